This is an optimization exercise on Yosys and OpenROAD, whose aim is small area, not a production implementation.
At most, simulation tests tie the RTL to the original design; equivalence was not proved.
The runs stand in the order in which they began. Some may have run side by side, so a run need not build on the results above it, and the first need not be the original design.
Some runs may be left out. An edit can pass the tests and still lose a function that they never use.
For run 3, only the layout was checked, not whether the RTL still works.
The clock port is modelled as an ideal driver; clocking choices that lean on that would not hold on a real chip.

--- run.sh ---
#!/bin/bash
# synth_recipe.tcl (not shown) runs the flow's synth.tcl, then flattens the netlist and writes it again
# the make line also repeats each setting of config.mk as NAME=value (left out here)
make -C /OpenROAD-flow-scripts/flow DESIGN_CONFIG=/design/flow/config.mk WORK_HOME=/design/flow/orfs CLKGATE_MAP_FILE= SYNTH_SCRIPT=/design/flow/synth_recipe.tcl finish
--- constraint.sdc ---
create_clock -name core_clock -period 20.0 [get_ports {clk}]
set_input_delay 4.0000 -clock core_clock [delete_from_list [all_inputs] [get_ports {clk}]]
set_output_delay 4.0000 -clock core_clock [all_outputs]
set_load 0.01 [all_outputs]
--- config.mk ---
export PLATFORM = sky130hd
export DESIGN_NAME = dht_fsm
export DESIGN_NICKNAME = dht_fsm
export VERILOG_FILES = /design/flow/design.v
export SDC_FILE = /design/flow/constraint.sdc
export NUM_CORES = 4
export LEC_CHECK = 0
export CAP_MARGIN = 20
export CORE_MARGIN = 2
export CORE_UTILIZATION = 40
export SLEW_MARGIN = 20
--- design.v ---
module dht_reading (
    input  wire [39:0] frame,
    input  wire        unit,       
    output wire [15:0] hum_raw,
    output wire        temp_sign,
    output wire [14:0] temp_mag,
    output wire [15:0] hum_out,    
    output wire [17:0] temp_out    
);
    assign hum_raw   = frame[39:24];
    assign temp_sign = frame[23];
    assign temp_mag  = frame[22:8];
    wire [15:0] hum_whole = hum_raw / 16'd10;
    assign hum_out = hum_whole * 16'd10;
    wire [14:0] c_whole  = temp_mag / 15'd10;
    wire [17:0] c_tenths = {3'b000, c_whole} * 18'd10;
    wire [17:0] f_tenths = {3'b000, c_whole} * 18'd18 + 18'd320;
    wire [17:0] t_abs    = unit ? f_tenths : c_tenths;
    assign temp_out = temp_sign ? (18'd0 - t_abs) : t_abs;
endmodule
module dht_fsm (
    input  wire        clk,
    input  wire        rst,         
    input  wire [1:0]  cmd,         
    input  wire        unit,        
    input  wire        line_in,     
    input  wire [31:0] now,         
    output wire        line_dir,    
    output wire        line_drv,    
    output wire        busy,
    output wire [2:0]  err_out,
    output wire [39:0] frame_out,
    output wire [15:0] hum_raw,
    output wire        temp_sign,
    output wire [14:0] temp_mag,
    output wire [15:0] hum_out,
    output wire [17:0] temp_out
);
    localparam [2:0] IDLE         = 3'd0,
                     START_LOW    = 3'd1,
                     ACK_WAIT_LOW = 3'd2,
                     ACK_LOW      = 3'd3,
                     ACK_HIGH     = 3'd4,
                     BIT_LOW      = 3'd5,
                     BIT_HIGH     = 3'd6,
                     VALIDATE     = 3'd7;
    localparam [1:0] CMD_READ   = 2'b01,
                     CMD_CLRERR = 2'b10;
    localparam [2:0] ERR_NONE      = 3'd0,
                     ERR_PAST_READ = 3'd1,
                     ERR_LENGTH    = 3'd2,
                     ERR_CHECKSUM  = 3'd3,
                     ERR_UNACK     = 3'd4;
    localparam [31:0] T_START_LOW     = 32'd2000;
    localparam [31:0] ACK_P1_FAIL_AT  = 32'd40;
    localparam [31:0] ACK_P2_FAIL_AT  = 32'd100;
    localparam [31:0] ACK_P3_FAIL_AT  = 32'd100;
    localparam [31:0] BIT_LOW_FAIL_AT = 32'd66;
    localparam [31:0] SYM0_MIN = 32'd20, SYM0_MAX = 32'd49;
    localparam [31:0] SYM1_MIN = 32'd50, SYM1_MAX = 32'd100;
    reg [39:0] frame;
    reg [39:0] acc;
    reg [31:0] t_start;
    reg [2:0]  err;
    reg [2:0]  phase;
    reg [5:0]  bitcnt;
    wire [31:0] elapsed = now - t_start;
    wire is_sym0 = (elapsed >= SYM0_MIN) && (elapsed <= SYM0_MAX);
    wire is_sym1 = (elapsed >= SYM1_MIN) && (elapsed <= SYM1_MAX);
    wire [7:0] ck_sum = acc[39:32] + acc[31:24] + acc[23:16] + acc[15:8];
    wire       ck_ok  = (ck_sum == acc[7:0]);
    always @(posedge clk) begin
        if (rst) begin
            frame   <= 40'd0;
            acc     <= 40'd0;
            t_start <= 32'd0;
            err     <= ERR_NONE;
            phase   <= IDLE;
            bitcnt  <= 6'd0;
        end else begin
            case (phase)
                IDLE: begin
                    if (cmd == CMD_READ) begin
                        phase   <= START_LOW;
                        t_start <= now;
                    end else if (cmd == CMD_CLRERR) begin
                        err <= ERR_NONE;
                    end
                end
                START_LOW: begin
                    if (elapsed >= T_START_LOW) begin
                        phase   <= ACK_WAIT_LOW;
                        t_start <= now;
                    end
                end
                ACK_WAIT_LOW: begin
                    if (elapsed >= ACK_P1_FAIL_AT) begin
                        err   <= ERR_UNACK;
                        phase <= IDLE;
                    end else if (!line_in) begin
                        phase   <= ACK_LOW;
                        t_start <= now;
                    end
                end
                ACK_LOW: begin
                    if (elapsed >= ACK_P2_FAIL_AT) begin
                        err   <= ERR_UNACK;
                        phase <= IDLE;
                    end else if (line_in) begin
                        phase   <= ACK_HIGH;
                        t_start <= now;
                    end
                end
                ACK_HIGH: begin
                    if (elapsed >= ACK_P3_FAIL_AT) begin
                        err   <= ERR_UNACK;
                        phase <= IDLE;
                    end else if (!line_in) begin
                        phase   <= BIT_LOW;
                        t_start <= now;
                        acc     <= 40'd0;
                        bitcnt  <= 6'd0;
                    end
                end
                BIT_LOW: begin
                    if (elapsed >= BIT_LOW_FAIL_AT) begin
                        err   <= ERR_PAST_READ;
                        phase <= IDLE;
                    end else if (line_in) begin
                        phase   <= BIT_HIGH;
                        t_start <= now;
                    end
                end
                BIT_HIGH: begin
                    if (!line_in) begin
                        if (!is_sym0 && !is_sym1) begin
                            err   <= ERR_LENGTH;
                            phase <= IDLE;
                        end else begin
                            acc     <= {acc[38:0], is_sym1};
                            bitcnt  <= bitcnt + 6'd1;
                            t_start <= now;
                            phase   <= (bitcnt == 6'd39) ? VALIDATE : BIT_LOW;
                        end
                    end
                end
                VALIDATE: begin
                    if (ck_ok)
                        frame <= acc;
                    else
                        err <= ERR_CHECKSUM;
                    phase <= IDLE;
                end
            endcase
        end
    end
    assign line_dir  = (phase == START_LOW);
    assign line_drv  = (phase != START_LOW);
    assign busy      = (phase != IDLE);
    assign err_out   = err;
    assign frame_out = frame;
    dht_reading u_reading (
        .frame     (frame),
        .unit      (unit),
        .hum_raw   (hum_raw),
        .temp_sign (temp_sign),
        .temp_mag  (temp_mag),
        .hum_out   (hum_out),
        .temp_out  (temp_out)
    );
endmodule
==> results of run 1 <==
[how the worst max path moves through the flow]
stage	start	endpoint	slack (ps)	cells past startpoint
CTS	frame[21]$_SDFFE_PP0P_	temp_out[16]	6160	36
floorplan	frame[19]$_SDFFE_PP0P_	temp_out[16]	8720	36
global route	frame[21]$_SDFFE_PP0P_	temp_out[16]	5260	35
detailed placement	frame[21]$_SDFFE_PP0P_	temp_out[16]	6680	36
global placement	frame[21]$_SDFFE_PP0P_	temp_out[16]	6730	34
finish	frame[21]$_SDFFE_PP0P_	temp_out[16]	6100	36
[synth_stat cells, drive strengths merged (19+ instances only)]
| master | count | area (um^2) |
|---|---|---|
| nor3 | 30 | 166 |
| nand2b | 37 | 239 |
| clkbuf | 73 | 275 |
| a211oi | 24 | 223 |
| xnor2 | 68 | 611 |
| ha | 101 | 1260 |
| nor2 | 150 | 576 |
| o21ai | 70 | 354 |
| inv | 113 | 424 |
| dfxtp | 124 | 2480 |
| buf | 68 | 468 |
| a21oi | 161 | 813 |
| nand2 | 212 | 801 |
| nand3 | 58 | 295 |
| nor2b | 25 | 164 |
| a21o | 27 | 204 |
| xor2 | 25 | 219 |
| mux2i | 89 | 891 |
| o21bai | 19 | 143 |
| o211ai | 21 | 163 |
[registers in the layout, summed over array words and instances (netlist names)]
register,cells
bitcnt,6
acc,40
frame,40
phase,3
err,3
t_start,32
[area by class of cell]
cell class,count,area share
sequential,124,0.155
tap,455,0.0356
clock inverter,15,0.0108
clock buffer,17,0.0266
timing repair buffer,160,0.0978
multi-input combinational,1463,0.645
inverter,120,0.0284
[critical path: cells and delay by family, from the launching register on]
family | cells | cell delay, ps
xor gates and xnor gates | 4 | 680
and+or+nand+nor | 7 | 1030
buffers and inverters | 3 | 1070
muxes | 1 | 310
adders and majority gates | 4 | 1110
AOI/OAI and AO/OA | 17 | 4550
DFF | 1 | 710
[metal layers]
layer	wire length, um	vias to the layer above	GRT usage
met3	1880	38	0.0309
met1	18000	6229	0.286
met5	0	-	0
met4	512	0	0.0459
met2	16500	381	0.321
li1	-	6701	-
[cells in the final DEF, fill, tap and decap left out, types with 14 or more instances in the layout]
| cell type | n |
|---|---|
| a211oi_1 | 20 |
| and2_1 | 14 |
| o21bai_1 | 19 |
| xnor2_1 | 66 |
| ha_1 | 101 |
| o211ai_1 | 20 |
| a21oi_1 | 159 |
| nor2b_1 | 24 |
| nand3_1 | 57 |
| inv_1 | 107 |
| mux2i_1 | 89 |
| nand2b_1 | 36 |
| nor3_1 | 28 |
| xor2_1 | 25 |
| clkdlybuf4s50_1 | 146 |
| and3_1 | 16 |
| dfxtp_1 | 124 |
| o21ai_0 | 56 |
| a21o_1 | 26 |
| nor2_1 | 147 |
| clkbuf_16 | 17 |
| nor4_1 | 15 |
| nand2_1 | 210 |
| fa_1 | 18 |
| a31oi_1 | 14 |
[per-stage QoR]
step / std cells / setup WS [ps] / area (um^2) / hold slack (ps) / utilization
floorplan: 1848 / 8720 / 14000 / 435 / -
global placement: 2321 / 6730 / 15400 / 441 / 0.446
detailed placement: 2322 / 6680 / 15400 / 448 / 0.446
CTS: 2354 / 6160 / 16000 / 458 / 0.463
global route: 2354 / 5260 / 16000 / 468 / 0.463
finish: 2354 / 6100 / 16000 / 458 / 0.463
[cells by family (layout without fill, tap and decap cells)]
kind of cell    count (synthesis)  after routing  share of synthesized area
compound gates                500            500                      0.254
xor+xnor                       93             93                     0.0594
fa+ha+maj                     120            120                      0.117
buf+inv                       261            312                     0.0856
flops                         124            124                      0.178
mux                           100            100                     0.0729
other cells                     1              2                   0.000269
simple gates                  648            648                      0.233
==> impl_metrics.toml, run 1 <==
[setup_path]
reg2regPathDepth = 19
r2r_start = "t_start[0]$_SDFFE_PP0P_"
worstPathRequired_ps = 16000
reg2reg_slack_ps = 14370
critPathLaunchType = "register"
cpPeakStageDelay_ps = 710
crit_type = "register to output port"
crit_path_end_kind = "output port"
worst_r2r_endpoint = "t_start[27]$_SDFFE_PP0P_"
slowest_stage = "dfxtp_1"
arrival_ps = 9900
crit_top_cell = "xnor2_1"
critical_path.max_fanout = 20

[cells_and_area]
multiInputGateArea_mm2 = 0.0103
area_delta_synth_final_pct = 14.4
seqCellArea_mm2 = 0.00248
nets = 2043
antenna_cells = 0
final_layout_size_suffix_gt1_frac = 0.0674
nFillCells = 3391

[clock_tree]
clk_latency_ps = 430
htree_levels = 4
cts_tree = "done"
clock_sinks = 124
tritoncts.num_buffers = 17
hold_buffers = 0
cts_setup_buffers = 0
cts_buffer_depth = 2
cts-root-buf = "clkbuf_16"
path_clk_slew_ps = 70
post_cts_resized = 0

[worst_hold_path]
min_path_type = "register to register"
whs_path_depth = 2
min_to = "t_start[5]$_SDFFE_PP0P_"
min_from = "t_start[5]$_SDFFE_PP0P_"

[timing]
timing.setup.tns_ps = 0
fin_crit_ps = 13900
rsz0062_at_grt = "false"
fin_worst_skew_ps = 18.7
fmaxAchievable_mhz = 72.0
setup_viol = 0
finalMaxSlewViolations = 0
tightest_slew_ps = 1080
slew_headroom = 0.278
fin_crit_sh = 0.695
hold_violations = 0

[route]
dr.pass1.iters = 5
wl_per_cell_um = 15.7
vias = 13349
wirelength_um = 36900
dr.first_iter.drc_count = 928
drc = 0
via_per_inst = 5.67
ant_nets = 0

[global_routing]
grt_max_degree = 69
grt_pass1_vias = 12427
grt_pass1_wl_um = 61700
antenna_found_initial = 0
track_usage = 0.202
globalRouteOverflowTotal = 0

[synth]
ys_seq_area_frac = 0.178
synthFlopType = "dfxtp_1"
syn_inst = 1847
yosysWarnings = 1
syn_area_mm2 = 0.0140
synth_seq_cells = 124
ys_types = 132
async_flop_share = 0
synth_edf_count = 0
syn_avg_cell_area_um2 = 7.56

[placed_design]
place_congestion = 0.911
numPortBuffers = 147
dpl.hpwl_um = 27200

[floorplan]
ioPinCount = 150
die-width_um = 191
core_area_mm2 = 0.0345
start_util = 0.405
num_rows = 68
dieArea_mm2 = 0.0364
die_h_um = 191

[flow_run]
maxCapViolCount = 0

[outcome]
status = "no timing/DRC/antenna violations"
Power of run 1 is not shown: the default activity estimate is doubtful for this run.
==> run 2: changes to the inputs <==
==> design.v (replaced) <==
module dht_reading (
    input  wire [39:0] frame,
    input  wire [2:0]  rh,         
    input  wire [2:0]  rt,         
    input  wire        unit,       
    output wire [15:0] hum_raw,
    output wire        temp_sign,
    output wire [14:0] temp_mag,
    output wire [15:0] hum_out,    
    output wire [17:0] temp_out    
);
    assign hum_raw   = frame[39:24];
    assign temp_sign = frame[23];
    assign temp_mag  = frame[22:8];
    function [16:0] sub17(input [16:0] a, input [16:0] b);
        integer k;
        reg w;
        begin
            w = 1'b0;
            for (k = 0; k < 17; k = k + 1) begin
                sub17[k] = a[k] ^ b[k] ^ w;
                w = (~a[k] & b[k]) | (~(a[k] ^ b[k]) & w);
            end
        end
    endfunction
    function [16:0] add17(input [16:0] a, input [16:0] b);
        integer k;
        reg c;
        begin
            c = 1'b0;
            for (k = 0; k < 17; k = k + 1) begin
                add17[k] = a[k] ^ b[k] ^ c;
                c = (a[k] & b[k]) | (c & (a[k] ^ b[k]));
            end
        end
    endfunction
    wire [16:0] hq = sub17({2'd0, hum_raw[15:1]}, {14'd0, rh});
    assign hum_out = {hq[14:0], 1'b0};
    wire [13:0] t = temp_mag[14:1];
    wire [16:0] x = sub17({3'd0, t}, {14'd0, rt});
    wire [11:0] c;
    wire [12:0] br;
    assign c[0] = x[0];
    assign c[1] = x[1];
    assign br[2] = 1'b0;
    genvar i;
    generate
        for (i = 2; i < 12; i = i + 1) begin : g_div5
            assign c[i]    = x[i] ^ c[i-2] ^ br[i];
            assign br[i+1] = (~x[i] & c[i-2]) | (~(x[i] ^ c[i-2]) & br[i]);
        end
    endgenerate
    wire [16:0] c40 = add17({5'd0, c}, 17'd40);
    wire [16:0] z   = sub17(x, {16'd0, temp_sign});
    wire [16:0] p   = {17{unit}} & {1'b0, c40[11:0], 2'b00};
    wire [16:0] w   = add17(z, p);
    assign temp_out = {w ^ {17{temp_sign}}, 1'b0};
endmodule
module dht_fsm (
    input  wire        clk,
    input  wire        rst,         
    input  wire [1:0]  cmd,         
    input  wire        unit,        
    input  wire        line_in,     
    input  wire [31:0] now,         
    output wire        line_dir,    
    output wire        line_drv,    
    output wire        busy,
    output wire [2:0]  err_out,
    output wire [39:0] frame_out,
    output wire [15:0] hum_raw,
    output wire        temp_sign,
    output wire [14:0] temp_mag,
    output wire [15:0] hum_out,
    output wire [17:0] temp_out
);
    localparam [2:0] IDLE         = 3'd0,
                     START_LOW    = 3'd1,
                     ACK_WAIT_LOW = 3'd2,
                     ACK_LOW      = 3'd3,
                     ACK_HIGH     = 3'd4,
                     BIT_LOW      = 3'd5,
                     BIT_HIGH     = 3'd6,
                     VALIDATE     = 3'd7;
    reg [39:0] frame;
    reg [39:0] acc;
    reg [31:0] t_start;
    reg [2:0]  err;
    reg [2:0]  phase;
    reg [5:0]  bitcnt;
    reg [2:0]  rh_acc, rt_acc;
    reg [2:0]  rh, rt;
    wire [10:0] e;
    wire [11:0] bw;
    assign bw[0] = 1'b0;
    genvar i;
    generate
        for (i = 0; i < 11; i = i + 1) begin : g_sub
            assign e[i]    = now[i] ^ t_start[i] ^ bw[i];
            assign bw[i+1] = (~now[i] & t_start[i]) | (~(now[i] ^ t_start[i]) & bw[i]);
        end
    endgenerate
    wire [20:0] hd = now[31:11] ^ t_start[31:11];
    wire [20:0] hz;
    assign hz[0] = hd[0] ^ bw[11];
    generate
        for (i = 1; i < 21; i = i + 1) begin : g_hz
            assign hz[i] = hd[i] ^ (bw[11] & ~now[10+i] & t_start[10+i]);
        end
    endgenerate
    wire hi11 = |hz;                  
    wire hi7  = hi11 | (|e[10:7]);    
    wire ge2000 = hi11 | (&e[10:6] & (e[5] | e[4]));
    wire ge40   = hi7 | e[6] | (e[5] & (e[4] | e[3]));
    wire ge100  = hi7 | (e[6] & e[5] & (e[4] | e[3] | e[2]));
    wire ge66   = hi7 | (e[6] & (e[5] | e[4] | e[3] | e[2] | e[1]));
    wire ge20   = hi7 | e[6] | e[5] | (e[4] & (e[3] | e[2]));
    wire gt100  = hi7 | (e[6] & e[5] & (e[4] | e[3] | (e[2] & (e[1] | e[0]))));
    wire sym    = e[6] | (e[5] & e[4] & (e[3] | e[2] | e[1]));    
    wire bad    = ~ge20 | gt100;
    function [7:0] add8(input [7:0] a, input [7:0] b);
        integer k;
        reg c;
        begin
            c = 1'b0;
            for (k = 0; k < 8; k = k + 1) begin
                add8[k] = a[k] ^ b[k] ^ c;
                c = (a[k] & b[k]) | (c & (a[k] ^ b[k]));
            end
        end
    endfunction
    wire [7:0] ck_sum = add8(add8(acc[39:32], acc[31:24]), add8(acc[23:16], acc[15:8]));
    wire       ck_ok  = (ck_sum == acc[7:0]);
    wire shift = (phase == BIT_HIGH) & ~line_in & ~bad;
    function [2:0] m5step(input [2:0] r, input b);
        case ({r, b})
            4'b000_0: m5step = 3'd0; 4'b000_1: m5step = 3'd1;
            4'b001_0: m5step = 3'd2; 4'b001_1: m5step = 3'd3;
            4'b010_0: m5step = 3'd4; 4'b010_1: m5step = 3'd0;
            4'b011_0: m5step = 3'd1; 4'b011_1: m5step = 3'd2;
            4'b100_0: m5step = 3'd3; 4'b100_1: m5step = 3'd4;
            default:  m5step = 3'bxxx;
        endcase
    endfunction
    always @(posedge clk) begin
        if (shift) begin
            acc    <= {acc[38:0], sym};
            bitcnt <= bitcnt + 6'd1;
            if (bitcnt < 6'd15)
                rh_acc <= m5step((bitcnt == 6'd0) ? 3'd0 : rh_acc, sym);
            if (bitcnt >= 6'd17 && bitcnt <= 6'd30)
                rt_acc <= m5step((bitcnt == 6'd17) ? 3'd0 : rt_acc, sym);
        end else if (phase == ACK_HIGH)
            bitcnt <= 6'd0;
    end
    always @(posedge clk) begin
        if (rst) begin
            frame <= 40'd0;
            rh    <= 3'd0;
            rt    <= 3'd0;
            err   <= 3'd0;
            phase <= IDLE;
        end else begin
            case (phase)
                IDLE: begin
                    t_start <= now;
                    if (cmd == 2'b01)
                        phase <= START_LOW;
                    else if (cmd == 2'b10)
                        err <= 3'd0;
                end
                START_LOW: begin
                    if (ge2000) begin
                        phase   <= ACK_WAIT_LOW;
                        t_start <= now;
                    end
                end
                ACK_WAIT_LOW: begin
                    if (ge40) begin
                        err   <= 3'd4;
                        phase <= IDLE;
                    end else if (!line_in) begin
                        phase   <= ACK_LOW;
                        t_start <= now;
                    end
                end
                ACK_LOW: begin
                    if (ge100) begin
                        err   <= 3'd4;
                        phase <= IDLE;
                    end else if (line_in) begin
                        phase   <= ACK_HIGH;
                        t_start <= now;
                    end
                end
                ACK_HIGH: begin
                    if (ge100) begin
                        err   <= 3'd4;
                        phase <= IDLE;
                    end else if (!line_in) begin
                        phase   <= BIT_LOW;
                        t_start <= now;
                    end
                end
                BIT_LOW: begin
                    if (ge66) begin
                        err   <= 3'd1;
                        phase <= IDLE;
                    end else if (line_in) begin
                        phase   <= BIT_HIGH;
                        t_start <= now;
                    end
                end
                BIT_HIGH: begin
                    if (!line_in) begin
                        t_start <= now;
                        if (bad) begin
                            err   <= 3'd2;
                            phase <= IDLE;
                        end else
                            phase <= (bitcnt == 6'd39) ? VALIDATE : BIT_LOW;
                    end
                end
                VALIDATE: begin
                    if (ck_ok) begin
                        frame <= acc;
                        rh    <= rh_acc;
                        rt    <= rt_acc;
                    end else
                        err <= 3'd3;
                    phase <= IDLE;
                end
            endcase
        end
    end
    assign line_dir  = (phase == START_LOW);
    assign line_drv  = (phase != START_LOW);
    assign busy      = (phase != IDLE);
    assign err_out   = err;
    assign frame_out = frame;
    dht_reading u_reading (
        .frame     (frame),
        .rh        (rh),
        .rt        (rt),
        .unit      (unit),
        .hum_raw   (hum_raw),
        .temp_sign (temp_sign),
        .temp_mag  (temp_mag),
        .hum_out   (hum_out),
        .temp_out  (temp_out)
    );
endmodule
==> run 2 against run 1 <==
  * Hold slack better by 27 ps
  * Critical endpoint is now temp_out[15]
  * Still clean on timing, DRC and antenna
  * Sequential cell count rose by 12
  * Global-route usage fell by 4.3 points
==> impl_metrics.toml, run 2 <==
[outcome]
status = "no timing/DRC/antenna violations"

[timing]
tightest_slew_ps = 870
setup_viol = 0
hold_violations = 0
worst_slack_ps = 5560
fmaxAchievable_mhz = 69.2
timing.setup.tns_ps = 0
slew_headroom = 0.418
fin_crit_sh = 0.722
fin_worst_skew_ps = 8.73
fin_crit_ps = 14440
rsz0062_at_grt = "false"
finalMaxSlewViolations = 0

[cells_and_area]
nFillCells = 1939
antenna_cells = 0
final_cell_mix = "146 x clkdlybuf4s50_1, 138 x inv_1, 84 x edfxtp_1"
fin_area_mm2 = 0.0108
area_delta_synth_final_pct = 24.4
final_common_cell = "clkdlybuf4s50_1"
nets = 1051
final_layout_size_suffix_gt1_frac = 0.0491
reg_top3 = "acc (40), frame (40), t_start (32)"

[synth]
synthFlopType = "edfxtp_1"
synth_seq_cells = 136
yosys-top-cells-area = "edfxtp_1 29%, fa_1 12%, dfxtp_1 12%"
synthDominantCellAreaShare = 0.291
ys_seq_area_frac = 0.412
synth_edf_count = 84
syn_avg_cell_area_um2 = 11.0
syn_inst = 788
syn_area_mm2 = 0.00866
yosysTopAreaCell = "edfxtp_1"
async_flop_share = 0
yosysWarnings = 2
yosysMostFrequentCell = "inv_1"
ys_types = 55
synth_common_cells = "138 x inv_1, 84 x edfxtp_1, 69 x nor2_1"

[worst_hold_path]
whs_path_depth = 2
min_path_type = "register to register"

[setup_path]
critical_path.max_fanout = 12
crit_path_start = "unit"
worstPathRequired_ps = 16000
crit_top_cell = "fa_1"
worst_r2r_endpoint = "t_start[15]$_DFFE_PP_"
r2r_start = "t_start[0]$_DFFE_PP_"
critPathLaunchType = "primary input"
crit_end = "temp_out[15]"
arrival_ps = 10440
crit_type = "primary input to output port"
reg2regPathDepth = 21
crit_chain = "clkdlybuf4s50_1, nor2b_1, ha_1, fa_1, fa_1, fa_1, fa_1, fa_1, fa_1, fa_1, fa_1, fa_1, fa_1, inv_1, fa_1, inv_1, fa_1, xor2_1, clkdlybuf4s50_1"
slowest_stage = "clkdlybuf4s50_1"
cpPeakStageDelay_ps = 560
crit_path_end_kind = "output port"
reg2reg_slack_ps = 13120

[clock_tree]
path_clk_slew_ps = 60
cts_tree = "done"
clk_latency_ps = 420
htree_levels = 4
tritoncts.num_buffers = 17
clock_sinks = 136
hold_buffers = 0
post_cts_resized = 0
cts_buffer_depth = 2
cts_setup_buffers = 0
cts-root-buf = "clkbuf_16"

[floorplan]
dieArea_mm2 = 0.0228
ioPinCount = 150
die-width_um = 151
start_util = 0.409
core_area_mm2 = 0.0212
num_rows = 53
die_h_um = 151

[route]
ant_nets = 0
vias = 5558
dr.pass1.iters = 6
wl_per_cell_um = 14.2
dr.first_iter.drc_count = 270
drc = 0
via_per_inst = 4.66
wirelength_um = 16900

[placed_design]
placed_area_mm2 = 0.0102
numPortBuffers = 147
place_congestion = 0.774
pre_cts_slack_ps = 5620
dpl.hpwl_um = 12900

[global_routing]
globalRouteOverflowTotal = 0
grt_max_degree = 56
grt_pass1_vias = 5631
antenna_found_initial = 0
grt_pass1_wl_um = 28100
track_usage = 0.159

[flow_run]
maxCapViolCount = 0
run 2: changes by cell type in the layout (fill, tap and decap cells not counted), moves of 45 or more:
cell	before	now
nand3_1	57	8
edfxtp_1	0	84
dfxtp_1	124	52
nor2_1	147	69
o21ai_0	56	9
nand2_1	210	14
ha_1	101	56
a21oi_1	159	13
run 2: how the worst min path moves through the flow:
stage                         from                   to  slack (ps)
6_report       err[2]$_SDFFE_PP0P_  err[2]$_SDFFE_PP0P_         490
5_1_grt          acc[10]$_DFFE_PP_    acc[11]$_DFFE_PP_         500
4_1_cts        err[2]$_SDFFE_PP0P_  err[2]$_SDFFE_PP0P_         490
3_5_place_dp   err[2]$_SDFFE_PP0P_  err[2]$_SDFFE_PP0P_         470
3_3_place_gp     acc[18]$_DFFE_PP_    acc[19]$_DFFE_PP_         470
2_1_floorplan    acc[10]$_DFFE_PP_    acc[11]$_DFFE_PP_         450
run 2: critical path, delay by kind of cell:
kind          cells  cell delay [ps]
fa+ha+maj        13             4870
buf+inv           4             1230
simple gates      1              210
xor+xnor          1              140
run 2: kinds of logic (layout without fill, tap and decap cells):
logic type | Yosys count | in the layout | synth area share
adders and majority gates | 109 | 109 | 0.204
and+or+nand+nor | 175 | 175 | 0.113
buffers and inverters | 194 | 322 | 0.101
xor gates and xnor gates | 79 | 79 | 0.0799
other | 1 | 2 | 0.000433
AOI/OAI and AO/OA | 48 | 48 | 0.0369
DFF | 136 | 136 | 0.412
muxes | 46 | 46 | 0.0532
run 2: final cells by class:
type / instances / area (um^2) / area share
Inverter: 139 / 522 / 0.0485
Tap cell: 275 / 344 / 0.0320
Clock buffer: 27 / 557 / 0.0517
Multi-Input combinational cell: 459 / 4230 / 0.393
Sequential cell: 136 / 3560 / 0.331
Timing Repair Buffer: 151 / 1500 / 0.139
Clock inverter: 5 / 53.8 / 0.00500
run 2: through the flow:
stage | std cells | hold WS [ps] | util
finish | 1192 | 486 | 0.509
global route | 1192 | 500 | 0.509
CTS | 1192 | 492 | 0.509
detailed placement | 1160 | 471 | 0.480
global placement | 1160 | 467 | 0.480
floorplan | 789 | 450 | -
run 2: per-layer routing:
metal | vias to the layer above | wire [um] | GRT usage
met4 | 0 | 156 | 0.0425
met2 | 117 | 8140 | 0.268
met1 | 2644 | 7650 | 0.201
met5 | - | 0 | 0
met3 | 15 | 937 | 0.0452
li1 | 2782 | - | -
Power of run 2 is not shown: the default activity estimate is doubtful for this run.
==> run 3: changes to the inputs <==
--- a/design.v
+++ b/design.v
@@ -24,9 +24,9 @@
         end
     endfunction
-    function [16:0] add17(input [16:0] a, input [16:0] b);
+    function [16:0] add17(input [16:0] a, input [16:0] b, input ci);
         integer k;
         reg c;
         begin
-            c = 1'b0;
+            c = ci;
             for (k = 0; k < 17; k = k + 1) begin
                 add17[k] = a[k] ^ b[k] ^ c;
@@ -37,6 +37,7 @@
     wire [16:0] hq = sub17({2'd0, hum_raw[15:1]}, {14'd0, rh});
     assign hum_out = {hq[14:0], 1'b0};
-    wire [13:0] t = temp_mag[14:1];
-    wire [16:0] x = sub17({3'd0, t}, {14'd0, rt});
+    wire        s  = temp_sign;
+    wire [3:0]  v  = s ? {1'b0, rt} + 4'd5 : {1'b0, rt};
+    wire [16:0] x  = sub17({3'd0, temp_mag[14:1]}, {13'd0, v});
     wire [11:0] c;
     wire [12:0] br;
@@ -51,9 +52,8 @@
         end
     endgenerate
-    wire [16:0] c40 = add17({5'd0, c}, 17'd40);
-    wire [16:0] z   = sub17(x, {16'd0, temp_sign});
-    wire [16:0] p   = {17{unit}} & {1'b0, c40[11:0], 2'b00};
-    wire [16:0] w   = add17(z, p);
-    assign temp_out = {w ^ {17{temp_sign}}, 1'b0};
+    wire [16:0] k  = add17({5'd0, c}, {11'd0, 4'd10, s, 1'b0}, 1'b0);
+    wire [16:0] p  = unit ? {1'b0, k[11:0], 2'b00} : {14'd0, s, 2'b00};
+    wire [16:0] w  = add17(x, p, 1'b0);
+    assign temp_out = {w ^ {17{s}}, 1'b0};
 endmodule
 module dht_fsm (
@@ -84,5 +84,7 @@
                      VALIDATE     = 3'd7;
     reg [39:0] frame;
-    reg [39:0] acc;
+    reg [31:0] acc;
+    reg [7:0]  ck_sum;
+    reg        ck_bad;
     reg [31:0] t_start;
     reg [2:0]  err;
@@ -119,17 +121,18 @@
     wire sym    = e[6] | (e[5] & e[4] & (e[3] | e[2] | e[1]));    
     wire bad    = ~ge20 | gt100;
-    function [7:0] add8(input [7:0] a, input [7:0] b);
-        integer k;
-        reg c;
-        begin
-            c = 1'b0;
-            for (k = 0; k < 8; k = k + 1) begin
-                add8[k] = a[k] ^ b[k] ^ c;
-                c = (a[k] & b[k]) | (c & (a[k] ^ b[k]));
-            end
-        end
-    endfunction
-    wire [7:0] ck_sum = add8(add8(acc[39:32], acc[31:24]), add8(acc[23:16], acc[15:8]));
-    wire       ck_ok  = (ck_sum == acc[7:0]);
+    wire [2:0] bpos = ~bitcnt[2:0];           
+    wire [7:0] ck_base = (bitcnt == 6'd0) ? 8'd0 : ck_sum;
+    wire [8:0] ck_cy;
+    wire [7:0] ck_next;
+    assign ck_cy[0] = 1'b0;
+    generate
+        for (i = 0; i < 8; i = i + 1) begin : g_ck
+            wire inj = sym & (bpos == i);
+            assign ck_next[i] = ck_base[i] ^ (ck_cy[i] | inj);
+            assign ck_cy[i+1] = ck_base[i] & (ck_cy[i] | inj);
+        end
+    endgenerate
+    wire ck_bad_bit = sym ^ ck_sum[bpos];
+    wire ck_ok = ~ck_bad;
     wire shift = (phase == BIT_HIGH) & ~line_in & ~bad;
     function [2:0] m5step(input [2:0] r, input b);
@@ -145,5 +148,9 @@
     always @(posedge clk) begin
         if (shift) begin
-            acc    <= {acc[38:0], sym};
+            if (!bitcnt[5]) begin
+                acc    <= {acc[30:0], sym};
+                ck_sum <= ck_next;
+            end else
+                ck_bad <= ((bitcnt[2:0] == 3'd0) ? 1'b0 : ck_bad) | ck_bad_bit;
             bitcnt <= bitcnt + 6'd1;
             if (bitcnt < 6'd15)
@@ -224,5 +231,5 @@
                 VALIDATE: begin
                     if (ck_ok) begin
-                        frame <= acc;
+                        frame <= {acc, ck_sum};
                         rh    <= rh_acc;
                         rt    <= rt_acc;
==> flow/run.sh (new file) <==
#!/bin/bash
# Standard layout with the smallest buffer on the ports and a lean clock tree.
set -o pipefail
export BUFFER_PORTS_ARGS="-buffer_cell sky130_fd_sc_hd__buf_1"
export CTS_ARGS="-sink_clustering_enable -repair_clock_nets -buf_list sky130_fd_sc_hd__clkbuf_8 -sink_clustering_size 30 -dont_use_dummy_load"
bash standard.sh finish > standard.log 2>&1
==> standard.sh (new file) <==
#!/bin/bash
# synth_recipe.tcl (not shown) runs the flow's synth.tcl, then flattens the netlist and writes it again
# the make line also repeats each setting of config.mk as NAME=value (left out here)
make -C /OpenROAD-flow-scripts/flow DESIGN_CONFIG=/design/flow/config.mk WORK_HOME=/design/flow/orfs CLKGATE_MAP_FILE= SYNTH_SCRIPT=/design/flow/synth_recipe.tcl "${@:-finish}"
removed: run.sh
==> run 3 against run 2 <==
  * Global-route usage down 1.3 points
  * Synthesized area down 5.4%
  * Critical path depth down 2
  * Sequential cell count up 1
  * Register-to-register slack worse by 680 ps
  * Still clean
  * Fmax up 7.7%
  * Die area down 5.3%
  * First-iteration DRC count down 2.6%
  * Highest routed layer unchanged
  * Routed wire length down 10%
  * Core utilization down 6.3 points
==> impl_metrics.toml, run 3 <==
[global_routing]
busiest_layer = "met2"
grt_pass1_wl_um = 25400
grt_max_degree = 58
grt.met2_usage = 0.231
met1_usage = 0.202
globalRouteOverflowTotal = 0
antenna_found_initial = 0
track_usage = 0.145
use_met3 = 0.0342
grt_pass1_vias = 5245

[synth]
ys_seq_area_frac = 0.439
ys_types = 63
yosys-top-cells-area = "edfxtp_1 31%, dfxtp_1 13%, fa_1 8.3%"
syn_avg_cell_area_um2 = 10.4
yosysWarnings = 2
synth_edf_count = 85
synthDominantCellAreaShare = 0.312
yosysMostFrequentCell = "nand2_1"
syn_inst = 788
synth_common_cells = "122 x nand2_1, 89 x inv_1, 85 x edfxtp_1"
async_flop_share = 0
yosysTopAreaCell = "edfxtp_1"
synthFlopType = "edfxtp_1"
syn_area_mm2 = 0.00818
synth_seq_cells = 137

[clock_tree]
path_clk_slew_ps = 70
cts_tree = "done"
post_cts_resized = 0
cts_setup_buffers = 0
tritoncts.num_buffers = 17
clk_latency_ps = 450
cts_buffer_depth = 2
clock_sinks = 137
htree_levels = 4
cts-root-buf = "clkbuf_8"
hold_buffers = 0

[cells_and_area]
largest_register_ffs = 40
antenna_cells = 0
final_common_cell = "buf_1"
regMostFlops = "frame"
nFillCells = 1958
area_delta_synth_final_pct = 9.95
final_cells = 1167
nets = 1023
final_cell_mix = "146 x buf_1, 121 x nand2_1, 89 x inv_1"
final_layout_size_suffix_gt1_frac = 0.0613
reg_top3 = "frame (40), acc (32), t_start (32)"

[route]
via_per_inst = 4.67
ant_nets = 0
drc = 0
dr.pass1.iters = 4
dr.first_iter.drc_count = 263
wirelength_um = 15200
wl_per_cell_um = 13.0
vias = 5447

[worst_hold_path]
min_path_type = "register to register"
min_to = "acc[10]$_DFFE_PP_"
whs_path_depth = 0
min_from = "acc[9]$_DFFE_PP_"

[floorplan]
core_area_mm2 = 0.0202
die-width_um = 147
num_rows = 52
ioPinCount = 150
dieArea_mm2 = 0.0216
die_h_um = 147
start_util = 0.406

[timing]
fin_worst_skew_ps = 47.3
fmaxAchievable_mhz = 74.6
hold_violations = 0
slew_headroom = 0.376
rsz0062_at_grt = "false"
finalMaxSlewViolations = 0
timing.setup.tns_ps = 0
fin_crit_ps = 13410
tightest_slew_ps = 933
setup_viol = 0
fin_crit_sh = 0.671

[setup_path]
reg2reg_slack_ps = 12440
crit_type = "primary input to output port"
reg2regPathDepth = 22
worstPathRequired_ps = 16000
crit_path_start = "unit"
critPathLaunchType = "primary input"
critical_path.max_fanout = 13
r2r_start = "t_start[0]$_DFFE_PP_"
arrival_ps = 9410
crit_path_end_kind = "output port"
worst_r2r_endpoint = "t_start[11]$_DFFE_PP_"

[placed_design]
place_congestion = 0.824
dpl.hpwl_um = 10900
numPortBuffers = 147
placedCellCount = 1150

[flow_run]
maxCapViolCount = 0

[outcome]
status = "no timing/DRC/antenna violations"
-- run 3: stage by stage --
stage	area (um^2)	hold WS (ps)	utilization	worst slack (ps)
floorplan	8190	426	-	6960
global placement	8760	432	0.435	6640
detailed placement	8760	434	0.435	6570
CTS	9000	438	0.446	6540
global route	9000	444	0.446	6350
finish	9000	435	0.446	6590
-- run 3: area by class of cell --
class                      count  area [um^2]  share of cell area
clock buffer                  17          234              0.0260
inverter                      90          338              0.0375
multi-input combinational    499         3890               0.432
sequential                   137         3590               0.399
tap                          270          338              0.0375
timing repair buffer         154          606              0.0673
-- run 3: how the worst max path moves through the flow --
stage	end
final	temp_out[14]
after detailed placement	temp_out[14]
after CTS	temp_out[14]
after global placement	temp_out[14]
after global routing	temp_out[16]
after floorplan	temp_out[17]
-- run 3: routing by layer --
metal,vias up,share of wire
met5,-,0
met4,0,0.0089
met3,10,0.044
met2,132,0.45
met1,2515,0.50
li1,2790,-
-- run 3: cells by family (layout without fill, tap and decap cells) --
kind of cell,after synthesis,count (layout),share of synthesized area
AOI/OAI and AO/OA,102,102,0.0790
xor gates and xnor gates,61,61,0.0653
buffers and inverters,153,261,0.0887
other,1,2,0.000458
muxes,10,10,0.0171
adders and majority gates,86,86,0.163
DFF,137,137,0.439
and+or+nand+nor,238,238,0.148
-- run 3: critical path, cell delays in order --
cell and delay, ps:
buf_1 330, a21oi_1 130, ha_1 200, fa_1 380, fa_1 390, fa_1 380
fa_1 400, fa_1 410, fa_1 420, fa_1 400, fa_1 410, fa_1 400
fa_1 370, inv_1 80, fa_1 420, xnor2_1 140, buf_1 160
Power of run 3 is not shown: the default activity estimate is doubtful for this run.
==> run 4: changes to the inputs <==
--- a/design.v
+++ b/design.v
@@ -93,23 +93,15 @@
     reg [2:0]  rh_acc, rt_acc;
     reg [2:0]  rh, rt;
-    wire [10:0] e;
-    wire [11:0] bw;
+    wire [31:0] e;
+    wire [32:0] bw;
     assign bw[0] = 1'b0;
     genvar i;
     generate
-        for (i = 0; i < 11; i = i + 1) begin : g_sub
+        for (i = 0; i < 32; i = i + 1) begin : g_sub
             assign e[i]    = now[i] ^ t_start[i] ^ bw[i];
             assign bw[i+1] = (~now[i] & t_start[i]) | (~(now[i] ^ t_start[i]) & bw[i]);
         end
     endgenerate
-    wire [20:0] hd = now[31:11] ^ t_start[31:11];
-    wire [20:0] hz;
-    assign hz[0] = hd[0] ^ bw[11];
-    generate
-        for (i = 1; i < 21; i = i + 1) begin : g_hz
-            assign hz[i] = hd[i] ^ (bw[11] & ~now[10+i] & t_start[10+i]);
-        end
-    endgenerate
-    wire hi11 = |hz;                  
+    wire hi11 = |e[31:11];            
     wire hi7  = hi11 | (|e[10:7]);    
     wire ge2000 = hi11 | (&e[10:6] & (e[5] | e[4]));
==> flow/run.sh (replaced) <==
#!/bin/bash
# Standard layout with the smallest buffer on the ports and a lean clock tree.
set -o pipefail
export BUFFER_PORTS_ARGS="-buffer_cell sky130_fd_sc_hd__buf_1"
export CTS_ARGS="-sink_clustering_enable -repair_clock_nets -buf_list sky130_fd_sc_hd__clkbuf_8 -sink_clustering_size 50 -sink_clustering_max_diameter 300 -dont_use_dummy_load"
bash standard.sh finish > standard.log 2>&1
==> run 4 against run 3 <==
  * Synthesized cell count fell by 2.3%
  * Via count hardly changed
  * Clock-buffer cell count did not move
  * Critical path depth increased by 27
  * Setup slack got worse by 3000 ps
  * Sequential cell count unchanged
  * Hold slack better by 1.9 ps
  * Fmax decreased by 18%
  * Die area decreased by 1.0%
  * Sequential share of layout area is 0.17 points higher
  * Register-to-register slack worse by 5500 ps
  * Critical endpoint is now t_start[2]$_DFFE_PP_
==> impl_metrics.toml, run 4 <==
[timing]
finalMaxSlewViolations = 0
fin_worst_skew_ps = 39.4
setup_viol = 0
fin_crit_ps = 16420
tightest_slew_ps = 663
rsz0062_at_grt = "false"
slew_headroom = 0.558
hold_violations = 0
fmaxAchievable_mhz = 60.9
fin_crit_sh = 0.821
timing.setup.tns_ps = 0

[placed_design]
place_congestion = 0.824
dpl.hpwl_um = 11400
numPortBuffers = 147

[synth]
synthDominantCellAreaShare = 0.315
yosysWarnings = 2
synth_seq_cells = 137
syn_area_mm2 = 0.00810
ys_seq_area_frac = 0.444
syn_avg_cell_area_um2 = 10.5
yosysTopAreaCell = "edfxtp_1"
yosys-top-cells-area = "edfxtp_1 32%, fa_1 13%, dfxtp_1 13%"
synth_common_cells = "111 x inv_1, 109 x nand2_1, 85 x edfxtp_1"
yosysMostFrequentCell = "inv_1"
syn_inst = 770
synthFlopType = "edfxtp_1"
async_flop_share = 0
ys_types = 62
synth_edf_count = 85

[outcome]
status = "no timing/DRC/antenna violations"

[setup_path]
arrival_ps = 16490
slowest_stage = "or4_1"
critical_path.max_fanout = 32
cpPeakStageDelay_ps = 570
worstPathRequired_ps = 20070
crit_type = "primary input to register"
crit_path_end_kind = "register"
crit_top_cell = "fa_1"
critPathLaunchType = "primary input"

[cells_and_area]
area_delta_synth_final_pct = 10.6
final_common_cell = "buf_1"
regMostFlops = "frame"
reg_top3 = "frame (40), acc (32), t_start (32)"
nFillCells = 1955
largest_register_ffs = 40
final_cell_mix = "146 x buf_1, 111 x inv_1, 109 x nand2_1"
nets = 1028
antenna_cells = 0
final_layout_size_suffix_gt1_frac = 0.0533

[worst_hold_path]
min_path_type = "register to register"

[route]
wl_per_cell_um = 13.2
drc = 0
ant_nets = 0
dr.first_iter.drc_count = 198
via_per_inst = 4.73
vias = 5444
dr.pass1.iters = 4
wirelength_um = 15200

[floorplan]
ioPinCount = 150
core_area_mm2 = 0.0200
num_rows = 52
die-width_um = 146
die_h_um = 146
start_util = 0.404
dieArea_mm2 = 0.0214

[clock_tree]
hold_buffers = 0
cts-root-buf = "clkbuf_8"
tritoncts.num_buffers = 17
clock_sinks = 137
cts_setup_buffers = 0
cts_buffer_depth = 2
htree_levels = 4
cts_tree = "done"
path_clk_slew_ps = 70
clk_latency_ps = 450
post_cts_resized = 0

[global_routing]
globalRouteOverflowTotal = 0
grt_pass1_wl_um = 25500
antenna_found_initial = 0
grt_max_degree = 59
grt_pass1_vias = 5139
track_usage = 0.148

[flow_run]
maxCapViolCount = 0
-- run 4: final timing paths --
path | to | cells past startpoint | slack, ps | start
worst max-delay path | t_start[2]$_DFFE_PP_ | 44 | 3580 | now[0]
worst min-delay path | acc[31]$_DFFE_PP_ | 0 | 440 | acc[30]$_DFFE_PP_
worst max register to register | t_start[2]$_DFFE_PP_ | 42 | 6930 | t_start[0]$_DFFE_PP_
worst min register to register | acc[31]$_DFFE_PP_ | 0 | 440 | acc[30]$_DFFE_PP_
-- run 4: logic make-up after synthesis --
group / Yosys count / synth area share
flops: 137 / 0.444
other cells: 1 / 0.000463
fa+ha+maj: 106 / 0.214
mux: 4 / 0.00803
compound gates: 111 / 0.0817
xor+xnor: 28 / 0.0303
simple gates: 212 / 0.127
buf+inv: 171 / 0.0955
-- run 4: layout make-up --
type / instances / area, um^2 / share of cell area
multi-input combinational: 463 / 3760 / 0.420
sequential: 137 / 3590 / 0.401
timing repair buffer: 154 / 618 / 0.0690
inverter: 111 / 417 / 0.0465
tap: 270 / 338 / 0.0377
clock buffer: 17 / 234 / 0.0261
-- run 4: worst max-delay path, delay by kind of cell --
| kind | cells | cell delay (ps) |
|---|---|---|
| fa+ha+maj | 31 | 10450 |
| buf+inv | 7 | 790 |
| simple gates | 3 | 770 |
| xor+xnor | 2 | 320 |
| compound gates | 1 | 170 |
-- run 4: per-layer routing --
layer	vias to the layer above	global-route usage	part of all wire
met2	123	0.234	0.47
met1	2602	0.207	0.48
met5	-	0	0
li1	2709	-	-
met3	10	0.0328	0.042
met4	0	0.0408	0.012
-- run 4: per-stage QoR --
| stage | instance area (um^2) | util | setup WS, ps | std cells | hold WS, ps |
|---|---|---|---|---|---|
| floorplan | 8100 | - | 1920 | 771 | 426 |
| global placement | 8710 | 0.435 | 3100 | 1134 | 431 |
| detailed placement | 8710 | 0.435 | 2960 | 1134 | 435 |
| CTS | 8940 | 0.446 | 3400 | 1151 | 440 |
| global route | 8960 | 0.447 | 3090 | 1152 | 447 |
| finish | 8960 | 0.447 | 3580 | 1152 | 437 |
Power of run 4 is not shown: the default activity estimate is doubtful for this run.
==> run 5: changes to the inputs <==
==> flow/run.sh (replaced) <==
#!/bin/bash
# Standard layout with the smallest buffer on the ports and a lean clock tree.
set -o pipefail
export BUFFER_PORTS_ARGS="-buffer_cell sky130_fd_sc_hd__buf_1"
export CTS_ARGS="-sink_clustering_enable -repair_clock_nets -buf_list sky130_fd_sc_hd__clkbuf_8 -sink_clustering_size 30 -sink_clustering_max_diameter 150 -dont_use_dummy_load"
bash standard.sh finish > standard.log 2>&1
==> run 5 against run 4 <==
  * Still clean
  * Synthesized cell count unchanged
  * Largest cell class unchanged
  * Sequential cell count unchanged
  * Register-to-register slack hardly changed
  * Synthesized area stayed put
==> impl_metrics.toml, run 5 <==
[setup_path]
arrival_ps = 16490
worstPathRequired_ps = 20070
slowest_stage = "or4_1"
cpPeakStageDelay_ps = 570
crit_type = "primary input to register"
cp.buffers_inverters = 7
reg2regPathDepth = 42
crit_top_cell = "fa_1"
crit_path_end_kind = "register"
path_depth = 44
critPathLaunchType = "primary input"
cpLargestDelayFamily = "adder cells"
critical_path.max_fanout = 32

[cells_and_area]
final_layout_size_suffix_gt1_frac = 0.0533
final_common_cell = "buf_1"
antenna_cells = 0
final_cells = 1152
final_cell_mix = "146 x buf_1, 111 x inv_1, 109 x nand2_1"
nFillCells = 1955
area_delta_synth_final_pct = 10.6
nets = 1028
largest_register_ffs = 40
reg_top3 = "frame (40), acc (32), t_start (32)"
regMostFlops = "frame"

[timing]
slew_headroom = 0.558
fmaxAchievable_mhz = 60.9
fin_crit_sh = 0.821
tightest_slew_ps = 663
hold_violations = 0
timing.setup.tns_ps = 0
fin_hold_ws_ps = 437
finalMaxSlewViolations = 0
rsz0062_at_grt = "false"
setup_viol = 0
fin_worst_skew_ps = 39.4
fin_crit_ps = 16420

[clock_tree]
cts_setup_buffers = 0
hold_buffers = 0
cts_tree = "done"
clk_latency_ps = 450
post_cts_resized = 0
clock_sinks = 137
path_clk_slew_ps = 70
cts_buffer_depth = 2
tritoncts.num_buffers = 17
htree_levels = 4
cts-root-buf = "clkbuf_8"

[synth]
syn_area_mm2 = 0.00810
synthDominantCellAreaShare = 0.315
yosys-top-cells-area = "edfxtp_1 32%, fa_1 13%, dfxtp_1 13%"
synth_common_cells = "111 x inv_1, 109 x nand2_1, 85 x edfxtp_1"
syn_avg_cell_area_um2 = 10.5
yosysMostFrequentCell = "inv_1"
async_flop_share = 0
synth_edf_count = 85
yosysWarnings = 2
synthFlopType = "edfxtp_1"
ys_seq_area_frac = 0.444
ys_types = 62
yosysTopAreaCell = "edfxtp_1"
syn_inst = 770
synth_seq_cells = 137

[floorplan]
die_h_um = 146
die-width_um = 146
ioPinCount = 150
num_rows = 52
dieArea_mm2 = 0.0214
core_area_mm2 = 0.0200
start_util = 0.404

[placed_design]
numPortBuffers = 147
dpl.hpwl_um = 11400
placedCellCount = 1134
place_congestion = 0.824

[route]
dr.pass1.iters = 4
vias = 5444
dr.first_iter.drc_count = 198
ant_nets = 0
via_per_inst = 4.73
wirelength_um = 15200
drc = 0
wl_per_cell_um = 13.2

[global_routing]
globalRouteOverflowTotal = 0
grt_max_degree = 59
track_usage = 0.148
grt_pass1_vias = 5139
antenna_found_initial = 0
grt_pass1_wl_um = 25500

[worst_hold_path]
whs_path_depth = 0
min_path_type = "register to register"

[outcome]
status = "no timing/DRC/antenna violations"

[flow_run]
maxCapViolCount = 0
## run 5: through the flow
step | worst slack [ps] | area [um^2] | util
3_3_place_gp | 3100 | 8710 | 0.435
2_1_floorplan | 1920 | 8100 | -
4_1_cts | 3400 | 8940 | 0.446
6_report | 3580 | 8960 | 0.447
3_5_place_dp | 2960 | 8710 | 0.435
5_1_grt | 3090 | 8960 | 0.447
## run 5: worst paths after layout
check | startpoint | end | slack (ps)
max | now[0] | t_start[2]$_DFFE_PP_ | 3580
min | acc[30]$_DFFE_PP_ | acc[31]$_DFFE_PP_ | 440
max reg2reg | t_start[0]$_DFFE_PP_ | t_start[2]$_DFFE_PP_ | 6930
min reg2reg | acc[30]$_DFFE_PP_ | acc[31]$_DFFE_PP_ | 440
## run 5: layout make-up
cell class,instances,area (um^2),share of cell area
Tap cell,270,338,0.0377
Clock buffer,17,234,0.0261
Timing Repair Buffer,154,618,0.0690
Inverter,111,417,0.0465
Multi-Input combinational cell,463,3760,0.420
Sequential cell,137,3590,0.401
## run 5: cell families after synthesis
family	count (synthesis)	synth area share
XOR/XNOR	28	0.0303
multiplexers	4	0.00803
adder cells (fa/ha/maj)	106	0.214
buffers and inverters	171	0.0955
flip-flops	137	0.444
AND/OR/NAND/NOR	212	0.127
other	1	0.000463
AO/OA/AOI/OAI	111	0.0817
## run 5: layer usage
| layer | global-route usage | routed length, um | vias to the layer above |
|---|---|---|---|
| li1 | - | - | 2709 |
| met5 | 0 | 0 | - |
| met4 | 0.0408 | 184 | 0 |
| met1 | 0.207 | 7240 | 2602 |
| met3 | 0.0328 | 634 | 10 |
| met2 | 0.234 | 7170 | 123 |
Power of run 5 is not shown: the default activity estimate is doubtful for this run.
==> run 6: changes to the inputs <==
==> flow/run.sh (replaced) <==
#!/bin/bash
# Standard layout with the smallest buffer on the ports and a lean clock tree.
set -o pipefail
export BUFFER_PORTS_ARGS="-buffer_cell sky130_fd_sc_hd__buf_1"
export CTS_ARGS="-sink_clustering_enable -repair_clock_nets -root_buf sky130_fd_sc_hd__clkbuf_8 -buf_list {sky130_fd_sc_hd__clkbuf_4 sky130_fd_sc_hd__clkbuf_8} -dont_use_dummy_load"
bash standard.sh finish > standard.log 2>&1
==> run 6 against run 5 <==
  * Non-clock buffer count unchanged
  * Register-to-register slack about the same
  * Fmax unchanged
  * Routed wire length stayed put
  * Critical path depth is the same
  * Setup slack unchanged
  * Sequential share of layout area stayed put
  * Clock-buffer cell count unchanged
  * First-iteration DRC count unchanged
  * Cell count stayed put
  * Clock skew unchanged
==> impl_metrics.toml, run 6 <==
[outcome]
status = "no timing/DRC/antenna violations"

[route]
via_per_inst = 4.73
wirelength_um = 15200
dr.pass1.iters = 4
dr.first_iter.drc_count = 198
vias = 5444
wl_per_cell_um = 13.2
ant_nets = 0
drc = 0

[synth]
async_flop_share = 0
ys_types = 62
syn_avg_cell_area_um2 = 10.5
synthFlopType = "edfxtp_1"
yosys-top-cells-area = "edfxtp_1 32%, fa_1 13%, dfxtp_1 13%"
yosysMostFrequentCell = "inv_1"
ys_seq_area_frac = 0.444
syn_inst = 770
synth_common_cells = "111 x inv_1, 109 x nand2_1, 85 x edfxtp_1"
yosysTopAreaCell = "edfxtp_1"
yosysWarnings = 2
synth_edf_count = 85
synth_seq_cells = 137
syn_area_mm2 = 0.00810
synthDominantCellAreaShare = 0.315

[placed_design]
dpl.hpwl_um = 11400
place_congestion = 0.824
numPortBuffers = 147

[timing]
rsz0062_at_grt = "false"
timing.setup.tns_ps = 0
fin_crit_ps = 16420
hold_violations = 0
fin_worst_skew_ps = 39.4
tightest_slew_ps = 663
fmaxAchievable_mhz = 60.9
slew_headroom = 0.558
setup_viol = 0
finalMaxSlewViolations = 0
fin_crit_sh = 0.821

[flow_run]
maxCapViolCount = 0

[floorplan]
die_h_um = 146
num_rows = 52
ioPinCount = 150
die-width_um = 146
core_area_mm2 = 0.0200
dieArea_mm2 = 0.0214
start_util = 0.404

[clock_tree]
cts_buffer_depth = 2
cts_tree = "done"
clk_latency_ps = 450
post_cts_resized = 0
clock_sinks = 137
hold_buffers = 0
htree_levels = 4
cts-root-buf = "clkbuf_8"
cts_setup_buffers = 0
tritoncts.num_buffers = 17
path_clk_slew_ps = 70

[cells_and_area]
antenna_cells = 0
reg_top3 = "frame (40), acc (32), t_start (32)"
nets = 1028
area_delta_synth_final_pct = 10.6
nFillCells = 1955
final_layout_size_suffix_gt1_frac = 0.0533
final_cell_mix = "146 x buf_1, 111 x inv_1, 109 x nand2_1"
largest_register_ffs = 40
regMostFlops = "frame"
final_common_cell = "buf_1"

[global_routing]
antenna_found_initial = 0
grt_max_degree = 59
grt_pass1_wl_um = 25500
track_usage = 0.148
grt_pass1_vias = 5139
globalRouteOverflowTotal = 0

[setup_path]
worstPathRequired_ps = 20070
crit_type = "primary input to register"
cpPeakStageDelay_ps = 570
arrival_ps = 16490
slowest_stage = "or4_1"
crit_path_end_kind = "register"
critPathLaunchType = "primary input"
crit_top_cell = "fa_1"
critical_path.max_fanout = 32

[worst_hold_path]
min_path_type = "register to register"
-- run 6: cell counts in the layout (fill, tap and decap cells not counted) --
Identical to the previous run, type by type.
-- run 6: cells by family after synthesis --
group	after synthesis	synth area share
adders and majority gates	106	0.214
muxes	4	0.00803
DFF	137	0.444
buffers and inverters	171	0.0955
and+or+nand+nor	212	0.127
other	1	0.000463
AOI/OAI and AO/OA	111	0.0817
xor gates and xnor gates	28	0.0303
-- run 6: routing by layer --
layer | track usage | part of all wire | vias to the layer above
met1 | 0.207 | 0.48 | 2602
li1 | - | - | 2709
met4 | 0.0408 | 0.012 | 0
met2 | 0.234 | 0.47 | 123
met3 | 0.0328 | 0.042 | 10
met5 | 0 | 0 | -
-- run 6: worst max-delay path, delay by kind of cell --
kind / cells / cell delay, ps
compound gates: 1 / 170
xor+xnor: 2 / 320
fa+ha+maj: 31 / 10450
buf+inv: 7 / 790
simple gates: 3 / 770
-- run 6: final timing paths --
kind | to | slack (ps) | depth (start not counted) | from
worst min-delay path | acc[31]$_DFFE_PP_ | 440 | 0 | acc[30]$_DFFE_PP_
worst max-delay path | t_start[2]$_DFFE_PP_ | 3580 | 44 | now[0]
worst min register to register | acc[31]$_DFFE_PP_ | 440 | 0 | acc[30]$_DFFE_PP_
worst max register to register | t_start[2]$_DFFE_PP_ | 6930 | 42 | t_start[0]$_DFFE_PP_
-- run 6: through the flow --
stage	hold WS [ps]	cells	util	worst slack [ps]	area, um^2
finish	437	1152	0.447	3580	8960
global route	447	1152	0.447	3090	8960
CTS	440	1151	0.446	3400	8940
detailed placement	435	1134	0.435	2960	8710
global placement	431	1134	0.435	3100	8710
floorplan	426	771	-	1920	8100
-- run 6: final cells by class --
type                            count  area, um^2  area share
Multi-Input combinational cell    463        3760       0.420
Sequential cell                   137        3590       0.401
Timing Repair Buffer              154         618      0.0690
Inverter                          111         417      0.0465
Tap cell                          270         338      0.0377
Clock buffer                       17         234      0.0261
Power of run 6 is not shown: the default activity estimate is doubtful for this run.
==> run 7: changes to the inputs <==
==> flow/run.sh (replaced) <==
#!/bin/bash
# Layout flow: the standard ORFS flow with three changes.
#  1. Synthesis: the standard flow's synthesis script, except that full/half adders are
#     not extracted into fa/ha cells and ABC maps with an area-oriented
#     script (flow/abc_area.script). Registers are inferred and mapped by
#     the unchanged steps before ABC, so they match the standard synthesis.
#  2. Port buffers use the smallest buffer cell (buf_1).
#  3. Clock tree: clkbuf_8 buffers, no dummy loads.
# Each tool's output goes to a log of its own here and under orfs/logs.
set -o pipefail
HERE=$(pwd)
export BUFFER_PORTS_ARGS="-buffer_cell sky130_fd_sc_hd__buf_1"
export CTS_ARGS="-sink_clustering_enable -repair_clock_nets -buf_list sky130_fd_sc_hd__clkbuf_8 -dont_use_dummy_load"

SYN=$FLOW_HOME/scripts/synth.tcl
L=$(grep -n "^# Technology mapping of adders" "$SYN" | cut -d: -f1)
sed "$((L+1))s|^if {\$|if {0 \&\& |; s|log_cmd abc {\*}\$abc_args|log_cmd abc -script $HERE/flow/abc_area.script {*}[lrange \$abc_args 2 end]|" "$SYN" > own_synth_core.tcl
sed "s|source \$::env(SCRIPTS_DIR)/synth.tcl|source $HERE/own_synth_core.tcl|" synth_recipe.tcl > own_synth.tcl
grep -q "abc_area.script" own_synth_core.tcl || { echo "synth patch failed" > synth.log; exit 1; }
grep -q "own_synth_core.tcl" own_synth.tcl || { echo "synth patch failed" > synth.log; exit 1; }

MK=$(grep '^make ' standard.sh | sed "s|SYNTH_SCRIPT=[^ ]*|SYNTH_SCRIPT=$HERE/own_synth.tcl|; s|\"\${@:-finish}\"|synth|")
echo "$MK" > synth_cmd.log
eval "$MK" > synth.log 2>&1 || exit 1
bash standard.sh finish > standard.log 2>&1
==> flow/abc_area.script (new file) <==
strash
&get -n
&st
&dc2
&dch -f
&nf -a -p
&put
==> run 7 against run 6 <==
  * Sequential cell count is the same
  * Clock-buffer cell count is the same
  * Synthesized cell count grew 1.3%
  * Synthesized area shrank 5.0%
  * Clock skew shrank 8.3 ps
  * Design area shrank 4.3%
  * Core utilization grew 0.99 points
  * Hold slack lost 6.4 ps
  * Sequential share of layout area grew 1.8 points
  * Critical path depth shrank 27
  * First-iteration DRC count grew 6.1%
  * Critical endpoint is now temp_out[15]
==> impl_metrics.toml, run 7 <==
[placed_design]
dpl.hpwl_um = 10800
place_congestion = 0.818
numPortBuffers = 147

[outcome]
status = "no timing/DRC/antenna violations"

[global_routing]
grt_pass1_wl_um = 24300
globalRouteOverflowTotal = 0
antenna_found_initial = 0
track_usage = 0.150
grt_max_degree = 54
grt_pass1_vias = 5177

[floorplan]
core_area_mm2 = 0.0188
start_util = 0.410
die-width_um = 143
die_h_um = 143
ioPinCount = 150
num_rows = 50
dieArea_mm2 = 0.0204

[synth]
synthFlopType = "edfxtp_1"
yosysMostFrequentCell = "nand2_1"
yosysTopAreaCell = "edfxtp_1"
synth_seq_cells = 137
ys_types = 45
syn_inst = 780
syn_area_mm2 = 0.00769
async_flop_share = 0
synth_edf_count = 85
yosys-top-cells-area = "edfxtp_1 33%, dfxtp_1 14%, xnor2_1 10%"
synth_common_cells = "115 x nand2_1, 89 x xnor2_1, 85 x edfxtp_1"
yosysWarnings = 2
syn_avg_cell_area_um2 = 9.86
synthDominantCellAreaShare = 0.332
ys_seq_area_frac = 0.467

[setup_path]
crit_path_end_kind = "output port"
r2r_start = "t_start[0]$_DFFE_PP_"
worst_r2r_endpoint = "ck_sum[0]$_DFFE_PP_"
crit_path_start = "unit"
slowest_stage = "maj3_1"
crit_type = "primary input to output port"
crit_end = "temp_out[15]"
worstPathRequired_ps = 16000
critPathLaunchType = "primary input"
critical_path.max_fanout = 15
crit_chain = "buf_1, nor2_1, a211oi_1, clkinv_1, maj3_1, maj3_1, maj3_1, maj3_1, maj3_1, maj3_1, maj3_1, o21ai_0, maj3_1, maj3_1, maj3_1, xnor3_1, buf_1"
cpPeakStageDelay_ps = 400
reg2reg_slack_ps = 12640
arrival_ps = 9110
cpLargestDelayFamily = "adder cells"
crit_top_cell = "maj3_1"
path_depth = 17
reg2regPathDepth = 18
cp.buffers_inverters = 3

[timing]
timing.setup.tns_ps = 0
tightest_slew_ps = 1010
fin_hold_ws_ps = 430
rsz0062_at_grt = "false"
fmaxAchievable_mhz = 76.3
finalMaxSlewViolations = 0
fin_crit_ps = 13110
slew_headroom = 0.330
fin_crit_sh = 0.655
setup_viol = 0
fin_worst_skew_ps = 31.1
hold_violations = 0

[cells_and_area]
final_common_cell = "buf_1"
antenna_cells = 0
nets = 956
largest_register_ffs = 40
reg_top3 = "frame (40), acc (32), t_start (32)"
area_delta_synth_final_pct = 11.5
regMostFlops = "frame"
final_layout_size_suffix_gt1_frac = 0.0306
nFillCells = 1838
final_cell_mix = "146 x buf_1, 115 x nand2_1, 89 x xnor2_1"

[route]
via_per_inst = 4.97
dr.first_iter.drc_count = 210
wirelength_um = 15000
vias = 5711
ant_nets = 0
wl_per_cell_um = 13.1
dr.pass1.iters = 4
drc = 0

[clock_tree]
cts_setup_buffers = 0
post_cts_resized = 0
cts_buffer_depth = 2
cts-root-buf = "clkbuf_8"
tritoncts.num_buffers = 17
clk_latency_ps = 450
htree_levels = 4
cts_tree = "done"
path_clk_slew_ps = 90
clock_sinks = 137
hold_buffers = 0

[worst_hold_path]
min_path_type = "register to register"

[flow_run]
maxCapViolCount = 0
==> run 7: cell types whose count changed in the layout (fill, tap and decap cells not counted), sizes merged, moves of 9 or more <==
cell | previous run | this run
inv | 111 | 0
nand3 | 6 | 15
and2 | 15 | 6
ha | 52 | 0
o21ai | 18 | 35
nor3 | 8 | 18
clkinv | 0 | 26
xor2 | 18 | 39
fa | 54 | 0
nor2b | 14 | 27
nand2b | 1 | 34
maj3 | 0 | 31
xnor2 | 10 | 89
==> run 7: cells by family (layout without fill, tap and decap cells) <==
logic type      count (synthesis)  count (layout)  synth area share
compound gates                142             142             0.106
xor+xnor                      133             133             0.160
fa+ha+maj                      31              31            0.0403
buf+inv                        61             196            0.0468
flops                         137             137             0.467
other cells                     1               2          0.000487
simple gates                  275             275             0.179
==> run 7: metrics by stage <==
step                instances   util  worst slack (ps)  instance area, um^2
global route             1150  0.457              6490                 8580
CTS                      1150  0.457              6810                 8580
detailed placement       1133  0.445              6810                 8340
floorplan                 781      -              7500                 7700
finish                   1150  0.457              6890                 8580
global placement         1133  0.445              6880                 8340
==> run 7: how the worst min path moves through the flow <==
stage	slack [ps]	startpoint	endpoint	cells past startpoint
finish	430	acc[30]$_DFFE_PP_	acc[31]$_DFFE_PP_	0
global route	450	acc[30]$_DFFE_PP_	acc[31]$_DFFE_PP_	0
detailed placement	430	acc[11]$_DFFE_PP_	acc[12]$_DFFE_PP_	0
global placement	430	acc[1]$_DFFE_PP_	acc[2]$_DFFE_PP_	0
floorplan	430	acc[9]$_DFFE_PP_	acc[10]$_DFFE_PP_	0
CTS	440	acc[30]$_DFFE_PP_	acc[31]$_DFFE_PP_	0
==> run 7: layout make-up <==
type                            instances  area, um^2  area share
Tap cell                              234         293      0.0341
Multi-Input combinational cell        583        3760       0.439
Timing Repair Buffer                  153         598      0.0697
Inverter                               26        97.6      0.0114
Clock buffer                           17         234      0.0273
Sequential cell                       137        3590       0.419
==> run 7: metal layers <==
layer | vias up | share of wire | track usage
li1 | 2977 | - | -
met1 | 2608 | 0.48 | 0.189
met2 | 122 | 0.48 | 0.251
met3 | 4 | 0.036 | 0.0386
met4 | 0 | 0.0049 | 0.0469
met5 | - | 0 | 0
Power of run 7 is not shown: the default activity estimate is doubtful for this run.
==> run 8: changes to the inputs <==
--- a/design.v
+++ b/design.v
@@ -153,4 +153,21 @@
             bitcnt <= 6'd0;
     end
+    reg line_go, tmo;
+    always @* begin
+        line_go = 1'b0;
+        tmo     = 1'b0;
+        case (phase)
+            START_LOW:    begin line_go = ge2000;   tmo = 1'b0;  end
+            ACK_WAIT_LOW: begin line_go = ~line_in; tmo = ge40;  end
+            ACK_LOW:      begin line_go = line_in;  tmo = ge100; end
+            ACK_HIGH:     begin line_go = ~line_in; tmo = ge100; end
+            BIT_LOW:      begin line_go = line_in;  tmo = ge66;  end
+            BIT_HIGH:     begin line_go = ~line_in; tmo = ~line_in & bad; end
+            default:      begin line_go = 1'b1;     tmo = 1'b0;  end
+        endcase
+    end
+    always @(posedge clk)
+        if (line_go | tmo)
+            t_start <= now;
     always @(posedge clk) begin
         if (rst) begin
@@ -163,61 +180,8 @@
             case (phase)
                 IDLE: begin
-                    t_start <= now;
                     if (cmd == 2'b01)
                         phase <= START_LOW;
                     else if (cmd == 2'b10)
                         err <= 3'd0;
-                end
-                START_LOW: begin
-                    if (ge2000) begin
-                        phase   <= ACK_WAIT_LOW;
-                        t_start <= now;
-                    end
-                end
-                ACK_WAIT_LOW: begin
-                    if (ge40) begin
-                        err   <= 3'd4;
-                        phase <= IDLE;
-                    end else if (!line_in) begin
-                        phase   <= ACK_LOW;
-                        t_start <= now;
-                    end
-                end
-                ACK_LOW: begin
-                    if (ge100) begin
-                        err   <= 3'd4;
-                        phase <= IDLE;
-                    end else if (line_in) begin
-                        phase   <= ACK_HIGH;
-                        t_start <= now;
-                    end
-                end
-                ACK_HIGH: begin
-                    if (ge100) begin
-                        err   <= 3'd4;
-                        phase <= IDLE;
-                    end else if (!line_in) begin
-                        phase   <= BIT_LOW;
-                        t_start <= now;
-                    end
-                end
-                BIT_LOW: begin
-                    if (ge66) begin
-                        err   <= 3'd1;
-                        phase <= IDLE;
-                    end else if (line_in) begin
-                        phase   <= BIT_HIGH;
-                        t_start <= now;
-                    end
-                end
-                BIT_HIGH: begin
-                    if (!line_in) begin
-                        t_start <= now;
-                        if (bad) begin
-                            err   <= 3'd2;
-                            phase <= IDLE;
-                        end else
-                            phase <= (bitcnt == 6'd39) ? VALIDATE : BIT_LOW;
-                    end
                 end
                 VALIDATE: begin
@@ -229,4 +193,16 @@
                         err <= 3'd3;
                     phase <= IDLE;
+                end
+                default: begin
+                    if (tmo) begin
+                        phase <= IDLE;
+                        case (phase)
+                            BIT_LOW:  err <= 3'd1;
+                            BIT_HIGH: err <= 3'd2;
+                            default:  err <= 3'd4;
+                        endcase
+                    end else if (line_go)
+                        phase <= (phase == BIT_HIGH) ? ((bitcnt == 6'd39) ? VALIDATE : BIT_LOW)
+                                                     : phase + 3'd1;
                 end
             endcase
--- a/flow/run.sh
+++ b/flow/run.sh
@@ -6,9 +6,13 @@
 #     the unchanged steps before ABC, so they match the standard synthesis.
 #  2. Port buffers use the smallest buffer cell (buf_1).
-#  3. Clock tree: clkbuf_8 buffers, no dummy loads.
+#  3. Clock tree: clkbuf_8 buffers, no dummy loads; after CTS each clock
+#     buffer is downsized while the estimated flip-flop clock-pin slew stays
+#     under 110 ps (flow/downsize_clk.tcl).
 # Each tool's output goes to a log of its own here and under orfs/logs.
 set -o pipefail
 HERE=$(pwd)
 export BUFFER_PORTS_ARGS="-buffer_cell sky130_fd_sc_hd__buf_1"
+export POST_CTS_TCL="$HERE/flow/downsize_clk.tcl"
+export CLK_SLEW_EST_LIMIT=0.110
 export CTS_ARGS="-sink_clustering_enable -repair_clock_nets -buf_list sky130_fd_sc_hd__clkbuf_8 -dont_use_dummy_load"
 
==> flow/downsize_clk.tcl (new file) <==
# Downsize clock-tree buffers while the estimated flip-flop clock-pin slew
# stays under a margin. Sourced after CTS (POST_CTS_TCL).
proc clk_worst_slew {} {
  set w 0.0
  foreach p [get_pins -hierarchical */CLK] {
    set s [get_property $p slew_max]
    if {$s > $w} { set w $s }
  }
  return $w
}
set limit [expr {[info exists ::env(CLK_SLEW_EST_LIMIT)] ? $::env(CLK_SLEW_EST_LIMIT) : 0.075}]
estimate_parasitics -placement
puts "clock downsizing: start worst clk slew [clk_worst_slew], limit $limit"
set cands {sky130_fd_sc_hd__clkbuf_2 sky130_fd_sc_hd__clkbuf_4}
foreach inst [get_cells clkbuf_*_clk] {
  set orig [get_property $inst ref_name]
  foreach c $cands {
    if {$c eq $orig} { break }
    replace_cell $inst $c
    estimate_parasitics -placement
    set w [clk_worst_slew]
    if {$w <= $limit} {
      puts "clock downsizing: [get_full_name $inst] $orig -> $c (worst $w)"
      set orig $c
      break
    }
    replace_cell $inst $orig
  }
}
estimate_parasitics -placement
puts "clock downsizing: end worst clk slew [clk_worst_slew]"
==> run 8 against run 7 <==
  * Design area shrank 1.1%
  * Clock-buffer cell count is the same
  * Non-clock buffer count is the same
  * Global-route usage up 0.41 points
  * Routed wire length is 0.51% higher
  * Highest routed layer unchanged
  * Critical endpoint is now temp_out[17]
  * Sequential cell count unchanged
  * First-iteration DRC count is 37% higher
  * Largest cell class unchanged
  * Synthesized cell count rose by 0.64%
==> impl_metrics.toml, run 8 <==
[floorplan]
dieArea_mm2 = 0.0203
die-width_um = 142
start_util = 0.409
die_h_um = 142
core_area_mm2 = 0.0188
ioPinCount = 150
num_rows = 50

[synth]
syn_area_mm2 = 0.00767
yosysMostFrequentCell = "nand2_1"
syn_inst = 785
synthDominantCellAreaShare = 0.333
synth_comb_area_leader = "simple AND/OR/NAND/NOR gates"
synth_common_cells = "124 x nand2_1, 85 x edfxtp_1, 83 x xnor2_1"
synthFlopType = "edfxtp_1"
yosysTopAreaCell = "edfxtp_1"
yosys-top-cells-area = "edfxtp_1 33%, dfxtp_1 14%, xnor2_1 9.5%"
ys_types = 53
ys_seq_area_frac = 0.469
yosysWarnings = 2
async_flop_share = 0
synthMuxAreaShare = 0.00277
synth-compound-area-share = 0.121
synth_seq_cells = 137
syn_avg_cell_area_um2 = 9.77
synthSimpleGateAreaFrac = 0.165
yosys.area_share.adder = 0.0366
synth_edf_count = 85
synth-xor-area-share = 0.155

[route]
dr.first_iter.drc_count = 288
vias = 5707
ant_nets = 0
wl_per_cell_um = 13.1
drc = 0
dr.pass1.iters = 4
via_per_inst = 4.94
wirelength_um = 15100

[clock_tree]
clk_latency_ps = 720
clock_sinks = 137
path_clk_slew_ps = 100
cts_tree = "done"

[global_routing]
grt_pass1_vias = 5268
globalRouteOverflowTotal = 0
grt_max_degree = 53
antenna_found_initial = 1
track_usage = 0.154
grt_pass1_wl_um = 25100

[timing]
tightest_slew_ps = 901
fin_worst_skew_ps = 37.8
fmaxAchievable_mhz = 74.0
worst_slack_ps = 6480
finalMaxSlewViolations = 0
slew_headroom = 0.399
rsz0062_at_grt = "false"
fin_crit_sh = 0.676
setup_viol = 0
hold_violations = 0
timing.setup.tns_ps = 0
fin_crit_ps = 13520

[worst_hold_path]
min_path_type = "register to register"

[cells_and_area]
regMostFlops = "frame"
reg_top3 = "frame (40), acc (32), t_start (32)"
final_cell_mix = "146 x buf_1, 124 x nand2_1, 85 x edfxtp_1"
nets = 961
final_common_cell = "buf_1"
area_delta_synth_final_pct = 10.6
final_layout_size_suffix_gt1_frac = 0.0293
largest_register_ffs = 40

[placed_design]
dpl.hpwl_um = 10800
pre_cts_slack_ps = 6450
place_congestion = 0.804
numPortBuffers = 147

[flow_run]
maxCapViolCount = 0

[setup_path]
critPathLaunchType = "primary input"
arrival_ps = 9520
crit_path_end_kind = "output port"
worstPathRequired_ps = 16000
critical_path.max_fanout = 14
crit_type = "primary input to output port"

[outcome]
status = "no timing/DRC/antenna violations"
[run 8: worst paths after layout]
check | start | end | slack [ps] | depth (start not counted)
max reg2reg | t_start[1]$_DFFE_PP_ | acc[24]$_DFFE_PP_ | 13850 | 17
min | acc[5]$_DFFE_PP_ | acc[6]$_DFFE_PP_ | 420 | 0
max | unit | temp_out[17] | 6480 | 16
min reg2reg | acc[5]$_DFFE_PP_ | acc[6]$_DFFE_PP_ | 420 | 0
[run 8: area by class of cell]
class / instances / area (um^2)
sequential: 137 / 3590
timing repair buffer: 153 / 598
clock buffer: 17 / 163
fill: 1876 / 10300
multi-input combinational: 581 / 3710
inverter: 33 / 124
tap: 234 / 293
antenna: 1 / 2.50
[run 8: through the flow]
stage	utilization	instance area [um^2]	hold WS [ps]	instances
6_report	0.452	8480	421	1156
5_1_grt	0.452	8480	439	1156
3_5_place_dp	0.443	8320	432	1138
3_3_place_gp	0.443	8320	427	1138
2_1_floorplan	-	7670	426	786
[run 8: critical path, cell delays in order]
cell and delay, ps:
buf_1 380, a211oi_1 200, maj3_1 430, maj3_1 410, maj3_1 400, maj3_1 410, maj3_1 400, maj3_1 400
maj3_1 410, maj3_1 400, maj3_1 400, maj3_1 400, maj3_1 390, nor2_1 120, xor2_1 180, buf_1 170
[run 8: routing by layer]
metal	GRT usage	vias to the layer above	wire length, um
met5	0	-	0
met4	0.0438	0	206
li1	-	2978	-
met2	0.248	113	6920
met1	0.203	2600	7450
met3	0.0417	16	508
[run 8: kinds of logic after synthesis]
logic type,count (synthesis)
flops,137
xor+xnor,128
simple gates,266
fa+ha+maj,28
compound gates,155
other cells,1
buf+inv,68
mux,2
Power of run 8 is not shown: the default activity estimate is doubtful for this run.
==> run 9: changes to the inputs <==
==> flow/abc_area.script (replaced) <==
strash
&get -n
&st
&deepsyn -I 20 -J 5
&dch -f
&nf -p
&put
strash
&get -n
&st
&deepsyn -I 20 -J 5
&dch -f
&nf -p
&put
==> run 9 against run 8 <==
  * First-iteration DRC count shrank 9.4%
  * Setup slack gained 750 ps
  * Global-route usage shrank 0.39 points
  * Routed wire length shrank 3.0%
  * Cell count shrank 5.5%
  * Synthesized cell count shrank 8.0%
  * Sequential share of layout area grew 0.10 points
  * Critical endpoint unchanged
  * Highest routed layer unchanged
==> impl_metrics.toml, run 9 <==
[outcome]
status = "no timing/DRC/antenna violations"

[cells_and_area]
largest_register_ffs = 40
regMostFlops = "frame"
area_delta_synth_final_pct = 10.9
final_layout_size_suffix_gt1_frac = 0.0303
final_cell_mix = "147 x buf_1, 85 x edfxtp_1, 64 x xnor2_1"
antenna_cells = 0
multiInputGateArea_mm2 = 0.00371
reg_top3 = "frame (40), acc (32), t_start (32)"
seqCellArea_mm2 = 0.00359
nets = 898
final_common_cell = "buf_1"
nFillCells = 1792

[clock_tree]
clock_sinks = 137
cts_tree = "done"
path_clk_slew_ps = 100
clk_latency_ps = 710

[synth]
yosysWarnings = 2
synthFlopType = "edfxtp_1"
yosys-top-cells-area = "edfxtp_1 33%, dfxtp_1 14%, xnor2_1 7.3%"
synth_common_cells = "85 x edfxtp_1, 64 x xnor2_1, 52 x dfxtp_1"
syn_area_mm2 = 0.00763
yosysTopAreaCell = "edfxtp_1"
syn_avg_cell_area_um2 = 10.6
synth_edf_count = 85
synthDominantCellAreaShare = 0.335
yosysMostFrequentCell = "edfxtp_1"
ys_seq_area_frac = 0.471
ys_types = 60
syn_inst = 722
synth_seq_cells = 137
async_flop_share = 0

[route]
vias = 5554
wirelength_um = 14600
met2WireLength_um = 6640
wl_per_cell_um = 13.4
ant_nets = 0
dr.pass1.iters = 4
route.met3.wl_um = 639
dr.first_iter.drc_count = 261
via_per_inst = 5.09
highest_layer = "met4"
drc = 0
met1Wirelength_um = 7310

[timing]
tightest_slew_ps = 802
setup_viol = 0
fin_crit_ps = 12760
timing.setup.tns_ps = 0
fmaxAchievable_mhz = 78.3
fin_crit_sh = 0.638
fin_worst_skew_ps = 39.9
rsz0062_at_grt = "false"
finalMaxSlewViolations = 0
slew_headroom = 0.452
hold_violations = 0

[global_routing]
grt_pass1_wl_um = 24300
track_usage = 0.150
antenna_found_initial = 0
grt_max_degree = 47
globalRouteOverflowTotal = 0
grt_pass1_vias = 5043

[placed_design]
place_congestion = 0.788
dpl.hpwl_um = 10600
numPortBuffers = 147

[setup_path]
worstPathRequired_ps = 16000
critPathLaunchType = "primary input"
crit_type = "primary input to output port"
reg2reg_slack_ps = 14440
arrival_ps = 8760
crit_path_end_kind = "output port"
critical_path.max_fanout = 11

[floorplan]
num_rows = 50
die-width_um = 142
ioPinCount = 150
dieArea_mm2 = 0.0202
die_h_um = 142
core_area_mm2 = 0.0187
start_util = 0.408

[worst_hold_path]
min_path_type = "register to register"

[flow_run]
maxCapViolCount = 0
## run 9: layer usage
layer  global-route usage  vias up
li1                     -     2882
met1                0.201     2539
met2                0.240      129
met3               0.0441        4
met4               0.0342        0
met5                    0        -
## run 9: final timing paths
path                         endpoint            startpoint  cells after the start
hold reg to reg     acc[11]$_DFFE_PP_     acc[10]$_DFFE_PP_                      0
setup / recovery         temp_out[17]                  unit                     17
hold / removal      acc[11]$_DFFE_PP_     acc[10]$_DFFE_PP_                      0
setup reg to reg  rt_acc[0]$_DFFE_PP_  t_start[1]$_DFFE_PP_                     15
## run 9: critical path, cell delays in order
cell,delay (ps)
buf_1,340
nand2_1,180
xnor2_1,170
a22oi_1,180
o21ai_0,150
a31oi_1,170
o21ai_0,140
maj3_1,420
maj3_1,400
maj3_1,420
a2111oi_0,750
o211ai_1,220
a31oi_1,310
maj3_1,270
maj3_1,230
mux2i_1,230
buf_1,180
## run 9: kinds of logic (layout without fill, tap and decap cells)
logic type	Yosys count	after routing	share of synthesized area
adders and majority gates	11	11	0.0144
DFF	137	137	0.471
buffers and inverters	58	193	0.0458
muxes	4	4	0.00541
and+or+nand+nor	229	229	0.159
other	1	2	0.000492
xor gates and xnor gates	107	107	0.143
AOI/OAI and AO/OA	175	175	0.161
## run 9: per-stage QoR
stage	instances	hold WS [ps]	utilization	cell area, um^2	setup slack, ps
global placement	1074	435	0.442	8270	7360
finish	1092	428	0.452	8460	7240
global route	1092	422	0.452	8460	6730
floorplan	723	427	-	7630	7980
detailed placement	1074	433	0.442	8270	7220
## run 9: area by class of cell
class,instances,share of cell area
Clock buffer,17,0.0192
Inverter,23,0.0102
Multi-Input combinational cell,528,0.438
Tap cell,234,0.0346
Sequential cell,137,0.425
Timing Repair Buffer,153,0.0729
Power of run 9 is not shown: the default activity estimate is doubtful for this run.
==> run 10: changes to the inputs <==
--- a/config.mk
+++ b/config.mk
@@ -6,6 +6,7 @@
 export NUM_CORES = 4
 export LEC_CHECK = 0
-export CAP_MARGIN = 20
+export CAP_MARGIN = 0
 export CORE_MARGIN = 2
-export CORE_UTILIZATION = 40
-export SLEW_MARGIN = 20
+export CORE_UTILIZATION = 60
+export GPL_TIMING_DRIVEN = 0
+export SLEW_MARGIN = 0
==> run 10 against run 9 <==
  * Setup slack lost 260 ps
  * Clock skew rose by 18 ps
  * Synthesized area stayed put
  * Clock-buffer cell count unchanged
  * Critical endpoint unchanged
  * Via count grew 5.7%
  * Hold slack improved by 4.2 ps
  * Sequential cell count is the same
  * Largest cell class unchanged
  * Register-to-register slack got worse by 150 ps
  * Fmax is 2.0% lower
  * Non-clock buffer count increased by 37
==> impl_metrics.toml, run 10 <==
[timing]
worst_slack_ps = 6970
hold_violations = 0
slew_headroom = 0.404
fin_crit_ps = 13030
fin_worst_skew_ps = 57.5
rsz0062_at_grt = "false"
timing.setup.tns_ps = 0
fmaxAchievable_mhz = 76.8
tightest_slew_ps = 889
setup_viol = 0
fin_crit_sh = 0.651
finalMaxSlewViolations = 0

[global_routing]
track_usage = 0.223
grt_max_degree = 43
antenna_found_initial = 0
grt_pass1_wl_um = 24100
globalRouteOverflowTotal = 0
grt_pass1_vias = 5405

[synth]
synth_edf_count = 85
synthFlopType = "edfxtp_1"
async_flop_share = 0
yosysTopAreaCell = "edfxtp_1"
ys_types = 60
syn_inst = 722
yosysMostFrequentCell = "edfxtp_1"
ys_seq_area_frac = 0.471
synth_common_cells = "85 x edfxtp_1, 64 x xnor2_1, 52 x dfxtp_1"
syn_avg_cell_area_um2 = 10.6
syn_area_mm2 = 0.00763
synthDominantCellAreaShare = 0.335
synth_seq_cells = 137
yosys-top-cells-area = "edfxtp_1 33%, dfxtp_1 14%, xnor2_1 7.3%"
yosysWarnings = 2

[cells_and_area]
final_common_cell = "buf_1"
reg_top3 = "frame (40), acc (32), t_start (32)"
nFillCells = 969
nets = 935
largest_register_ffs = 40
final_cells = 1067
regMostFlops = "frame"
multiInputGateArea_mm2 = 0.00371
final_layout_size_suffix_gt1_frac = 0.0704
area_delta_synth_final_pct = 13.6
seqCellArea_mm2 = 0.00359
final_cell_mix = "147 x buf_1, 85 x edfxtp_1, 64 x xnor2_1"
antenna_cells = 0

[clock_tree]
cts_tree = "done"
path_clk_slew_ps = 100
clk_latency_ps = 720
clock_sinks = 137

[outcome]
status = "no timing/DRC/antenna violations"

[setup_path]
critPathLaunchType = "primary input"
crit_type = "primary input to output port"
critical_path.max_fanout = 11
crit_path_end_kind = "output port"
worstPathRequired_ps = 16000
arrival_ps = 9030

[route]
drc = 0
via_per_inst = 5.50
wirelength_um = 14900
dr.pass1.iters = 5
dr.first_iter.drc_count = 362
vias = 5873
ant_nets = 0
wl_per_cell_um = 14.0

[placed_design]
placedCellCount = 1050
pre_cts_slack_ps = 6990
dpl.hpwl_um = 11200
place_congestion = 0.855
numPortBuffers = 147

[floorplan]
start_util = 0.609
die-width_um = 117
dieArea_mm2 = 0.0136
core_area_mm2 = 0.0125
num_rows = 41
die_h_um = 117
ioPinCount = 150

[flow_run]
maxCapViolCount = 0

[worst_hold_path]
min_path_type = "register to register"
==> run 10: cell counts after synthesis <==
Identical to the previous run, type by type.
==> run 10: layer usage <==
metal | vias to the layer above | GRT usage | part of all wire | routed length, um
met1 | 2719 | 0.280 | 0.45 | 6780
met2 | 170 | 0.378 | 0.48 | 7180
li1 | 2962 | - | - | -
met3 | 22 | 0.0529 | 0.048 | 718
met5 | - | 0 | 0 | 0
met4 | 0 | 0.0824 | 0.016 | 235
==> run 10: critical path, cell delays in order <==
cell,delay (ps)
buf_1,400
nand2_1,190
xnor2_1,180
a22oi_1,210
o21ai_0,170
a31oi_1,170
o21ai_0,140
maj3_1,430
maj3_1,410
maj3_1,410
a2111oi_0,720
o211ai_1,240
a31oi_1,310
maj3_1,280
maj3_1,240
mux2i_1,240
buf_4,150
buf_1,140
==> run 10: kinds of logic (layout without fill, tap and decap cells) <==
group	after synthesis	in the layout	share of synthesized area
and+or+nand+nor	229	229	0.159
AOI/OAI and AO/OA	175	175	0.161
DFF	137	137	0.471
xor gates and xnor gates	107	107	0.143
buffers and inverters	58	230	0.0458
adders and majority gates	11	11	0.0144
muxes	4	4	0.00541
other	1	2	0.000492
==> run 10: metrics by stage <==
stage / util / cell area, um^2 / hold WS [ps]
6_report: 0.693 / 8670 / 433
5_1_grt: 0.693 / 8670 / 453
3_5_place_dp: 0.680 / 8510 / 434
3_3_place_gp: 0.671 / 8400 / 432
2_1_floorplan: - / 7630 / 427
==> run 10: cell type report <==
type                       count  area share
timing repair buffer         155      0.0748
multi-input combinational    528       0.428
buffer                        35      0.0303
inverter                      23     0.00996
tap                          172      0.0248
sequential                   137       0.415
clock buffer                  17      0.0178
==> run 10: path summary, 6_finish.rpt <==
kind / slack (ps) / endpoint / depth (start not counted) / from
hold / removal: 430 / acc[9]$_DFFE_PP_ / 0 / acc[8]$_DFFE_PP_
setup reg to reg: 14290 / phase[0]$_SDFFE_PP0P_ / 17 / t_start[1]$_DFFE_PP_
setup / recovery: 6970 / temp_out[17] / 18 / unit
hold reg to reg: 430 / acc[9]$_DFFE_PP_ / 0 / acc[8]$_DFFE_PP_
Power of run 10 is not shown: the default activity estimate is doubtful for this run.
==> run 11: changes to the inputs <==
--- a/config.mk
+++ b/config.mk
@@ -8,5 +8,4 @@
 export CAP_MARGIN = 0
 export CORE_MARGIN = 2
-export CORE_UTILIZATION = 60
-export GPL_TIMING_DRIVEN = 0
+export CORE_UTILIZATION = 70
 export SLEW_MARGIN = 0
==> run 11 against run 10 <==
  * Register-to-register slack lost 380 ps
  * Hold slack about the same
  * Cell count down 6.8%
  * Clock skew down 14 ps
  * Via count shrank 0.22%
  * Critical path depth down 1
  * Routed wire length grew 2.4%
  * Synthesized area unchanged
  * Critical path type unchanged
  * Synthesized cell count did not move
==> impl_metrics.toml, run 11 <==
[outcome]
status = "no timing/DRC/antenna violations"

[timing]
setup_viol = 0
finalMaxSlewViolations = 0
fin_crit_ps = 12930
fin_hold_ws_ps = 433
tightest_slew_ps = 1160
fin_crit_sh = 0.647
fin_worst_skew_ps = 43.0
slew_headroom = 0.226
fmaxAchievable_mhz = 77.3
hold_violations = 0
timing.setup.tns_ps = 0
rsz0062_at_grt = "false"

[synth]
syn_inst = 722
synthMuxAreaShare = 0.00541
synthFlopType = "edfxtp_1"
async_flop_share = 0
syn_avg_cell_area_um2 = 10.6
synth_comb_area_leader = "compound AO/OA/AOI/OAI gates"
yosysWarnings = 2
synthSimpleGateAreaFrac = 0.159
yosys-top-cells-area = "edfxtp_1 33%, dfxtp_1 14%, xnor2_1 7.3%"
synthDominantCellAreaShare = 0.335
ys_seq_area_frac = 0.471
yosysTopAreaCell = "edfxtp_1"
synth-xor-area-share = 0.143
yosys.area_share.adder = 0.0144
synth_seq_cells = 137
yosysMostFrequentCell = "edfxtp_1"
synth-compound-area-share = 0.161
syn_area_mm2 = 0.00763
ys_types = 60
synth_common_cells = "85 x edfxtp_1, 64 x xnor2_1, 52 x dfxtp_1"
synth_edf_count = 85

[setup_path]
slowest_stage = "a2111oi_0"
arrival_ps = 8930
cpPeakStageDelay_ps = 720
cpLargestDelayFamily = "compound AO/OA/AOI/OAI gates"
reg2regPathDepth = 14
crit_path_start = "unit"
crit_path_end_kind = "output port"
r2r_start = "t_start[1]$_DFFE_PP_"
reg2reg_slack_ps = 13910
critical_path.max_fanout = 11
crit_chain = "buf_1, nand2_1, xnor2_1, a22oi_1, o21ai_0, a31oi_1, o21ai_0, maj3_1, maj3_1, maj3_1, a2111oi_0, o211ai_1, a31oi_1, maj3_1, maj3_1, mux2i_1, buf_1"
critPathLaunchType = "primary input"
crit_type = "primary input to output port"
cp.buffers_inverters = 2
crit_top_cell = "maj3_1"
worst_r2r_endpoint = "rt_acc[2]$_DFFE_PP_"
worstPathRequired_ps = 16000

[clock_tree]
clk_latency_ps = 550
clock_sinks = 137
path_clk_slew_ps = 100
cts_tree = "done"

[cells_and_area]
regMostFlops = "frame"
largest_register_ffs = 40
nets = 894
final_cell_mix = "147 x buf_1, 85 x edfxtp_1, 64 x xnor2_1"
final_layout_size_suffix_gt1_frac = 0.0258
antenna_cells = 0
area_delta_synth_final_pct = 8.48
reg_top3 = "frame (40), acc (32), t_start (32)"
final_common_cell = "buf_1"
final_cells = 994

[global_routing]
grt_pass1_vias = 5531
globalRouteOverflowTotal = 0
antenna_found_initial = 0
track_usage = 0.268
grt_pass1_wl_um = 24800
grt_max_degree = 47

[route]
dr.pass1.iters = 6
ant_nets = 0
wirelength_um = 15300
via_per_inst = 5.90
drc = 0
wl_per_cell_um = 15.4
dr.first_iter.drc_count = 437
vias = 5860

[floorplan]
ioPinCount = 150
die-width_um = 108
core_area_mm2 = 0.0107
start_util = 0.710
num_rows = 38
die_h_um = 108
dieArea_mm2 = 0.0117

[worst_hold_path]
whs_path_depth = 0
min_to = "acc[29]$_DFFE_PP_"
min_from = "acc[28]$_DFFE_PP_"
min_path_type = "register to register"

[placed_design]
place_congestion = 0.879
placedCellCount = 977
numPortBuffers = 147
dpl.hpwl_um = 11000

[flow_run]
maxCapViolCount = 0
==> run 11: cell count changes in the layout (fill, tap and decap cells not counted), sizes merged <==
cell / change
buf: -41
==> run 11: worst max path at each step <==
stage	end	slack, ps	depth (start not counted)
after floorplan	temp_out[17]	7980	16
after global placement	temp_out[16]	7430	17
after detailed placement	temp_out[16]	7180	17
after global routing	temp_out[16]	6760	17
final	temp_out[16]	7070	17
==> run 11: layer usage <==
layer | track usage | routed length (um) | vias up
li1 | - | - | 2870
met1 | 0.333 | 6630 | 2777
met2 | 0.457 | 7500 | 185
met3 | 0.0561 | 840 | 28
met4 | 0.111 | 301 | 0
met5 | 0 | 0 | -
==> run 11: kinds of logic after synthesis <==
family          after synthesis
compound gates              175
xor+xnor                    107
fa+ha+maj                    11
buf+inv                      58
flops                       137
mux                           4
other cells                   1
simple gates                229
==> run 11: cell type report <==
type | count | area, um^2
Tap cell | 140 | 175
Sequential cell | 137 | 3590
Timing Repair Buffer | 149 | 567
Inverter | 23 | 86.3
Clock buffer | 17 | 144
Fill cell | 761 | 2470
Multi-Input combinational cell | 528 | 3710
==> run 11: metrics by stage <==
step	instance area [um^2]	setup slack [ps]	util
6_report	8270	7070	0.770
5_1_grt	8270	6760	0.770
3_5_place_dp	8130	7180	0.757
3_3_place_gp	8130	7430	0.757
2_1_floorplan	7630	7980	-
==> run 11: worst register-to-register path, cell delays in order (launching register included) <==
cell and delay, ps:
edfxtp_1 410, nor2b_1 180, o211ai_1 270, a21bo_1 170, a21oi_1 110, o311ai_0 460
a31oi_1 220, maj3_1 430, maj3_1 400, maj3_1 380, a21oi_1 190, or4b_1 500
or4b_1 720, nor2_4 930, and4_1 410
Power of run 11 is not shown: the default activity estimate is doubtful for this run.
==> run 12: changes to the inputs <==
--- a/config.mk
+++ b/config.mk
@@ -6,6 +6,6 @@
 export NUM_CORES = 4
 export LEC_CHECK = 0
-export CAP_MARGIN = 0
+export CAP_MARGIN = 20
 export CORE_MARGIN = 2
-export CORE_UTILIZATION = 70
-export SLEW_MARGIN = 0
+export CORE_UTILIZATION = 60
+export SLEW_MARGIN = 20
==> run 12 against run 11 <==
  * Still clean
  * Synthesized cell count unchanged
  * Synthesized area unchanged
  * Routed wire length down 3.7%
  * Core utilization down 10 points
  * Critical path type unchanged
  * Critical endpoint unchanged
  * Highest routed layer unchanged
==> impl_metrics.toml, run 12 <==
[synth]
yosys-top-cells-area = "edfxtp_1 33%, dfxtp_1 14%, xnor2_1 7.3%"
synth_comb_area_leader = "compound AO/OA/AOI/OAI gates"
async_flop_share = 0
yosysTopAreaCell = "edfxtp_1"
yosysMostFrequentCell = "edfxtp_1"
yosys.area_share.adder = 0.0144
synthFlopType = "edfxtp_1"
synthDominantCellAreaShare = 0.335
synth-xor-area-share = 0.143
synth_seq_cells = 137
synth_common_cells = "85 x edfxtp_1, 64 x xnor2_1, 52 x dfxtp_1"
ys_types = 60
syn_avg_cell_area_um2 = 10.6
ys_seq_area_frac = 0.471
syn_inst = 722
syn_area_mm2 = 0.00763
synth-compound-area-share = 0.161
synthMuxAreaShare = 0.00541
yosysWarnings = 2
synthSimpleGateAreaFrac = 0.159
synth_edf_count = 85

[setup_path]
worstPathRequired_ps = 16000
crit_path_end_kind = "output port"
reg2reg_slack_ps = 14290
worst_r2r_endpoint = "rt_acc[1]$_DFFE_PP_"
critPathLaunchType = "primary input"
crit_type = "primary input to output port"
crit_path_start = "unit"
crit_end = "temp_out[16]"
critical_path.max_fanout = 11
reg2regPathDepth = 15
r2r_start = "t_start[1]$_DFFE_PP_"
arrival_ps = 8920

[global_routing]
grt_max_degree = 47
track_usage = 0.218
globalRouteOverflowTotal = 0
grt_pass1_vias = 5103
antenna_found_initial = 1
grt_pass1_wl_um = 23400

[route]
via_per_inst = 5.57
drc = 0
dr.pass1.iters = 5
wirelength_um = 14700
highest_layer = "met4"
route.met3.wl_um = 606
wl_per_cell_um = 14.3
met2WireLength_um = 7010
dr.first_iter.drc_count = 365
vias = 5733
met1Wirelength_um = 6880
ant_nets = 0

[timing]
fin_crit_ps = 12920
hold_violations = 0
tightest_slew_ps = 866
timing.setup.tns_ps = 0
slew_headroom = 0.415
fmaxAchievable_mhz = 77.4
setup_viol = 0
finalMaxSlewViolations = 0
rsz0062_at_grt = "false"
fin_worst_skew_ps = 59.3
fin_crit_sh = 0.646

[cells_and_area]
final_layout_size_suffix_gt1_frac = 0.0280
regMostFlops = "frame"
largest_register_ffs = 40
reg_top3 = "frame (40), acc (32), t_start (32)"
nets = 896
final_common_cell = "buf_1"
final_cell_mix = "147 x buf_1, 85 x edfxtp_1, 64 x xnor2_1"
nFillCells = 1029
area_delta_synth_final_pct = 9.66

[outcome]
status = "no timing/DRC/antenna violations"

[floorplan]
core_area_mm2 = 0.0125
dieArea_mm2 = 0.0136
start_util = 0.609
die_h_um = 117
die-width_um = 117
num_rows = 41
ioPinCount = 150

[flow_run]
maxCapViolCount = 0

[clock_tree]
clk_latency_ps = 690
clock_sinks = 137
cts_tree = "done"
path_clk_slew_ps = 90

[placed_design]
dpl.hpwl_um = 10800
numPortBuffers = 147
place_congestion = 0.865

[worst_hold_path]
min_path_type = "register to register"
## run 12: cell counts after synthesis
No cell type changed its count.
## run 12: logic make-up after synthesis
| family | Yosys count |
|---|---|
| AO/OA/AOI/OAI | 175 |
| XOR/XNOR | 107 |
| adder cells (fa/ha/maj) | 11 |
| buffers and inverters | 58 |
| flip-flops | 137 |
| multiplexers | 4 |
| other | 1 |
| AND/OR/NAND/NOR | 229 |
## run 12: area by class of cell
type                            instances  area (um^2)  area share
Tap cell                              172          215      0.0257
Multi-Input combinational cell        528         3710       0.443
Timing Repair Buffer                  151          607      0.0726
Antenna cell                            1         2.50    0.000299
Clock buffer                           17          151      0.0181
Inverter                               23         86.3      0.0103
Sequential cell                       137         3590       0.430
## run 12: how the worst min path moves through the flow
stage                 startpoint                 to  slack, ps  cells after the start
2_1_floorplan   acc[9]$_DFFE_PP_  acc[10]$_DFFE_PP_        430                      0
3_3_place_gp    acc[3]$_DFFE_PP_   acc[4]$_DFFE_PP_        430                      0
3_5_place_dp   acc[23]$_DFFE_PP_  acc[24]$_DFFE_PP_        440                      0
5_1_grt        acc[10]$_DFFE_PP_  acc[11]$_DFFE_PP_        450                      0
6_report       acc[10]$_DFFE_PP_  acc[11]$_DFFE_PP_        410                      0
## run 12: layer usage
layer  global-route usage  up-vias
li1                     -     2885
met1                0.286     2684
met2                0.361      146
met3               0.0441       18
met4               0.0761        0
met5                    0        -
## run 12: worst max-delay path, cell delays in order
cell	delay (ps)
buf_1	370
nand2_1	190
xnor2_1	180
a22oi_1	210
o21ai_0	170
a31oi_1	190
o21ai_0	150
maj3_1	420
maj3_1	400
maj3_1	410
a2111oi_0	730
o211ai_1	260
a31oi_1	310
maj3_1	270
maj3_1	230
mux2i_1	230
buf_1	180
## run 12: stage by stage
step	hold WS [ps]	utilization	cells	instance area (um^2)	setup WS [ps]
after floorplan	427	-	723	7630	7980
after global placement	431	0.653	1009	8170	7410
after detailed placement	440	0.654	1010	8190	7160
after global routing	445	0.668	1029	8360	6710
final	413	0.668	1029	8360	7080
Power of run 12 is not shown: the default activity estimate is doubtful for this run.
==> run 13: changes to the inputs <==
--- a/config.mk
+++ b/config.mk
@@ -6,6 +6,7 @@
 export NUM_CORES = 4
 export LEC_CHECK = 0
-export CAP_MARGIN = 20
+export CAP_MARGIN = 0
 export CORE_MARGIN = 2
-export CORE_UTILIZATION = 60
-export SLEW_MARGIN = 20
+export CORE_UTILIZATION = 80
+export PLACE_DENSITY = 0.85
+export SLEW_MARGIN = 0
==> run 13 against run 12 <==
  * Register-to-register slack got worse by 630 ps
  * Clock skew fell by 15 ps
  * Clock-buffer cell count did not move
  * Critical path type unchanged
  * Synthesized cell count did not move
  * First-iteration DRC count rose by 25%
  * Setup slack got worse by 150 ps
  * Sequential cell count did not move
  * Highest routed layer unchanged
  * Via count rose by 8.1%
  * Hold slack improved by 33 ps
  * Die area fell by 24%
  * Routed wire length rose by 20%
==> impl_metrics.toml, run 13 <==
[outcome]
status = "no timing/DRC/antenna violations"

[setup_path]
worstPathRequired_ps = 16000
cp.buffers_inverters = 2
crit_chain = "buf_1, nand2_1, xnor2_1, a22oi_1, o21ai_0, a31oi_1, o21ai_0, maj3_1, maj3_1, maj3_1, a2111oi_0, o211ai_1, a31oi_1, maj3_1, maj3_1, mux2i_1, buf_1"
arrival_ps = 9080
critical_path.max_fanout = 11
crit_type = "primary input to output port"
worst_r2r_endpoint = "rt_acc[2]$_DFFE_PP_"
reg2regPathDepth = 14
reg2reg_slack_ps = 13660
slowest_stage = "a2111oi_0"
path_depth = 17
cpLargestDelayFamily = "compound AO/OA/AOI/OAI gates"
crit_path_end_kind = "output port"
r2r_start = "t_start[0]$_DFFE_PP_"
critPathLaunchType = "primary input"
cpPeakStageDelay_ps = 800
crit_top_cell = "maj3_1"

[floorplan]
die-width_um = 102
ioPinCount = 150
start_util = 0.825
dieArea_mm2 = 0.0103
core_area_mm2 = 0.00924
num_rows = 35
die_h_um = 102

[clock_tree]
cts_tree = "done"
clock_sinks = 137
path_clk_slew_ps = 90
clk_latency_ps = 430

[timing]
setup_viol = 0
timing.setup.tns_ps = 0
finalMaxSlewViolations = 0
hold_violations = 0
fin_hold_ws_ps = 447
fin_crit_sh = 0.654
fin_crit_ps = 13080
rsz0062_at_grt = "false"
fmaxAchievable_mhz = 76.5
fin_worst_skew_ps = 43.8
slew_headroom = 0.190
tightest_slew_ps = 1210

[synth]
syn_avg_cell_area_um2 = 10.6
synth_seq_cells = 137
yosysWarnings = 2
synthFlopType = "edfxtp_1"
synth_common_cells = "85 x edfxtp_1, 64 x xnor2_1, 52 x dfxtp_1"
syn_area_mm2 = 0.00763
synth_edf_count = 85
synthDominantCellAreaShare = 0.335
ys_seq_area_frac = 0.471
yosysTopAreaCell = "edfxtp_1"
ys_types = 60
async_flop_share = 0
syn_inst = 722
yosysMostFrequentCell = "edfxtp_1"
yosys-top-cells-area = "edfxtp_1 33%, dfxtp_1 14%, xnor2_1 7.3%"

[cells_and_area]
reg_top3 = "frame (40), acc (32), t_start (32)"
final_common_cell = "buf_1"
regMostFlops = "frame"
nets = 894
antenna_cells = 0
largest_register_ffs = 40
final_util = 0.895
final_layout_size_suffix_gt1_frac = 0.0258
area_delta_synth_final_pct = 8.43
final_cells = 983
final_cell_mix = "147 x buf_1, 85 x edfxtp_1, 64 x xnor2_1"

[worst_hold_path]
min_path_type = "register to register"
min_from = "acc[13]$_DFFE_PP_"
min_to = "acc[14]$_DFFE_PP_"
whs_path_depth = 0

[placed_design]
placedCellCount = 966
numPortBuffers = 147
place_congestion = 0.898
dpl.hpwl_um = 12300

[route]
via_per_inst = 6.30
ant_nets = 0
wirelength_um = 17600
drc = 0
dr.pass1.iters = 7
dr.first_iter.drc_count = 458
vias = 6197
wl_per_cell_um = 17.9

[global_routing]
grt_max_degree = 47
globalRouteOverflowTotal = 0
antenna_found_initial = 0
track_usage = 0.348
grt_pass1_wl_um = 28100
grt_pass1_vias = 5991

[flow_run]
maxCapViolCount = 0
[run 13: layout make-up]
type	instances	area, um^2
Clock buffer	17	154
Fill cell	434	970
Inverter	23	86.3
Multi-Input combinational cell	528	3710
Sequential cell	137	3590
Tap cell	129	161
Timing Repair Buffer	149	567
[run 13: worst register-to-register path, delay by kind of cell, from the launching register on]
family | cells | cell delay [ps]
compound gates | 6 | 1590
fa+ha+maj | 3 | 1250
flops | 1 | 410
simple gates | 5 | 2790
[run 13: cells by family (layout without fill, tap and decap cells)]
kind of cell	Yosys count	count (layout)	share of synthesized area
and+or+nand+nor	229	229	0.159
other	1	2	0.000492
AOI/OAI and AO/OA	175	175	0.161
DFF	137	137	0.471
adders and majority gates	11	11	0.0144
xor gates and xnor gates	107	107	0.143
buffers and inverters	58	189	0.0458
muxes	4	4	0.00541
[run 13: worst max path at each step]
stage	start	end	slack, ps
finish	unit	temp_out[16]	6920
floorplan	unit	temp_out[17]	7980
global placement	unit	temp_out[16]	7440
detailed placement	unit	temp_out[16]	6990
global route	unit	temp_out[16]	6480
[run 13: routing by layer]
layer  global-route usage  vias to the layer above  wire length [um]
li1                     -                     2873                 -
met1                0.425                     2908              6710
met2                0.613                      357              9100
met3               0.0676                       59              1270
met4                0.128                        0               507
met5                    0                        -                 0
[run 13: stage by stage]
| stage | setup slack [ps] | area (um^2) |
|---|---|---|
| after floorplan | 7980 | 7630 |
| after global placement | 7440 | 8120 |
| after detailed placement | 6990 | 8120 |
| after global routing | 6480 | 8270 |
| final | 6920 | 8270 |
Power of run 13 is not shown: the default activity estimate is doubtful for this run.
==> run 14: changes to the inputs <==
--- a/config.mk
+++ b/config.mk
@@ -8,5 +8,5 @@
 export CAP_MARGIN = 0
 export CORE_MARGIN = 2
-export CORE_UTILIZATION = 80
-export PLACE_DENSITY = 0.85
+export CORE_UTILIZATION = 88
+export PLACE_DENSITY = 0.93
 export SLEW_MARGIN = 0
==> run 14 against run 13 <==
  * The flow now stops in 3_1_place_gp_skip_io
  * Synthesized cell count unchanged
  * Synthesized area unchanged
==> impl_metrics.toml, run 14 <==
[outcome]
status = "did not finish"
failed_stage = "3_1_place_gp_skip_io"
error = "[ERROR GPL-0301] Utilization 102.191 % exceeds 100%."

[synth]
synthDominantCellAreaShare = 0.335
yosys-top-cells-area = "edfxtp_1 33%, dfxtp_1 14%, xnor2_1 7.3%"
synth_seq_cells = 137
synth_edf_count = 85
yosysMostFrequentCell = "edfxtp_1"
yosysWarnings = 2
synthFlopType = "edfxtp_1"
syn_avg_cell_area_um2 = 10.6
syn_inst = 722
async_flop_share = 0
synth_common_cells = "85 x edfxtp_1, 64 x xnor2_1, 52 x dfxtp_1"
yosysTopAreaCell = "edfxtp_1"
ys_types = 60
ys_seq_area_frac = 0.471
syn_area_mm2 = 0.00763

[floorplan]
die-width_um = 97.1
num_rows = 33
start_util = 0.919
die_h_um = 97.1
[run 14: cell counts after synthesis]
No cell type changed its count.
[run 14: cell families after synthesis]
logic type,share of synthesized area
adder cells (fa/ha/maj),0.0144
multiplexers,0.00541
AO/OA/AOI/OAI,0.161
XOR/XNOR,0.143
buffers and inverters,0.0458
flip-flops,0.471
AND/OR/NAND/NOR,0.159
other,0.000492
==> run 15: changes to the inputs <==
--- a/design.v
+++ b/design.v
@@ -113,18 +113,20 @@
     wire sym    = e[6] | (e[5] & e[4] & (e[3] | e[2] | e[1]));    
     wire bad    = ~ge20 | gt100;
-    wire [2:0] bpos = ~bitcnt[2:0];           
-    wire [7:0] ck_base = (bitcnt == 6'd0) ? 8'd0 : ck_sum;
-    wire [8:0] ck_cy;
-    wire [7:0] ck_next;
-    assign ck_cy[0] = 1'b0;
+    wire       ck_add   = ~bitcnt[5];                  
+    wire       ck_first = (bitcnt[5:3] == 3'd0);       
+    wire [7:0] ck_u;
+    wire [7:0] ck_c;
+    assign ck_u[7] = ck_first ? sym : ck_sum[7] ^ (sym & ck_add);
+    assign ck_c[7] = ~ck_first & ck_add & ck_sum[7] & sym;
     generate
-        for (i = 0; i < 8; i = i + 1) begin : g_ck
-            wire inj = sym & (bpos == i);
-            assign ck_next[i] = ck_base[i] ^ (ck_cy[i] | inj);
-            assign ck_cy[i+1] = ck_base[i] & (ck_cy[i] | inj);
+        for (i = 0; i < 7; i = i + 1) begin : g_ck
+            wire cin = ((i == 0) ? ck_c[7] : ck_c[i-1]) & (bitcnt[2:0] > i);
+            assign ck_u[i] = ck_sum[i] ^ cin;
+            assign ck_c[i] = ck_sum[i] & cin;
         end
     endgenerate
-    wire ck_bad_bit = sym ^ ck_sum[bpos];
-    wire ck_ok = ~ck_bad;
+    wire [7:0] ck_next    = {ck_u[6:0], ck_u[7]};
+    wire       ck_bad_bit = sym ^ ck_sum[7];
+    wire       ck_ok      = ~ck_bad;
     wire shift = (phase == BIT_HIGH) & ~line_in & ~bad;
     function [2:0] m5step(input [2:0] r, input b);
@@ -140,8 +142,8 @@
     always @(posedge clk) begin
         if (shift) begin
-            if (!bitcnt[5]) begin
+            ck_sum <= ck_next;
+            if (!bitcnt[5])
                 acc    <= {acc[30:0], sym};
-                ck_sum <= ck_next;
-            end else
+            else
                 ck_bad <= ((bitcnt[2:0] == 3'd0) ? 1'b0 : ck_bad) | ck_bad_bit;
             bitcnt <= bitcnt + 6'd1;
--- a/flow/run.sh
+++ b/flow/run.sh
@@ -1,8 +1,9 @@
 #!/bin/bash
 # Layout flow: the standard ORFS flow with three changes.
-#  1. Synthesis: the standard flow's synthesis script, except that full/half adders are
-#     not extracted into fa/ha cells and ABC maps with an area-oriented
-#     script (flow/abc_area.script). Registers are inferred and mapped by
-#     the unchanged steps before ABC, so they match the standard synthesis.
+#  1. Synthesis: the standard flow's synthesis script, except that only full adders
+#     (not half adders) are extracted into fa cells and ABC maps with an
+#     area-oriented script (flow/abc_area.script). Registers are inferred and
+#     mapped by the unchanged steps before ABC, so they match the standard
+#     synthesis.
 #  2. Port buffers use the smallest buffer cell (buf_1).
 #  3. Clock tree: clkbuf_8 buffers, no dummy loads; after CTS each clock
@@ -18,7 +19,7 @@
 
 SYN=$FLOW_HOME/scripts/synth.tcl
-L=$(grep -n "^# Technology mapping of adders" "$SYN" | cut -d: -f1)
-sed "$((L+1))s|^if {\$|if {0 \&\& |; s|log_cmd abc {\*}\$abc_args|log_cmd abc -script $HERE/flow/abc_area.script {*}[lrange \$abc_args 2 end]|" "$SYN" > own_synth_core.tcl
+sed "s|extract_fa {\*}\[dont_use_extract_fa_args\]|extract_fa -fa|; s|log_cmd abc {\*}\$abc_args|log_cmd abc -script $HERE/flow/abc_area.script {*}[lrange \$abc_args 2 end]|" "$SYN" > own_synth_core.tcl
 sed "s|source \$::env(SCRIPTS_DIR)/synth.tcl|source $HERE/own_synth_core.tcl|" synth_recipe.tcl > own_synth.tcl
+grep -q "extract_fa -fa" own_synth_core.tcl || { echo "synth patch failed" > synth.log; exit 1; }
 grep -q "abc_area.script" own_synth_core.tcl || { echo "synth patch failed" > synth.log; exit 1; }
 grep -q "own_synth_core.tcl" own_synth.tcl || { echo "synth patch failed" > synth.log; exit 1; }
--- a/config.mk
+++ b/config.mk
@@ -8,5 +8,4 @@
 export CAP_MARGIN = 0
 export CORE_MARGIN = 2
-export CORE_UTILIZATION = 88
-export PLACE_DENSITY = 0.93
+export CORE_UTILIZATION = 70
 export SLEW_MARGIN = 0
==> run 15 against run 14 <==
  * Now clean on timing, DRC and antenna
  * Synthesized area shrank 7.2%
  * Synthesized cell count down 22%
==> impl_metrics.toml, run 15 <==
[outcome]
status = "no timing/DRC/antenna violations"

[flow_run]
maxCapViolCount = 0

[cells_and_area]
final_cell_mix = "147 x buf_1, 85 x edfxtp_1, 54 x fa_1"
nets = 787
final_common_cell = "buf_1"
final_layout_size_suffix_gt1_frac = 0.0317
area_delta_synth_final_pct = 9.01
reg_top3 = "frame (40), acc (32), t_start (32)"
largest_register_ffs = 40
antenna_cells = 0
regMostFlops = "frame"

[timing]
hold_violations = 0
setup_viol = 0
fin_crit_ps = 16630
fin_crit_sh = 0.832
rsz0062_at_grt = "false"
timing.setup.tns_ps = 0
slew_headroom = 0.277
tightest_slew_ps = 1080
fmaxAchievable_mhz = 60.1
fin_worst_skew_ps = 76.4
finalMaxSlewViolations = 0

[synth]
async_flop_share = 0
yosysWarnings = 2
syn_avg_cell_area_um2 = 12.6
synthFlopType = "edfxtp_1"
synth_common_cells = "85 x edfxtp_1, 54 x fa_1, 52 x clkinv_1, 52 x dfxtp_1, 46 x a22o_1"
yosysMostFrequentCell = "edfxtp_1"
yosys-top-cells-area = "edfxtp_1 36%, fa_1 15%, dfxtp_1 15%"
syn_inst = 561
synthDominantCellAreaShare = 0.360
ys_seq_area_frac = 0.508
yosysTopAreaCell = "edfxtp_1"
ys_types = 51
synth_edf_count = 85
syn_area_mm2 = 0.00708
synth_seq_cells = 137

[floorplan]
die-width_um = 105
core_area_mm2 = 0.00977
dieArea_mm2 = 0.0109
num_rows = 36
die_h_um = 105
start_util = 0.724
ioPinCount = 150

[clock_tree]
path_clk_slew_ps = 100
clk_latency_ps = 660
clock_sinks = 137
cts_tree = "done"

[setup_path]
critical_path.max_fanout = 32
slowest_stage = "nor2_4"
worst_r2r_endpoint = "acc[15]$_DFFE_PP_"
worstPathRequired_ps = 20270
crit_type = "primary input to register"
crit_path_start = "now[0]"
reg2regPathDepth = 39
crit_path_end_kind = "register"
critPathLaunchType = "primary input"
reg2reg_slack_ps = 6450
arrival_ps = 16900
cp.buffers_inverters = 4
r2r_start = "t_start[0]$_DFFE_PP_"
crit_end = "acc[15]$_DFFE_PP_"
cpLargestDelayFamily = "adder cells"
path_depth = 40
crit_top_cell = "fa_1"
cpPeakStageDelay_ps = 780

[route]
highest_layer = "met4"
drc = 0
vias = 4643
wirelength_um = 12500
dr.pass1.iters = 5
met2WireLength_um = 6390
via_per_inst = 5.62
dr.first_iter.drc_count = 234
ant_nets = 0
wl_per_cell_um = 15.1
met1Wirelength_um = 5160
route.met3.wl_um = 631

[placed_design]
dpl.hpwl_um = 9420
numPortBuffers = 147
place_congestion = 0.843

[global_routing]
antenna_found_initial = 0
track_usage = 0.239
grt_pass1_wl_um = 20800
grt_max_degree = 49
globalRouteOverflowTotal = 0
grt_pass1_vias = 4521

[worst_hold_path]
min_path_type = "register to register"
min_from = "acc[15]$_DFFE_PP_"
## run 15: changes by cell type after synthesis, moves of 27 or more
cell      delta
clkinv_1    +29
fa_1        +54
nand2_1     -27
nand2b_1    -28
xnor2_1     -46
## run 15: worst register-to-register path: cells and delay by family, from the launching register on
family | cells | cell delay, ps
buffers and inverters | 3 | 220
DFF | 1 | 420
and+or+nand+nor | 6 | 1900
adders and majority gates | 30 | 10630
## run 15: cell families after synthesis
family | count (synthesis) | synth area share
DFF | 137 | 0.508
and+or+nand+nor | 120 | 0.0912
AOI/OAI and AO/OA | 107 | 0.113
buffers and inverters | 87 | 0.0647
adders and majority gates | 54 | 0.153
xor gates and xnor gates | 52 | 0.0663
muxes | 3 | 0.00442
other | 1 | 0.000530
## run 15: worst min path at each step
| stage | endpoint | slack, ps | depth (start not counted) |
|---|---|---|---|
| 3_3_place_gp | acc[23]$_DFFE_PP_ | 430 | 0 |
| 2_1_floorplan | acc[10]$_DFFE_PP_ | 430 | 0 |
| 5_1_grt | acc[16]$_DFFE_PP_ | 450 | 0 |
| 3_5_place_dp | acc[4]$_DFFE_PP_ | 430 | 0 |
| 6_report | acc[16]$_DFFE_PP_ | 430 | 0 |
## run 15: per-layer routing
metal / vias up / track usage
li1: 2226 / -
met4: 0 / 0.101
met5: - / 0
met2: 169 / 0.408
met3: 30 / 0.0449
met1: 2218 / 0.303
## run 15: final cells by class
cell class	instances	area (um^2)
Fill cell	666	2060
Clock buffer	17	141
Tap cell	133	166
Sequential cell	137	3590
Multi-Input combinational cell	338	3060
Timing Repair Buffer	149	567
Inverter	52	195
## run 15: through the flow
step	hold slack (ps)	instances	utilization	worst slack (ps)	cell area, um^2
global placement	432	809	0.775	3120	7580
finish	431	826	0.790	3370	7720
global route	450	826	0.790	2780	7720
detailed placement	435	809	0.775	2720	7580
floorplan	427	562	-	3080	7080
Power of run 15 is not shown: the default activity estimate is doubtful for this run.
==> run 16: changes to the inputs <==
--- a/flow/run.sh
+++ b/flow/run.sh
@@ -9,5 +9,5 @@
 #  3. Clock tree: clkbuf_8 buffers, no dummy loads; after CTS each clock
 #     buffer is downsized while the estimated flip-flop clock-pin slew stays
-#     under 110 ps (flow/downsize_clk.tcl).
+#     under 120 ps (flow/downsize_clk.tcl).
 # Each tool's output goes to a log of its own here and under orfs/logs.
 set -o pipefail
@@ -15,5 +15,5 @@
 export BUFFER_PORTS_ARGS="-buffer_cell sky130_fd_sc_hd__buf_1"
 export POST_CTS_TCL="$HERE/flow/downsize_clk.tcl"
-export CLK_SLEW_EST_LIMIT=0.110
+export CLK_SLEW_EST_LIMIT=0.120
 export CTS_ARGS="-sink_clustering_enable -repair_clock_nets -buf_list sky130_fd_sc_hd__clkbuf_8 -dont_use_dummy_load"
 
--- a/flow/abc_area.script
+++ b/flow/abc_area.script
@@ -13,2 +13,16 @@
 &nf -p
 &put
+strash
+&get -n
+&st
+&deepsyn -I 20 -J 5
+&dch -f
+&nf -p
+&put
+strash
+&get -n
+&st
+&deepsyn -I 20 -J 5
+&dch -f
+&nf -p
+&put
==> run 16 against run 15 <==
  * Routed wire length grew 2.4%
  * Hold slack improved by 10 ps
  * Die area is 0.21% lower
  * Non-clock buffer count decreased by 1
  * Setup slack worse by 240 ps
  * Register-to-register slack worse by 210 ps
  * Via count grew 2.0%
==> impl_metrics.toml, run 16 <==
[outcome]
status = "no timing/DRC/antenna violations"

[route]
dr.first_iter.drc_count = 259
wl_per_cell_um = 15.4
via_per_inst = 5.69
dr.pass1.iters = 5
vias = 4735
wirelength_um = 12800
drc = 0
ant_nets = 0

[synth]
synth_seq_cells = 137
yosysWarnings = 2
synth_common_cells = "85 x edfxtp_1, 56 x clkinv_1, 54 x fa_1"
ys_seq_area_frac = 0.509
yosysMostFrequentCell = "edfxtp_1"
yosysTopAreaCell = "edfxtp_1"
syn_area_mm2 = 0.00707
async_flop_share = 0
synth_edf_count = 85
synthDominantCellAreaShare = 0.361
syn_avg_cell_area_um2 = 12.4
syn_inst = 568
yosys-top-cells-area = "edfxtp_1 36%, fa_1 15%, dfxtp_1 15%"
ys_types = 45
synthFlopType = "edfxtp_1"

[setup_path]
cpLargestDelayFamily = "adder cells"
arrival_ps = 17220
reg2reg_slack_ps = 6240
cpPeakStageDelay_ps = 610
crit_top_cell = "fa_1"
reg2regPathDepth = 41
cp.buffers_inverters = 5
critical_path.max_fanout = 32
path_depth = 42
crit_path_end_kind = "register"
crit_type = "primary input to register"
worstPathRequired_ps = 20340
slowest_stage = "nand4b_1"
critPathLaunchType = "primary input"

[floorplan]
die-width_um = 104
die_h_um = 104
dieArea_mm2 = 0.0109
start_util = 0.723
ioPinCount = 150
core_area_mm2 = 0.00977
num_rows = 36

[timing]
fin_worst_skew_ps = 53.4
slew_headroom = 0.263
hold_violations = 0
tightest_slew_ps = 1100
finalMaxSlewViolations = 0
setup_viol = 0
timing.setup.tns_ps = 0
rsz0062_at_grt = "false"
fmaxAchievable_mhz = 59.3
fin_crit_sh = 0.844
fin_crit_ps = 16880

[cells_and_area]
final_common_cell = "buf_1"
nets = 793
nFillCells = 659
final_layout_size_suffix_gt1_frac = 0.0300
regMostFlops = "frame"
reg_top3 = "frame (40), acc (32), t_start (32)"
area_delta_synth_final_pct = 8.82
largest_register_ffs = 40
antenna_cells = 0
final_cell_mix = "147 x buf_1, 85 x edfxtp_1, 56 x clkinv_1"

[clock_tree]
clock_sinks = 137
path_clk_slew_ps = 110
clk_latency_ps = 650
cts_tree = "done"

[flow_run]
maxCapViolCount = 0

[global_routing]
use_met3 = 0.0514
grt.met2_usage = 0.418
grt_max_degree = 48
grt_pass1_vias = 4733
busiest_layer = "met2"
met1_usage = 0.326
antenna_found_initial = 0
track_usage = 0.251
grt_pass1_wl_um = 21800
globalRouteOverflowTotal = 0

[placed_design]
dpl.hpwl_um = 9650
place_congestion = 0.846
numPortBuffers = 147

[worst_hold_path]
whs_path_depth = 0
min_path_type = "register to register"
-- run 16: per-layer routing --
| layer | share of wire | vias to the layer above |
|---|---|---|
| met5 | 0 | - |
| met3 | 0.063 | 21 |
| met2 | 0.50 | 176 |
| met4 | 0.017 | 0 |
| li1 | - | 2240 |
| met1 | 0.42 | 2298 |
-- run 16: metrics by stage --
step / hold slack, ps / utilization / std cells / worst slack [ps] / cell area [um^2]
6_report: 442 / 0.787 / 832 / 3120 / 7690
5_1_grt: 461 / 0.787 / 832 / 2550 / 7690
3_5_place_dp: 442 / 0.773 / 815 / 2530 / 7550
3_3_place_gp: 435 / 0.773 / 815 / 2840 / 7550
2_1_floorplan: 427 / - / 569 / 2980 / 7070
-- run 16: worst paths after layout --
kind                        start               endpoint
max                        now[0]  t_start[13]$_DFFE_PP_
min             acc[14]$_DFFE_PP_      acc[15]$_DFFE_PP_
max reg2reg  t_start[0]$_DFFE_PP_  t_start[13]$_DFFE_PP_
min reg2reg     acc[14]$_DFFE_PP_      acc[15]$_DFFE_PP_
-- run 16: cell type report --
| type | instances | area, um^2 | area share |
|---|---|---|---|
| Inverter | 56 | 210 | 0.0273 |
| Multi-Input combinational cell | 341 | 3030 | 0.393 |
| Clock buffer | 17 | 134 | 0.0174 |
| Tap cell | 133 | 166 | 0.0216 |
| Sequential cell | 137 | 3590 | 0.467 |
| Timing Repair Buffer | 148 | 559 | 0.0727 |
-- run 16: cells by family after synthesis --
kind of cell,Yosys count,share of synthesized area
buffers and inverters,91,0.0669
and+or+nand+nor,127,0.0958
AOI/OAI and AO/OA,109,0.112
xor gates and xnor gates,48,0.0614
muxes,1,0.00159
adders and majority gates,54,0.153
DFF,137,0.509
other,1,0.000531
Power of run 16 is not shown: the default activity estimate is doubtful for this run.
==> run 17: changes to the inputs <==
--- a/flow/run.sh
+++ b/flow/run.sh
@@ -9,5 +9,5 @@
 #  3. Clock tree: clkbuf_8 buffers, no dummy loads; after CTS each clock
 #     buffer is downsized while the estimated flip-flop clock-pin slew stays
-#     under 120 ps (flow/downsize_clk.tcl).
+#     under 110 ps (flow/downsize_clk.tcl).
 # Each tool's output goes to a log of its own here and under orfs/logs.
 set -o pipefail
@@ -15,5 +15,5 @@
 export BUFFER_PORTS_ARGS="-buffer_cell sky130_fd_sc_hd__buf_1"
 export POST_CTS_TCL="$HERE/flow/downsize_clk.tcl"
-export CLK_SLEW_EST_LIMIT=0.120
+export CLK_SLEW_EST_LIMIT=0.110
 export CTS_ARGS="-sink_clustering_enable -repair_clock_nets -buf_list sky130_fd_sc_hd__clkbuf_8 -dont_use_dummy_load"
 
==> run 17 against run 16 <==
  * Global-route usage unchanged
  * Clock-buffer cell count unchanged
  * Critical path type unchanged
  * Hold slack better by 4.6 ps
  * Via count about the same
  * Cell count unchanged
  * First-iteration DRC count unchanged
  * Routed wire length down 0.16%
  * Register-to-register slack about the same
  * Clock skew about the same
  * Core utilization up 0.051 points
==> impl_metrics.toml, run 17 <==
[outcome]
status = "no timing/DRC/antenna violations"

[timing]
fmaxAchievable_mhz = 59.2
hold_violations = 0
fin_crit_sh = 0.844
fin_worst_skew_ps = 52.9
setup_viol = 0
rsz0062_at_grt = "false"
tightest_slew_ps = 1100
slew_headroom = 0.263
timing.setup.tns_ps = 0
fin_crit_ps = 16880
finalMaxSlewViolations = 0

[worst_hold_path]
min_path_type = "register to register"

[setup_path]
critPathLaunchType = "primary input"
critical_path.max_fanout = 32
crit_type = "primary input to register"
reg2reg_slack_ps = 6240
arrival_ps = 17220
cp.buffers_inverters = 5
worstPathRequired_ps = 20340
crit_path_end_kind = "register"
cpPeakStageDelay_ps = 610
cpLargestDelayFamily = "adder cells"
crit_top_cell = "fa_1"
slowest_stage = "nand4b_1"

[floorplan]
die_h_um = 104
dieArea_mm2 = 0.0109
num_rows = 36
start_util = 0.723
core_area_mm2 = 0.00977
ioPinCount = 150
die-width_um = 104

[cells_and_area]
fin_area_mm2 = 0.00769
nFillCells = 658
largest_register_ffs = 40
final_cell_mix = "147 x buf_1, 85 x edfxtp_1, 56 x clkinv_1"
reg_top3 = "frame (40), acc (32), t_start (32)"
nets = 793
antenna_cells = 0
final_common_cell = "buf_1"
regMostFlops = "frame"
final_layout_size_suffix_gt1_frac = 0.0300
area_delta_synth_final_pct = 8.89

[global_routing]
antenna_found_initial = 0
grt_pass1_vias = 4733
globalRouteOverflowTotal = 0
grt_max_degree = 48
track_usage = 0.251
grt_pass1_wl_um = 21800

[synth]
syn_avg_cell_area_um2 = 12.4
synthFlopType = "edfxtp_1"
yosysTopAreaCell = "edfxtp_1"
ys_types = 45
synth_seq_cells = 137
yosys-top-cells-area = "edfxtp_1 36%, fa_1 15%, dfxtp_1 15%"
async_flop_share = 0
synth_edf_count = 85
yosysMostFrequentCell = "edfxtp_1"
synthDominantCellAreaShare = 0.361
synth_common_cells = "85 x edfxtp_1, 56 x clkinv_1, 54 x fa_1"
syn_inst = 568
yosysWarnings = 2
syn_area_mm2 = 0.00707
ys_seq_area_frac = 0.509

[route]
vias = 4731
ant_nets = 0
wl_per_cell_um = 15.3
wirelength_um = 12800
dr.first_iter.drc_count = 259
via_per_inst = 5.69
drc = 0
dr.pass1.iters = 5

[clock_tree]
cts_tree = "done"
path_clk_slew_ps = 100
clk_latency_ps = 640
clock_sinks = 137

[flow_run]
maxCapViolCount = 0

[placed_design]
numPortBuffers = 147
dpl.hpwl_um = 9650
place_congestion = 0.846
placed_area_mm2 = 0.00755
run 17: cell counts after synthesis:
No cell type changed its count.
run 17: cell families after synthesis:
family / after synthesis / share of synthesized area
flip-flops: 137 / 0.509
AND/OR/NAND/NOR: 127 / 0.0958
multiplexers: 1 / 0.00159
buffers and inverters: 91 / 0.0669
XOR/XNOR: 48 / 0.0614
other: 1 / 0.000531
adder cells (fa/ha/maj): 54 / 0.153
AO/OA/AOI/OAI: 109 / 0.112
run 17: per-stage QoR:
| step | worst slack (ps) | instances | hold slack (ps) | utilization |
|---|---|---|---|---|
| after detailed placement | 2530 | 815 | 442 | 0.773 |
| after global routing | 2550 | 832 | 461 | 0.787 |
| after global placement | 2840 | 815 | 435 | 0.773 |
| final | 3120 | 832 | 446 | 0.787 |
| after floorplan | 2980 | 569 | 427 | - |
run 17: final timing paths:
kind                             start                    end  cells past startpoint
hold reg to reg      acc[25]$_DFFE_PP_      acc[26]$_DFFE_PP_                      0
setup reg to reg  t_start[0]$_DFFE_PP_  t_start[13]$_DFFE_PP_                     41
setup / recovery                now[0]  t_start[13]$_DFFE_PP_                     42
hold / removal       acc[25]$_DFFE_PP_      acc[26]$_DFFE_PP_                      0
run 17: area by class of cell:
type	instances	area [um^2]	area share
timing repair buffer	148	559	0.0727
multi-input combinational	341	3030	0.393
sequential	137	3590	0.467
tap	133	166	0.0216
inverter	56	210	0.0273
clock buffer	17	139	0.0181
run 17: routing by layer:
metal	vias up	part of all wire	GRT usage
met1	2297	0.42	0.326
met5	-	0	0
met4	0	0.017	0.0946
li1	2235	-	-
met3	21	0.064	0.0514
met2	178	0.50	0.418
Power of run 17 is not shown: the default activity estimate is doubtful for this run.

-- port drivers added, routing unchanged --
In the flow no input, the clock included, has a driving cell. The finished layouts below were timed again as built, in two steps. Step 1: set_driving_cell puts a clkbuf_16 on clk and a buf_2 on each other input, an assumption about the parent block. Step 2, shift: input delay + t, output delay - t, t = (earliest + latest rising clock arrival at the registers) / 2. This alone moves slack from input paths to output paths. Slacks: ideal ports / drivers / drivers and shift; pairs: ideal ports / drivers.
run	t (ns)	slack for setup (ns)	latest minus earliest clock arrival (ns)	worst register clock-pin slew, ns	worst data-port slew with drivers (ns)
run 1	0.469	6.103 / 6.054 / 6.522	0.020 / 0.019	0.07 / 0.07	0.05
run 2	0.456	5.558 / 5.532 / 5.532	0.009 / 0.009	0.06 / 0.06	0.04
run 3	0.464	6.586 / 6.564 / 6.564	0.048 / 0.048	0.09 / 0.09	0.04
run 4	0.467	3.578 / 3.592 / 3.125	0.048 / 0.048	0.09 / 0.09	0.04
run 5	0.467	3.578 / 3.592 / 3.125	0.048 / 0.048	0.09 / 0.09	0.04
run 6	0.467	3.578 / 3.592 / 3.125	0.048 / 0.048	0.09 / 0.09	0.04
run 7	0.464	6.894 / 6.866 / 6.866	0.038 / 0.039	0.09 / 0.09	0.04
run 8	0.733	6.483 / 6.460 / 6.460	0.038 / 0.038	0.10 / 0.10	0.05
run 9	0.716	7.236 / 7.208 / 7.208	0.040 / 0.040	0.10 / 0.10	0.05
run 10	0.720	6.973 / 6.950 / 6.950	0.059 / 0.059	0.10 / 0.10	0.04
run 11	0.561	7.066 / 7.042 / 7.042	0.044 / 0.044	0.10 / 0.10	0.04
run 12	0.701	7.079 / 7.056 / 7.056	0.066 / 0.067	0.11 / 0.11	0.03
run 13	0.445	6.925 / 6.894 / 6.894	0.045 / 0.045	0.11 / 0.11	0.04
run 15	0.654	3.369 / 3.373 / 2.719	0.076 / 0.076	0.10 / 0.10	0.04
run 16	0.653	3.125 / 3.133 / 2.480	0.053 / 0.053	0.12 / 0.12	0.04
run 17	0.647	3.119 / 3.127 / 2.480	0.053 / 0.053	0.10 / 0.10	0.04
After both steps setup and hold are still met in every run listed. For run 15, which loses most, drivers alone change the setup slack by +0.004 ns; drivers and shift together by -0.650 ns.
